Source: an optimization exercise on an open RTL-to-GDS flow (aim: small area, a short achievable clock period and few clock cycles). Production flows keep margins and buffers that such runs may drop.
The RTL was checked by simulation tests, not by an equivalence proof against the original design.
The runs stand in the order in which they began. Some may have run side by side, so a run need not build on the results above it, and the first need not be the original design.
The series may have gaps, and a smaller design here may also do less where the tests do not look.
No activity file was given, so power comes from the tool's default toggle rates.

[flow/run.sh]
#!/bin/bash
# synth_recipe.tcl (not shown) runs the flow's synth.tcl, then flattens the netlist and writes it again
# the make line also repeats each setting of config.mk as NAME=value (left out here)
make -C /OpenROAD-flow-scripts/flow DESIGN_CONFIG=/design/flow/config.mk WORK_HOME=/design/flow/orfs CLKGATE_MAP_FILE= SYNTH_SCRIPT=/design/flow/synth_recipe.tcl finish
[flow/config.mk]
export PLATFORM = sky130hd
export DESIGN_NAME = frame_engine
export DESIGN_NICKNAME = frame_engine
export VERILOG_FILES = /design/flow/design.v
export SDC_FILE = /design/flow/constraint.sdc
export NUM_CORES = 4
export LEC_CHECK = 0
export CAP_MARGIN = 20
export CORE_MARGIN = 2
export CORE_UTILIZATION = 40
export SLEW_MARGIN = 20
[flow/constraint.sdc]
create_clock -name core_clock -period 10.0 [get_ports {clk}]
set_input_delay 2.0000 -clock core_clock [delete_from_list [all_inputs] [get_ports {clk}]]
set_output_delay 2.0000 -clock core_clock [all_outputs]
set_load 0.01 [all_outputs]
[flow/design.v]
module frame_engine (
    input  wire        clk,
    input  wire        rst,
    input  wire        req_valid,
    input  wire        req_we,
    input  wire [19:0] req_addr,
    input  wire [31:0] req_wdata,
    output reg         req_ack,
    output reg         resp_err,
    output reg  [31:0] resp_rdata
);
  localparam integer MAXP = 32;           
  localparam integer MAXF = MAXP + 9;     
  localparam [3:0] R_OK        = 4'd0;
  localparam [3:0] R_TOOLARGE  = 4'd1;
  localparam [3:0] R_MALFORMED = 4'd2;
  localparam [3:0] R_CRCMIS    = 4'd3;
  localparam [3:0] R_UNKKIND   = 4'd4;
  localparam [3:0] R_IDEXH     = 4'd5;
  localparam [3:0] R_SEQERR    = 4'd6;
  localparam [3:0] R_ILLEGAL   = 4'd7;
  localparam [1:0] TX_IDLE = 2'd0, TX_BUILT = 2'd1, TX_SER = 2'd2;
  localparam [1:0] RX_IDLE = 2'd0, RX_INTRANSIT = 2'd1, RX_VALID = 2'd2, RX_INVALID = 2'd3;
  localparam [2:0] S_IDLE  = 3'd0;    
  localparam [2:0] S_ACK   = 3'd1;    
  localparam [2:0] S_BUILD = 3'd2;    
  localparam [2:0] S_SER   = 3'd3;    
  localparam [2:0] S_DCRC  = 3'd4;    
  localparam [2:0] S_DCOPY = 3'd5;    
  reg [31:0] crc_acc;
  reg [3:0]  result;
  reg [31:0] err_a, err_b;
  reg [16:0] next_id;
  reg [1:0]  txph;
  reg        tx_trunc;
  reg [15:0] tx_id;
  reg [7:0]  tx_kind;
  reg [15:0] tx_len;
  reg [31:0] tx_csum;
  reg [16:0] tx_wlen;
  reg [23:0] rx_wlen;
  reg [1:0]  rxph;
  reg [15:0] rx_id;
  reg [7:0]  rx_kind;
  reg [15:0] rx_len;
  reg [31:0] rx_csum;
  reg [31:0] rx_calc;
  reg [7:0] pbuf  [0:MAXP-1];
  reg [7:0] tpay  [0:MAXP-1];
  reg [7:0] txbuf [0:MAXF-1];
  reg [7:0] rxbuf [0:MAXF-1];
  reg [7:0] rpbuf [0:MAXP-1];
  reg [2:0]  state;
  reg [6:0]  idx;        
  reg [6:0]  last;       
  reg [31:0] fcrc;       
  function [31:0] crc_byte;
    input [31:0] c;
    input [7:0]  b;
    integer k;
    reg [31:0] r;
    begin
      r = c ^ {24'd0, b};
      for (k = 0; k < 8; k = k + 1)
        r = r[0] ? ((r >> 1) ^ 32'hEDB88320) : (r >> 1);
      crc_byte = r;
    end
  endfunction
  wire [4:0]  reg_num  = req_addr[6:2];
  wire        in_regs  = (req_addr < 20'h0004C);
  wire        reg_ok   = in_regs && (req_addr[1:0] == 2'b00);
  wire [2:0]  win      = req_addr[19:17];
  wire [16:0] boff     = req_addr[16:0];
  wire        is_pbuf  = (win == 3'd1) && (boff < MAXP);
  wire        is_txbuf = (win == 3'd2) && (boff < MAXF);
  wire        is_rxbuf = (win == 3'd3) && (boff < MAXF);
  wire        is_rpbuf = (win == 3'd4) && (boff < MAXP);
  wire [5:0]  bidx     = boff[5:0];
  reg [31:0] reg_rdata;
  always @(*) begin
    case (reg_num)
      5'd0:  reg_rdata = 32'd0;
      5'd1:  reg_rdata = {22'd0, tx_trunc, next_id[16], rxph, txph, result};
      5'd2:  reg_rdata = err_a;
      5'd3:  reg_rdata = err_b;
      5'd4:  reg_rdata = MAXP;
      5'd5:  reg_rdata = {15'd0, next_id};
      5'd6:  reg_rdata = crc_acc;
      5'd7:  reg_rdata = ~crc_acc;
      5'd8:  reg_rdata = {16'd0, tx_id};
      5'd9:  reg_rdata = {24'd0, tx_kind};
      5'd10: reg_rdata = {16'd0, tx_len};
      5'd11: reg_rdata = tx_csum;
      5'd12: reg_rdata = {15'd0, tx_wlen};
      5'd13: reg_rdata = {8'd0, rx_wlen};
      5'd14: reg_rdata = {16'd0, rx_id};
      5'd15: reg_rdata = {24'd0, rx_kind};
      5'd16: reg_rdata = {16'd0, rx_len};
      5'd17: reg_rdata = rx_csum;
      5'd18: reg_rdata = rx_calc;
      default: reg_rdata = 32'd0;
    endcase
  end
  wire [7:0]  op  = req_wdata[7:0];
  wire [23:0] arg = req_wdata[31:8];
  wire c_crc_init  = (op == 8'h01) && (arg == 24'd0);
  wire c_crc_byte  = (op == 8'h02) && (req_wdata[31:16] == 16'd0);
  wire c_build     = (op == 8'h10) || (op == 8'h11);
  wire c_serialize = (op == 8'h12) && (arg == 24'd0);
  wire c_recv      = (op == 8'h20);
  wire c_decode    = (op == 8'h21) && (arg == 24'd0);
  wire [15:0] rx_decl = {rxbuf[4], rxbuf[3]};
  reg [7:0] tx_frame_byte;
  always @(*) begin
    if (idx == 7'd0)                 tx_frame_byte = tx_id[7:0];
    else if (idx == 7'd1)            tx_frame_byte = tx_id[15:8];
    else if (idx == 7'd2)            tx_frame_byte = tx_kind;
    else if (idx == 7'd3)            tx_frame_byte = tx_len[7:0];
    else if (idx == 7'd4)            tx_frame_byte = tx_len[15:8];
    else if (idx < 7'd5 + tx_len)    tx_frame_byte = tpay[idx - 7'd5];
    else if (idx == 7'd5 + tx_len)   tx_frame_byte = tx_csum[7:0];
    else if (idx == 7'd6 + tx_len)   tx_frame_byte = tx_csum[15:8];
    else if (idx == 7'd7 + tx_len)   tx_frame_byte = tx_csum[23:16];
    else                             tx_frame_byte = tx_csum[31:24];
  end
  wire [7:0] build_byte = (idx < 7'd5) ? tx_frame_byte : pbuf[idx - 7'd5];
  always @(posedge clk) begin
    if (rst) begin
      crc_acc  <= 32'hFFFFFFFF;
      result   <= R_OK;
      err_a    <= 32'd0;
      err_b    <= 32'd0;
      next_id  <= 17'd1;
      txph     <= TX_IDLE;
      tx_trunc <= 1'b0;
      tx_id    <= 16'd0;
      tx_kind  <= 8'd0;
      tx_len   <= 16'd0;
      tx_csum  <= 32'd0;
      tx_wlen  <= 17'd0;
      rx_wlen  <= 24'd0;
      rxph     <= RX_IDLE;
      rx_id    <= 16'd0;
      rx_kind  <= 8'd0;
      rx_len   <= 16'd0;
      rx_csum  <= 32'd0;
      rx_calc  <= 32'd0;
      state    <= S_IDLE;
      idx      <= 7'd0;
      last     <= 7'd0;
      fcrc     <= 32'hFFFFFFFF;
      req_ack  <= 1'b0;
      resp_err <= 1'b0;
      resp_rdata <= 32'd0;
    end else begin
      req_ack <= 1'b0;
      case (state)
        S_IDLE: begin
          if (req_valid) begin
            state      <= S_ACK;
            req_ack    <= 1'b1;
            resp_err   <= 1'b0;
            resp_rdata <= 32'd0;
            if (in_regs) begin
              if (!reg_ok) begin
                resp_err <= 1'b1;
              end else if (!req_we) begin
                resp_rdata <= reg_rdata;
              end else if (reg_num != 5'd0) begin
                resp_err <= 1'b1;
              end else begin
                result <= R_OK;
                err_a  <= 32'd0;
                err_b  <= 32'd0;
                if (c_crc_init) begin
                  crc_acc <= 32'hFFFFFFFF;
                end else if (c_crc_byte) begin
                  crc_acc <= crc_byte(crc_acc, req_wdata[15:8]);
                end else if (c_build) begin
                  if (next_id[16]) begin
                    tx_id <= 16'd0; tx_kind <= 8'd0; tx_len <= 16'd0;
                    tx_csum <= 32'd0; tx_trunc <= 1'b0; txph <= TX_IDLE;
                    result <= R_IDEXH;
                  end else begin
                    next_id <= next_id + 17'd1;
                    if (arg > MAXP) begin
                      tx_id <= 16'd0; tx_kind <= 8'd0; tx_len <= 16'd0;
                      tx_csum <= 32'd0; tx_trunc <= 1'b0; txph <= TX_IDLE;
                      result <= R_TOOLARGE;
                      err_a  <= {8'd0, arg};
                      err_b  <= MAXP;
                    end else begin
                      tx_id   <= next_id[15:0];
                      tx_kind <= {7'd0, op[0]};
                      if (!op[0] && arg == MAXP) begin
                        tx_len   <= MAXP - 1;
                        tx_trunc <= 1'b1;
                      end else begin
                        tx_len   <= arg[15:0];
                        tx_trunc <= 1'b0;
                      end
                      fcrc    <= 32'hFFFFFFFF;
                      idx     <= 7'd0;
                      req_ack <= 1'b0;
                      state   <= S_BUILD;
                    end
                  end
                end else if (c_serialize) begin
                  if (txph != TX_BUILT) begin
                    result <= R_SEQERR;
                    err_a  <= 32'h00000012;
                    err_b  <= {30'd0, txph};
                  end else begin
                    idx     <= 7'd0;
                    last    <= tx_len[6:0] + 7'd8;
                    req_ack <= 1'b0;
                    state   <= S_SER;
                  end
                end else if (c_recv) begin
                  rx_wlen <= arg;
                  rxph    <= RX_INTRANSIT;
                end else if (c_decode) begin
                  if (rxph != RX_INTRANSIT) begin
                    result <= R_SEQERR;
                    err_a  <= 32'h00000021;
                    err_b  <= {30'd0, rxph};
                  end else if (rx_wlen < 24'd5) begin
                    rx_id <= 16'd0; rx_kind <= 8'd0; rx_len <= 16'd0;
                    rx_csum <= 32'd0; rx_calc <= 32'd0; rxph <= RX_INVALID;
                    result <= R_MALFORMED;
                    err_a  <= 32'd0;
                    err_b  <= {8'd0, rx_wlen};
                  end else if (({8'd0, rx_decl} + 24'd9 != rx_wlen) || (rx_decl > MAXP)) begin
                    rx_id <= 16'd0; rx_kind <= 8'd0; rx_len <= 16'd0;
                    rx_csum <= 32'd0; rx_calc <= 32'd0; rxph <= RX_INVALID;
                    result <= R_MALFORMED;
                    err_a  <= {16'd0, rx_decl};
                    err_b  <= {8'd0, rx_wlen};
                  end else begin
                    fcrc    <= 32'hFFFFFFFF;
                    idx     <= 7'd0;
                    last    <= rx_decl[6:0] + 7'd4;
                    req_ack <= 1'b0;
                    state   <= S_DCRC;
                  end
                end else begin
                  result <= R_ILLEGAL;
                  err_a  <= req_wdata;
                  err_b  <= 32'd0;
                end
              end
            end else if (is_pbuf) begin
              if (req_we) pbuf[bidx] <= req_wdata[7:0];
              else        resp_rdata <= {24'd0, pbuf[bidx]};
            end else if (is_txbuf) begin
              if (req_we) resp_err   <= 1'b1;
              else        resp_rdata <= {24'd0, txbuf[bidx]};
            end else if (is_rxbuf) begin
              if (req_we) rxbuf[bidx] <= req_wdata[7:0];
              else        resp_rdata <= {24'd0, rxbuf[bidx]};
            end else if (is_rpbuf) begin
              if (req_we) resp_err   <= 1'b1;
              else        resp_rdata <= {24'd0, rpbuf[bidx]};
            end else begin
              resp_err <= 1'b1;
            end
          end
        end
        S_ACK: begin
          state <= S_IDLE;
        end
        S_BUILD: begin
          if (idx == 7'd5 + tx_len) begin
            tx_csum <= ~fcrc;
            txph    <= TX_BUILT;
            req_ack <= 1'b1;
            state   <= S_ACK;
          end else begin
            fcrc <= crc_byte(fcrc, build_byte);
            if (idx >= 7'd5) tpay[idx - 7'd5] <= build_byte;
            idx  <= idx + 7'd1;
          end
        end
        S_SER: begin
          txbuf[idx] <= tx_frame_byte;
          idx <= idx + 7'd1;
          if (idx == last) begin
            tx_wlen <= {10'd0, last} + 17'd1;
            txph    <= TX_SER;
            req_ack <= 1'b1;
            state   <= S_ACK;
          end
        end
        S_DCRC: begin
          if (idx == last + 7'd1) begin
            if ({rxbuf[idx + 7'd3], rxbuf[idx + 7'd2], rxbuf[idx + 7'd1], rxbuf[idx]} != ~fcrc) begin
              rx_id <= 16'd0; rx_kind <= 8'd0; rx_len <= 16'd0;
              rx_csum <= 32'd0; rx_calc <= 32'd0; rxph <= RX_INVALID;
              result <= R_CRCMIS;
              err_a  <= {rxbuf[idx + 7'd3], rxbuf[idx + 7'd2], rxbuf[idx + 7'd1], rxbuf[idx]};
              err_b  <= ~fcrc;
              req_ack <= 1'b1;
              state   <= S_ACK;
            end else if (rxbuf[2] > 8'd1) begin
              rx_id <= 16'd0; rx_kind <= 8'd0; rx_len <= 16'd0;
              rx_csum <= 32'd0; rx_calc <= 32'd0; rxph <= RX_INVALID;
              result <= R_UNKKIND;
              err_a  <= {24'd0, rxbuf[2]};
              err_b  <= 32'd0;
              req_ack <= 1'b1;
              state   <= S_ACK;
            end else begin
              rx_id   <= {rxbuf[1], rxbuf[0]};
              rx_kind <= rxbuf[2];
              rx_len  <= rx_decl;
              rx_csum <= ~fcrc;
              rx_calc <= ~fcrc;
              idx     <= 7'd0;
              state   <= S_DCOPY;
            end
          end else begin
            fcrc <= crc_byte(fcrc, rxbuf[idx]);
            idx  <= idx + 7'd1;
          end
        end
        S_DCOPY: begin
          if (idx == rx_len[6:0]) begin
            rxph    <= RX_VALID;
            req_ack <= 1'b1;
            state   <= S_ACK;
          end else begin
            rpbuf[idx] <= rxbuf[idx + 7'd5];
            idx <= idx + 7'd1;
          end
        end
        default: state <= S_IDLE;
      endcase
    end
  end
endmodule
==> notes.md, run 1 <==
==================================================================================
Run status .......................................................... finished clean
Area growth from synthesis to layout ................................        12.1%
Total global routing overflow .......................................            0
Post-route clock period utilization .................................        0.778
Sink Count ..........................................................         1859
Dominant combinational cell family by area after synthesis .......... multiplexers
Detailed Routing Iterations Pass 1 ..................................            9
Clock tree buffer depth .............................................            3
Post-synthesis sequential element count .............................         1859
Setup_tns ...........................................................         0 ps
Max-Cap Viols .......................................................            0
Number of failing setup endpoints in the final timing report ........            0
Skew final ..........................................................       103 ps
Number of buffers added by the clock tree synthesis step ............          197
Vias in the first global route ......................................        63.1k
Main synth FF type .................................................. sky130_fd_sc_hd__edfxtp_1
Post-synthesis xor/xnor area fraction ...............................       0.0312
Hold-fix buffer count after cts .....................................            0
Buffer cell driving the clock tree root ............................. sky130_fd_sc_hd__clkbuf_16
Warnings from Yosys .................................................            1
Min cycle time layout ...............................................      7780 ps
Endpoint class of the critical path .................................         flop
Top Layer Used ......................................................         met5
Total routed wirelength .............................................       345 mm
Met3 WL .............................................................      43.0 mm
Global-route wire length before repair ..............................       486 mm
Startpoint type of the worst setup path .............................         flop
Clock insertion delay at the later pin of the skew report ...........       910 ps
Initial antenna violation count .....................................           12
Met2 wire length ....................................................       154 mm
Count of flip-flops with a built-in enable after synthesis ..........         1480
Cell Pwr Density ....................................................   155 mW/mm²
Remaining number of nets flagged by the antenna check after routing .            0
Multiplexer share of the synthesized area ...........................        0.247
Number of placed I/O pins ...........................................           90
Compound-cell area share of the yosys netlist .......................       0.0731
Vias per cell .......................................................         6.67
Rows ................................................................          179
FFs w/ async S/R, synth .............................................            0
Resized cells post-CTS ..............................................            0
Setup CP Type ....................................................... flop to flop
Part of the Yosys area used for sequential elements .................        0.545
Slew at the pin closest to its max-slew limit .......................      1280 ps
RePlAce Congestion ..................................................        0.964
Required time reported for the critical path endpoint ...............     10690 ps
Number of fillers in the final layout ...............................        20.8k
Number of nets in the final layout ..................................         6601
Hold WS .............................................................       452 ps
Die Span X ..........................................................       492 µm
Hold/Removal Path Class ............................................. flop to flop
Post-detailed-placement half-perimeter wirelength ...................       236 mm
Tightest slew margin relative to the limit ..........................        0.142
DR vias .............................................................        65.7k
Number of hold violations in the final report .......................            0
Die outline area ....................................................    0.242 mm²
Maximum vdd ir drop .................................................   0.000155 V
Initial Utilization .................................................        0.402
TritonCTS clock tree ................................................         done
Depth of the CTS H-tree .............................................            4
Maximum number of pins on one net before global-route repair ........          122
Leakage dissipation .................................................      33.4 nW
Synthesized-area fraction occupied by and/or/nand/nor cells .........       0.0723
Post-synthesis adder-cell area fraction .............................      0.00406
Flop2flop setup slack ...............................................      2220 ps
CP arrival ..........................................................      8470 ps
Detailed Route Iter0 Violations .....................................         9926
Buffer count from post-CTS setup fixing .............................            0
Number of remaining DRC errors ......................................            0
Gate Count Post-Synth ...............................................         6496
Mean Syn Cell Area ..................................................     14.7 µm²
Highest Clock Rate ..................................................      129 MHz
Detailed-route wire length on metal 1 ...............................       129 mm
Min-Delay Startpoint ................................................ rx_csum[29]$_SDFFE_PP0P_
Floorplan core area .................................................    0.238 mm²
Setup repair after global routing missed its margin .................           no
Chip height .........................................................       492 µm
Unique masters post-synth ...........................................           88
Crit-path max FO ....................................................           44
Share of layout cells above drive strength 1 ........................        0.247
Mapped cell area ....................................................   0.0954 mm²
Gr usage total ......................................................        0.279
Number of pins exceeding their max-slew limit in the final report ...            0
PortBufs ............................................................           89
Average wire length per cell after detail routing ...................      35.0 µm
Reg clk slew, reported paths ........................................        60 ps
==================================================================================
==> through the flow <==
step	std cells	utilization	power (mW)	setup slack (ps)	cell area, µm²
6_report	9854	0.450	16.6	2220	107000
5_1_grt	9851	0.450	17.0	2120	107000
4_1_cts	9840	0.449	16.6	2560	107000
3_5_place_dp	9474	0.421	9.19	2180	100000
3_3_place_gp	9472	0.421	9.19	2440	100000
2_1_floorplan	6551	-	8.89	3480	95600
==> cell usage after synthesis, types with 35 or more instances <==
cell / count / area share
sky130_fd_sc_hd__a22oi_1: 83 / 0.0065
sky130_fd_sc_hd__mux2i_1: 108 / 0.011
sky130_fd_sc_hd__nor2_1: 559 / 0.022
sky130_fd_sc_hd__nor3_1: 118 / 0.0062
sky130_fd_sc_hd__xnor2_1: 193 / 0.018
sky130_fd_sc_hd__mux4_2: 986 / 0.23
sky130_fd_sc_hd__o21ai_0: 146 / 0.0077
sky130_fd_sc_hd__or3_1: 54 / 0.0035
sky130_fd_sc_hd__a21oi_1: 344 / 0.018
sky130_fd_sc_hd__nand4_1: 35 / 0.0023
sky130_fd_sc_hd__dfxtp_1: 379 / 0.080
sky130_fd_sc_hd__and3_1: 40 / 0.0026
sky130_fd_sc_hd__buf_1: 63 / 0.0025
sky130_fd_sc_hd__a221oi_1: 91 / 0.0084
sky130_fd_sc_hd__inv_1: 39 / 0.0015
sky130_fd_sc_hd__clkbuf_1: 335 / 0.013
sky130_fd_sc_hd__o211ai_1: 48 / 0.0038
sky130_fd_sc_hd__buf_2: 79 / 0.0041
sky130_fd_sc_hd__nand2_1: 450 / 0.018
sky130_fd_sc_hd__a31oi_1: 50 / 0.0033
sky130_fd_sc_hd__nand3_1: 106 / 0.0056
sky130_fd_sc_hd__xor2_1: 114 / 0.010
sky130_fd_sc_hd__edfxtp_1: 1480 / 0.47
==> cells by family after synthesis <==
family / Yosys count
AO/OA/AOI/OAI: 1050
XOR/XNOR: 322
adder cells (fa/ha/maj): 31
buffers and inverters: 586
flip-flops: 1859
multiplexers: 1115
other: 1
AND/OR/NAND/NOR: 1532
==> power by group <==
| part | internal [mW] | leakage, nW | switching, mW |
|---|---|---|---|
| Combinational | 0.271 | 13.6 | 0.447 |
| Clock | 4.24 | 3.23 | 3.30 |
| Sequential | 8.30 | 16.5 | 0.0302 |
==> worst paths after layout <==
| kind | endpoint | cells past startpoint |
|---|---|---|
| max | err_a[24]$_SDFFE_PP0P_ | 17 |
| max reg2reg | err_a[24]$_SDFFE_PP0P_ | 17 |
| min | rx_csum[29]$_SDFFE_PP0P_ | 2 |
| min reg2reg | rx_csum[29]$_SDFFE_PP0P_ | 2 |
==> per-layer routing <==
| metal | up-vias | track usage |
|---|---|---|
| met3 | 942 | 0.0875 |
| met5 | - | 0 |
| met1 | 34000 | 0.371 |
| met2 | 4686 | 0.416 |
| li1 | 26100 | - |
| met4 | 10 | 0.130 |
==> critical path, stage by stage (launching register included) <==
cell,delay (ps)
sky130_fd_sc_hd__dfxtp_4,940
sky130_fd_sc_hd__buf_12,380
sky130_fd_sc_hd__mux4_2,560
sky130_fd_sc_hd__mux4_2,470
sky130_fd_sc_hd__mux2i_1,510
sky130_fd_sc_hd__nor2_1,90
sky130_fd_sc_hd__a21oi_1,630
sky130_fd_sc_hd__xnor2_1,550
sky130_fd_sc_hd__ha_1,350
sky130_fd_sc_hd__and3_1,180
sky130_fd_sc_hd__nand4_1,270
sky130_fd_sc_hd__or4_1,820
sky130_fd_sc_hd__nand2_1,150
sky130_fd_sc_hd__buf_4,590
sky130_fd_sc_hd__inv_2,350
sky130_fd_sc_hd__nand2_1,360
sky130_fd_sc_hd__and3_1,220
sky130_fd_sc_hd__nor3_1,50
==> cell type report <==
type,count,area [µm²],share of cell area
sequential,1859,52000,0.486
tap,3167,3960,0.0370
inverter,46,174,0.00163
multi-input combinational,4106,41400,0.387
antenna,6,15.0,0.000140
clock buffer,244,5270,0.0492
clock inverter,122,1390,0.0130
timing repair buffer,304,2760,0.0258
==> registers in the layout, summed over array words and instances (netlist names), 17 cells and up, named ones only <==
| register | count |
|---|---|
| rpbuf | 256 |
| tpay | 256 |
| tx_csum | 32 |
| err_b | 32 |
| crc_acc | 32 |
| resp_rdata | 32 |
| rx_csum | 32 |
| rx_wlen | 24 |
| fcrc | 32 |
| txbuf | 328 |
| pbuf | 256 |
| rxbuf | 384 |
| err_a | 32 |
| next_id | 17 |
==> cell usage in the layout (no fill, tap or decap), types with 33 or more instances in the layout <==
master                               n
sky130_fd_sc_hd__clkinv_2           41
sky130_fd_sc_hd__xor2_1            111
sky130_fd_sc_hd__o21ai_0           144
sky130_fd_sc_hd__o211ai_1           48
sky130_fd_sc_hd__a221oi_1           91
sky130_fd_sc_hd__nand3_1           106
sky130_fd_sc_hd__a22oi_1            83
sky130_fd_sc_hd__buf_4             202
sky130_fd_sc_hd__xnor2_1           185
sky130_fd_sc_hd__or3_1              54
sky130_fd_sc_hd__clkdlybuf4s50_1    74
sky130_fd_sc_hd__clkbuf_16         197
sky130_fd_sc_hd__and3_1             40
sky130_fd_sc_hd__nand4_1            35
sky130_fd_sc_hd__o211a_1            33
sky130_fd_sc_hd__edfxtp_1         1480
sky130_fd_sc_hd__a31oi_1            46
sky130_fd_sc_hd__a211oi_1           33
sky130_fd_sc_hd__conb_1             56
sky130_fd_sc_hd__dfxtp_1           372
sky130_fd_sc_hd__nor2_1            538
sky130_fd_sc_hd__mux2i_1           106
sky130_fd_sc_hd__nor3_1            116
sky130_fd_sc_hd__nand2_1           449
sky130_fd_sc_hd__mux4_2            986
sky130_fd_sc_hd__clkinv_1           36
sky130_fd_sc_hd__inv_1              37
sky130_fd_sc_hd__a21oi_1           329
Testbench counts, summed over its fixed seeds: cycles 54,196.
==> run 2, diff against run 1 <==
==> flow/design.v (replaced) <==
module frame_engine (
    input  wire        clk,
    input  wire        rst,
    input  wire        req_valid,
    input  wire        req_we,
    input  wire [19:0] req_addr,
    input  wire [31:0] req_wdata,
    output wire        req_ack,
    output wire        resp_err,
    output wire [31:0] resp_rdata
);
  localparam [31:0] MAGIC = 32'hDEBB20E3;    
  localparam [2:0] R_OK        = 3'd0;
  localparam [2:0] R_TOOLARGE  = 3'd1;
  localparam [2:0] R_MALFORMED = 3'd2;
  localparam [2:0] R_CRCMIS    = 3'd3;
  localparam [2:0] R_UNKKIND   = 3'd4;
  localparam [2:0] R_IDEXH     = 3'd5;
  localparam [2:0] R_SEQERR    = 3'd6;
  localparam [2:0] R_ILLEGAL   = 3'd7;
  localparam [1:0] TX_IDLE = 2'd0, TX_BUILT = 2'd1, TX_SER = 2'd2;
  localparam [1:0] RX_IDLE = 2'd0, RX_INTRANSIT = 2'd1, RX_VALID = 2'd2, RX_INVALID = 2'd3;
  localparam [1:0] S_IDLE  = 2'd0;    
  localparam [1:0] S_BUILD = 2'd1;    
  localparam [1:0] S_DEC   = 2'd2;    
  localparam [1:0] S_EMB   = 2'd3;    
  reg [31:0] crc_acc;
  reg [2:0]  result;
  reg [31:0] err_a, err_b;
  reg [16:0] next_id;
  reg [1:0]  txph;
  reg        tx_trunc;
  reg        tx_kind;
  reg [5:0]  tx_len;
  reg [31:0] tx_csum;
  reg [5:0]  tx_wlen;
  reg [23:0] rx_wlen;
  reg [1:0]  rxph;
  reg [15:0] rx_id;
  reg        rx_kind;
  reg [5:0]  rx_len;
  reg [31:0] rx_csum;      
  reg [8*32-1:0] pbuf;
  reg [8*32-1:0] tpay;
  reg [8*41-1:0] txbuf;
  reg [8*41-1:0] rxbuf;
  reg [8*32-1:0] rpbuf;
  reg [1:0]  st;
  reg [1:0]  ek;           
  reg [5:0]  tp;           
  reg [31:0] tcrc;
  reg [5:0]  rp;           
  reg [31:0] rcrc;
  reg [31:0] rsnap;
  wire [15:0] tx_id = (txph != TX_IDLE) ? (next_id[15:0] - 16'd1) : 16'd0;
  function [31:0] crc_byte;
    input [31:0] c;
    input [7:0]  b;
    integer k;
    reg [31:0] r;
    begin
      r = c ^ {24'd0, b};
      for (k = 0; k < 8; k = k + 1)
        r = r[0] ? ((r >> 1) ^ 32'hEDB88320) : (r >> 1);
      crc_byte = r;
    end
  endfunction
  function [31:0] hdr_crc;
    input [15:0] id;
    begin
      hdr_crc[0] = id[3] ^ id[6] ^ id[8] ^ id[9] ^ id[10] ^ id[11] ^ id[12] ^ id[14] ^ id[15];
      hdr_crc[1] = ~(id[4] ^ id[7] ^ id[9] ^ id[10] ^ id[11] ^ id[12] ^ id[13] ^ id[15]);
      hdr_crc[2] = id[5] ^ id[8] ^ id[10] ^ id[11] ^ id[12] ^ id[13] ^ id[14];
      hdr_crc[3] = id[6] ^ id[9] ^ id[11] ^ id[12] ^ id[13] ^ id[14] ^ id[15];
      hdr_crc[4] = id[0] ^ id[7] ^ id[10] ^ id[12] ^ id[13] ^ id[14] ^ id[15];
      hdr_crc[5] = ~(id[0] ^ id[1] ^ id[8] ^ id[11] ^ id[13] ^ id[14] ^ id[15]);
      hdr_crc[6] = ~(id[1] ^ id[2] ^ id[3] ^ id[6] ^ id[8] ^ id[10] ^ id[11]);
      hdr_crc[7] = ~(id[0] ^ id[2] ^ id[3] ^ id[4] ^ id[7] ^ id[9] ^ id[11] ^ id[12]);
      hdr_crc[8] = id[0] ^ id[1] ^ id[3] ^ id[4] ^ id[5] ^ id[8] ^ id[10] ^ id[12] ^ id[13];
      hdr_crc[9] = id[1] ^ id[2] ^ id[3] ^ id[4] ^ id[5] ^ id[8] ^ id[10] ^ id[12] ^ id[13] ^ id[15];
      hdr_crc[10] = id[2] ^ id[4] ^ id[5] ^ id[8] ^ id[10] ^ id[12] ^ id[13] ^ id[15];
      hdr_crc[11] = ~(id[0] ^ id[3] ^ id[5] ^ id[6] ^ id[9] ^ id[11] ^ id[13] ^ id[14]);
      hdr_crc[12] = id[1] ^ id[4] ^ id[6] ^ id[7] ^ id[10] ^ id[12] ^ id[14] ^ id[15];
      hdr_crc[13] = id[0] ^ id[2] ^ id[5] ^ id[7] ^ id[8] ^ id[11] ^ id[13] ^ id[15];
      hdr_crc[14] = id[1] ^ id[3] ^ id[6] ^ id[8] ^ id[9] ^ id[12] ^ id[14];
      hdr_crc[15] = id[2] ^ id[4] ^ id[7] ^ id[9] ^ id[10] ^ id[13] ^ id[15];
      hdr_crc[16] = ~(id[5] ^ id[6] ^ id[9] ^ id[12] ^ id[15]);
      hdr_crc[17] = id[6] ^ id[7] ^ id[10] ^ id[13];
      hdr_crc[18] = ~(id[7] ^ id[8] ^ id[11] ^ id[14]);
      hdr_crc[19] = ~(id[8] ^ id[9] ^ id[12] ^ id[15]);
      hdr_crc[20] = ~(id[3] ^ id[6] ^ id[8] ^ id[11] ^ id[12] ^ id[13] ^ id[14] ^ id[15]);
      hdr_crc[21] = id[0] ^ id[3] ^ id[4] ^ id[6] ^ id[7] ^ id[8] ^ id[10] ^ id[11] ^ id[13];
      hdr_crc[22] = ~(id[0] ^ id[1] ^ id[3] ^ id[4] ^ id[5] ^ id[6] ^ id[7] ^ id[10] ^ id[15]);
      hdr_crc[23] = ~(id[1] ^ id[2] ^ id[4] ^ id[5] ^ id[6] ^ id[7] ^ id[8] ^ id[11]);
      hdr_crc[24] = ~(id[0] ^ id[2] ^ id[5] ^ id[7] ^ id[10] ^ id[11] ^ id[14] ^ id[15]);
      hdr_crc[25] = id[1] ^ id[9] ^ id[10] ^ id[14];
      hdr_crc[26] = id[0] ^ id[2] ^ id[10] ^ id[11] ^ id[15];
      hdr_crc[27] = ~(id[0] ^ id[1] ^ id[6] ^ id[8] ^ id[9] ^ id[10] ^ id[14] ^ id[15]);
      hdr_crc[28] = ~(id[0] ^ id[1] ^ id[2] ^ id[3] ^ id[6] ^ id[7] ^ id[8] ^ id[12] ^ id[14]);
      hdr_crc[29] = ~(id[0] ^ id[1] ^ id[2] ^ id[3] ^ id[4] ^ id[7] ^ id[8] ^ id[9] ^ id[13] ^ id[15]);
      hdr_crc[30] = id[1] ^ id[2] ^ id[4] ^ id[5] ^ id[6] ^ id[11] ^ id[12] ^ id[15];
      hdr_crc[31] = id[2] ^ id[5] ^ id[7] ^ id[8] ^ id[9] ^ id[10] ^ id[11] ^ id[13] ^ id[14] ^ id[15];
    end
  endfunction
  function [31:0] hdr_fix;
    input       k;
    input [5:0] m;
    reg [31:0] a, b;
    begin
      case (m)
        6'd0: begin a = 32'h01C26A37; b = 32'h00000000; end
        6'd1: begin a = 32'hB8BC6765; b = 32'h01C26A37; end
        6'd2: begin a = 32'h3D6029B0; b = 32'hAA09C88B; end
        6'd3: begin a = 32'hCB5CD3A5; b = 32'h47A07AD0; end
        6'd4: begin a = 32'hA6770BB4; b = 32'h9B914216; end
        6'd5: begin a = 32'hCCAA009E; b = 32'h52382FA7; end
        6'd6: begin a = 32'h177B1443; b = 32'hC66F0987; end
        6'd7: begin a = 32'hEFC26B3E; b = 32'h64616DC9; end
        6'd8: begin a = 32'hC18EDFC0; b = 32'h13D740F4; end
        6'd9: begin a = 32'h9BA54C6F; b = 32'h7B4D3E85; end
        6'd10: begin a = 32'hDD96D985; b = 32'hEA37E861; end
        6'd11: begin a = 32'h9D0FE176; b = 32'hE7C9BFA3; end
        6'd12: begin a = 32'hB9FBDBE8; b = 32'h2AF5912D; end
        6'd13: begin a = 32'hAE689191; b = 32'hFC0E720C; end
        6'd14: begin a = 32'h87A6CB43; b = 32'h2082F6AB; end
        6'd15: begin a = 32'hEF52B6E1; b = 32'hC68233D5; end
        6'd16: begin a = 32'hD7E28058; b = 32'h2EA35C18; end
        6'd17: begin a = 32'h65673B46; b = 32'hC4A0BB52; end
        6'd18: begin a = 32'h9FDA839E; b = 32'h2A08DDA9; end
        6'd19: begin a = 32'h172864C0; b = 32'h30FA900F; end
        6'd20: begin a = 32'h9B73EAD4; b = 32'hF556D941; end
        6'd21: begin a = 32'h81256527; b = 32'h9A5DCD0B; end
        6'd22: begin a = 32'hA58B900E; b = 32'hCF562D6D; end
        6'd23: begin a = 32'hE71DA697; b = 32'h9647DBC6; end
        6'd24: begin a = 32'h6E8C1B41; b = 32'hFF7B76C4; end
        6'd25: begin a = 32'h01B5FD1D; b = 32'hF27A669E; end
        6'd26: begin a = 32'h6307D924; b = 32'h159BC302; end
        6'd27: begin a = 32'h3C60E308; b = 32'h8D1C23CB; end
        6'd28: begin a = 32'h0EE7E8D1; b = 32'hB919AE23; end
        6'd29: begin a = 32'hF1DA05AA; b = 32'hAC39800D; end
        6'd30: begin a = 32'h36F290F3; b = 32'hB7024D82; end
        6'd31: begin a = 32'h24825136; b = 32'h35F370B2; end
        6'd32: begin a = 32'hCF9E17C8; b = 32'h4B6C3346; end
        default: begin a = 32'h0; b = 32'h0; end
      endcase
      hdr_fix = (k ? a : 32'h0) ^ b;
    end
  endfunction
  wire [2:0]  win     = req_addr[19:17];
  wire [5:0]  bi      = req_addr[5:0];
  wire        hz      = (req_addr[16:6] == 11'd0);
  wire        lt32    = hz & ~bi[5];
  wire        lt41    = hz & (bi < 6'd41);
  wire        in_regs = (win == 3'd0) & (req_addr[16:7] == 10'd0) & (req_addr[6:0] < 7'h4C);
  wire        reg_ok  = in_regs & (req_addr[1:0] == 2'b00);
  wire [4:0]  rn      = req_addr[6:2];
  wire        a_pb    = (win == 3'd1) & lt32;
  wire        a_tx    = (win == 3'd2) & lt41;
  wire        a_rx    = (win == 3'd3) & lt41;
  wire        a_rp    = (win == 3'd4) & lt32;
  wire        a_cmd   = reg_ok & (rn == 5'd0);
  wire        a_buf   = a_pb | a_tx | a_rx | a_rp;
  wire        acc_ok  = (reg_ok & (~req_we | (rn == 5'd0))) | a_pb | a_rx | ((a_tx | a_rp) & ~req_we);
  wire idle = (st == S_IDLE);
  wire go   = idle & req_valid;
  wire w_cmd = go & req_we & a_cmd;
  wire w_pb  = go & req_we & a_pb;
  wire w_rx  = go & req_we & a_rx;
  wire [7:0]  op  = req_wdata[7:0];
  wire [23:0] arg = req_wdata[31:8];
  wire c_crc_init  = (op == 8'h01) && (arg == 24'd0);
  wire c_crc_byte  = (op == 8'h02) && (req_wdata[31:16] == 16'd0);
  wire c_build     = (op == 8'h10) || (op == 8'h11);
  wire c_serialize = (op == 8'h12) && (arg == 24'd0);
  wire c_recv      = (op == 8'h20);
  wire c_decode    = (op == 8'h21) && (arg == 24'd0);
  wire [15:0] rx_decl = rxbuf[39:24];
  wire [5:0]  eidx    = rx_decl[5:0] + 6'd5 + {4'd0, ek};
  reg  [2:0]  mwin;
  reg  [5:0]  midx;
  always @(*) begin
    case (st)
      S_IDLE:  begin mwin = win;  midx = bi;   end
      S_BUILD: begin mwin = 3'd1; midx = tp;   end
      S_DEC:   begin mwin = 3'd3; midx = rp;   end
      default: begin mwin = 3'd3; midx = eidx; end
    endcase
  end
  wire [7:0] pb_b = pbuf[midx[4:0]*8 +: 8];
  wire [7:0] rp_b = rpbuf[midx[4:0]*8 +: 8];
  wire [7:0] tx_b = txbuf[midx*8 +: 8];
  wire [7:0] rx_b = rxbuf[midx*8 +: 8];
  reg  [7:0] mb;
  always @(*) begin
    case (mwin)
      3'd1:    mb = pb_b;
      3'd2:    mb = tx_b;
      3'd3:    mb = rx_b;
      3'd4:    mb = rp_b;
      default: mb = 8'd0;
    endcase
  end
  reg [31:0] reg_rdata;
  always @(*) begin
    case (rn)
      5'd1:  reg_rdata = {22'd0, tx_trunc, next_id[16], rxph, txph, 1'b0, result};
      5'd2:  reg_rdata = err_a;
      5'd3:  reg_rdata = err_b;
      5'd4:  reg_rdata = 32'd32;
      5'd5:  reg_rdata = {15'd0, next_id};
      5'd6:  reg_rdata = crc_acc;
      5'd7:  reg_rdata = ~crc_acc;
      5'd8:  reg_rdata = {16'd0, tx_id};
      5'd9:  reg_rdata = {31'd0, tx_kind};
      5'd10: reg_rdata = {26'd0, tx_len};
      5'd11: reg_rdata = tx_csum;
      5'd12: reg_rdata = {26'd0, tx_wlen};
      5'd13: reg_rdata = {8'd0, rx_wlen};
      5'd14: reg_rdata = {16'd0, rx_id};
      5'd15: reg_rdata = {31'd0, rx_kind};
      5'd16: reg_rdata = {26'd0, rx_len};
      5'd17: reg_rdata = rx_csum;
      5'd18: reg_rdata = rx_csum;
      default: reg_rdata = 32'd0;
    endcase
  end
  assign resp_err   = ~acc_ok;
  assign resp_rdata = req_we ? 32'd0 : ((reg_ok ? reg_rdata : 32'd0) | {24'd0, a_buf ? mb : 8'd0});
  wire [31:0] hcrc = hdr_crc(next_id[15:0]);
  wire        u_tx    = idle ? (win == 3'd1) : (st == S_BUILD);
  wire        u_first = idle ? (bi == 6'd0) : (u_tx ? (tp == 6'd0) : (rp == 6'd0));
  wire [31:0] u_state = (idle & a_cmd) ? crc_acc :
                        u_tx ? (u_first ? hcrc : tcrc) :
                               (u_first ? 32'hFFFFFFFF : rcrc);
  wire [7:0]  u_byte  = ~idle ? mb : (a_cmd ? req_wdata[15:8] : req_wdata[7:0]);
  wire [31:0] u_out   = crc_byte(u_state, u_byte);
  wire        b_kind  = op[0];
  wire        b_big   = (arg > 24'd32);
  wire        b_trunc = ~b_kind & arg[5];
  wire [5:0]  b_m     = b_trunc ? 6'd31 : arg[5:0];
  wire        b_ready = (tp == b_m);
  wire [31:0] b_csum  = ~(((tp == 6'd0) ? hcrc : tcrc) ^ hdr_fix(b_kind, b_m));
  wire        d_seq   = (rxph != RX_INTRANSIT);
  wire        d_short = (rx_wlen < 24'd5);
  wire        d_mal   = (({8'd0, rx_decl} + 24'd9) != rx_wlen) || (rx_decl > 16'd32);
  wire        d_ready = (rp == rx_decl[5:0] + 6'd9);
  wire        d_match = (rcrc == MAGIC);
  wire        d_kind  = (rxbuf[23:16] > 8'd1);
  wire        r_stop  = (rp > 6'd4) && ({10'd0, rp} == rx_decl + 16'd9);
  wire        r_snap  = (rp > 6'd4) && ({10'd0, rp} == rx_decl + 16'd5);
  wire slow_build  = c_build & ~next_id[16] & ~b_big & ~b_ready;
  wire slow_decode = c_decode & ~d_seq & ~d_short & ~d_mal & ~(d_ready & d_match);
  reg  done;
  always @(*) begin
    case (st)
      S_IDLE:  done = ~(a_cmd & req_we & (slow_build | slow_decode));
      S_BUILD: done = b_ready;
      S_DEC:   done = d_ready & d_match;
      default: done = (ek == 2'd3);
    endcase
  end
  assign req_ack = req_valid & ~rst & done;
  wire do_build  = req_valid & ((w_cmd & c_build & ~next_id[16] & ~b_big & b_ready) |
                                ((st == S_BUILD) & b_ready));
  wire do_ser    = w_cmd & c_serialize & (txph == TX_BUILT);
  wire dec_ok    = req_valid & ((w_cmd & c_decode & ~d_seq & ~d_short & ~d_mal) | (st == S_DEC)) &
                   d_ready & d_match & ~d_kind;
  wire [31:0] csum_rot = {tx_csum, tx_csum} >> (8 * (4 - {4'd0, tx_len[1:0]}));
  wire [7:0]  tx_hdr [0:4];
  assign tx_hdr[0] = tx_id[7:0];
  assign tx_hdr[1] = tx_id[15:8];
  assign tx_hdr[2] = {7'd0, tx_kind};
  assign tx_hdr[3] = {2'd0, tx_len};
  assign tx_hdr[4] = 8'd0;
  genvar j;
  generate
    for (j = 0; j < 32; j = j + 1) begin : g_p
      always @(posedge clk) begin
        if (w_pb && bi == j) pbuf[8*j +: 8] <= req_wdata[7:0];
        if (do_build) tpay[8*j +: 8] <= pbuf[8*j +: 8];
        if (dec_ok && j < rx_decl[5:0]) rpbuf[8*j +: 8] <= rxbuf[8*(j+5) +: 8];
      end
    end
    for (j = 0; j < 41; j = j + 1) begin : g_f
      always @(posedge clk)
        if (w_rx && bi == j) rxbuf[8*j +: 8] <= req_wdata[7:0];
      if (j < 5) begin : g_h
        always @(posedge clk)
          if (do_ser) txbuf[8*j +: 8] <= tx_hdr[j];
      end else if (j < 37) begin : g_b
        always @(posedge clk)
          if (do_ser && j < tx_len + 6'd9)
            txbuf[8*j +: 8] <= (j - 5 < tx_len) ? tpay[8*(j-5) +: 8] : csum_rot[8*((j-5) % 4) +: 8];
      end else begin : g_t
        always @(posedge clk)
          if (do_ser && j < tx_len + 6'd9) txbuf[8*j +: 8] <= csum_rot[8*((j-5) % 4) +: 8];
      end
    end
  endgenerate
  always @(posedge clk) begin
    if (rst) begin
      crc_acc  <= 32'hFFFFFFFF;
      result   <= R_OK;
      err_a    <= 32'd0;
      err_b    <= 32'd0;
      next_id  <= 17'd1;
      txph     <= TX_IDLE;
      tx_trunc <= 1'b0;
      tx_kind  <= 1'b0;
      tx_len   <= 6'd0;
      tx_csum  <= 32'd0;
      tx_wlen  <= 6'd0;
      rx_wlen  <= 24'd0;
      rxph     <= RX_IDLE;
      rx_id    <= 16'd0;
      rx_kind  <= 1'b0;
      rx_len   <= 6'd0;
      rx_csum  <= 32'd0;
      st       <= S_IDLE;
      ek       <= 2'd0;
      tp       <= 6'd0;
      rp       <= 6'd0;
    end else begin
      if (w_pb) begin
        if (bi == 6'd0) begin
          tcrc <= u_out;
          tp   <= 6'd1;
        end else if (bi == tp) begin
          tcrc <= u_out;
          tp   <= tp + 6'd1;
        end else if (bi < tp) begin
          tp   <= 6'd0;
        end
      end
      if (w_rx) begin
        if (bi == 6'd0) begin
          rcrc <= u_out;
          rp   <= 6'd1;
        end else if (bi == rp && !r_stop) begin
          rcrc <= u_out;
          rp   <= rp + 6'd1;
          if (r_snap) rsnap <= rcrc;
        end else if (bi < rp) begin
          rp   <= 6'd0;
        end
      end
      case (st)
        S_IDLE: begin
          if (w_cmd) begin
            result <= R_OK;
            err_a  <= 32'd0;
            err_b  <= 32'd0;
            if (c_crc_init) begin
              crc_acc <= 32'hFFFFFFFF;
            end else if (c_crc_byte) begin
              crc_acc <= u_out;
            end else if (c_build) begin
              if (next_id[16]) begin
                tx_kind <= 1'b0; tx_len <= 6'd0; tx_csum <= 32'd0;
                tx_trunc <= 1'b0; txph <= TX_IDLE;
                result <= R_IDEXH;
                tp <= 6'd0;
              end else if (b_big) begin
                next_id <= next_id + 17'd1;
                tx_kind <= 1'b0; tx_len <= 6'd0; tx_csum <= 32'd0;
                tx_trunc <= 1'b0; txph <= TX_IDLE;
                result <= R_TOOLARGE;
                err_a  <= {8'd0, arg};
                err_b  <= 32'd32;
                tp <= 6'd0;
              end else if (b_ready) begin
                next_id  <= next_id + 17'd1;
                tx_kind  <= b_kind;
                tx_len   <= b_m;
                tx_trunc <= b_trunc;
                tx_csum  <= b_csum;
                txph     <= TX_BUILT;
                tp       <= 6'd0;
              end else begin
                st <= S_BUILD;
                if (tp > b_m) tp <= 6'd0;
              end
            end else if (c_serialize) begin
              if (txph != TX_BUILT) begin
                result <= R_SEQERR;
                err_a  <= 32'h00000012;
                err_b  <= {30'd0, txph};
              end else begin
                tx_wlen <= tx_len + 6'd9;
                txph    <= TX_SER;
              end
            end else if (c_recv) begin
              rx_wlen <= arg;
              rxph    <= RX_INTRANSIT;
            end else if (c_decode) begin
              if (d_seq) begin
                result <= R_SEQERR;
                err_a  <= 32'h00000021;
                err_b  <= {30'd0, rxph};
              end else if (d_short) begin
                rx_id <= 16'd0; rx_kind <= 1'b0; rx_len <= 6'd0;
                rx_csum <= 32'd0; rxph <= RX_INVALID;
                result <= R_MALFORMED;
                err_b  <= {8'd0, rx_wlen};
              end else if (d_mal) begin
                rx_id <= 16'd0; rx_kind <= 1'b0; rx_len <= 6'd0;
                rx_csum <= 32'd0; rxph <= RX_INVALID;
                result <= R_MALFORMED;
                err_a  <= {16'd0, rx_decl};
                err_b  <= {8'd0, rx_wlen};
              end else if (!d_ready) begin
                st <= S_DEC;
              end else if (!d_match) begin
                st <= S_EMB;
                ek <= 2'd0;
              end else if (d_kind) begin
                rx_id <= 16'd0; rx_kind <= 1'b0; rx_len <= 6'd0;
                rx_csum <= 32'd0; rxph <= RX_INVALID;
                result <= R_UNKKIND;
                err_a  <= {24'd0, rxbuf[23:16]};
              end else begin
                rx_id   <= rxbuf[15:0];
                rx_kind <= rxbuf[16];
                rx_len  <= rx_decl[5:0];
                rx_csum <= ~rsnap;
                rxph    <= RX_VALID;
              end
            end else begin
              result <= R_ILLEGAL;
              err_a  <= req_wdata;
            end
          end
        end
        S_BUILD: begin
          if (b_ready) begin
            next_id  <= next_id + 17'd1;
            tx_kind  <= b_kind;
            tx_len   <= b_m;
            tx_trunc <= b_trunc;
            tx_csum  <= b_csum;
            txph     <= TX_BUILT;
            tp       <= 6'd0;
            st       <= S_IDLE;
          end else begin
            tcrc <= u_out;
            tp   <= tp + 6'd1;
          end
        end
        S_DEC: begin
          if (d_ready) begin
            if (!d_match) begin
              st <= S_EMB;
              ek <= 2'd0;
            end else begin
              st <= S_IDLE;
              if (d_kind) begin
                rx_id <= 16'd0; rx_kind <= 1'b0; rx_len <= 6'd0;
                rx_csum <= 32'd0; rxph <= RX_INVALID;
                result <= R_UNKKIND;
                err_a  <= {24'd0, rxbuf[23:16]};
              end else begin
                rx_id   <= rxbuf[15:0];
                rx_kind <= rxbuf[16];
                rx_len  <= rx_decl[5:0];
                rx_csum <= ~rsnap;
                rxph    <= RX_VALID;
              end
            end
          end else begin
            rcrc <= u_out;
            rp   <= rp + 6'd1;
            if (r_snap) rsnap <= rcrc;
          end
        end
        default: begin    
          err_a <= {mb, err_a[31:8]};
          ek    <= ek + 2'd1;
          if (ek == 2'd3) begin
            rx_id <= 16'd0; rx_kind <= 1'b0; rx_len <= 6'd0;
            rx_csum <= 32'd0; rxph <= RX_INVALID;
            result <= R_CRCMIS;
            err_b  <= ~rsnap;
            st     <= S_IDLE;
          end
        end
      endcase
    end
  end
endmodule
==> notes.md, run 2 <==
==================================================================================
TritonCTS clock tree ................................................         done
Average wire length per cell after detail routing ...................      38.6 µm   +10%
Unique masters post-synth ...........................................           96   +9.1%
Floorplan core area .................................................    0.212 mm²   -11%
Hold Path Depth .....................................................            0   -2
Post-synth top area share ...........................................        0.531   +0.0656
Sink Count ..........................................................         1764   -5.1%
Total routed wirelength .............................................       415 mm   +20%
Endpoint class of the critical path .................................  output port
Hold-fix buffer count after cts .....................................            0   unchanged
Number of remaining DRC errors ......................................            0   unchanged
Hold/Removal Path Class ............................................. flop to flop
Top flop regs ....................................................... rxbuf (328), txbuf (311)
Commonest non-fill, non-tap cell in the layout ...................... sky130_fd_sc_hd__edfxtp_1
PortBufs ............................................................           89   unchanged
Number of nets in the final layout ..................................         7865   +19%
Depth of the CTS H-tree .............................................            4   unchanged
Count of flip-flops with a built-in enable after synthesis ..........         1503   +1.6%
Buffer count from post-CTS setup fixing .............................            0   unchanged
Number of failing setup endpoints in the final timing report ........            1   +1
Cell Pwr Density ....................................................   179 mW/mm²   +15%
Reg clk slew, reported paths ........................................        70 ps   about the same
Worst R2R Path Depth ................................................           18   +1
Final worst slack ...................................................      -134 ps   -2350 ps
Total global routing overflow .......................................            0   unchanged
Post-route clock period utilization .................................         1.01   +0.235
Buffer cell driving the clock tree root ............................. sky130_fd_sc_hd__clkbuf_16
Setup repair after global routing missed its margin .................           no
Skew final ..........................................................       115 ps   +11.8 ps
Cell type with the largest total area after synthesis ............... sky130_fd_sc_hd__edfxtp_1
Gate Count Post-Synth ...............................................         7706   +19%
Max-Cap Viols .......................................................            0   unchanged
Clock tree buffer depth .............................................            3   unchanged
Vias per cell .......................................................         6.71   +0.68%
Mapped cell area ....................................................   0.0849 mm²   -11%
Maximum vdd ir drop .................................................   0.000197 V   +27%
Run status .......................................................... finished with violations
Most common library cells after synthesis ........................... 1503 x sky130_fd_sc_hd__edfxtp_1, 1059 x sky130_fd_sc_hd__nand2_1, 731 x sky130_fd_sc_hd__nor2_1
Min cycle time layout ...............................................     10130 ps   +2350 ps
Required time reported for the critical path endpoint ...............      8000 ps   -2690 ps
Die Span X ..........................................................       465 µm   -5.6%
Remaining number of nets flagged by the antenna check after routing .            0   unchanged
Detailed Route Iter0 Violations .....................................        13.4k   +35%
Mean Syn Cell Area ..................................................     11.0 µm²   -25%
Number of pins exceeding their max-slew limit in the final report ...            0   unchanged
DR vias .............................................................        72.3k   +10%
Number of hold violations in the final report .......................            0   unchanged
Post-synthesis sequential element count .............................         1764   -5.1%
Die outline area ....................................................    0.216 mm²   -11%
FFs w/ async S/R, synth .............................................            0   unchanged
Tightest slew margin relative to the limit ..........................        0.144   +0.00207
Count leader, synth ................................................. sky130_fd_sc_hd__edfxtp_1
Register with the highest flop count ................................        rxbuf
Area growth from synthesis to layout ................................        14.0%
Maximum number of pins on one net before global-route repair ........          126   +3.3%
Slew at the pin closest to its max-slew limit .......................      1260 ps   -20.1 ps
Global-route wire length before repair ..............................       561 mm   +16%
Part of the Yosys area used for sequential elements .................        0.593   +0.0476
Post-detailed-placement half-perimeter wirelength ...................       288 mm   +22%
Main synth FF type .................................................. sky130_fd_sc_hd__edfxtp_1
FF/Latch Area .......................................................   0.0504 mm²   -3.2%
Setup CP Type ....................................................... primary input to output port
Clock insertion delay at the later pin of the skew report ...........       900 ps   about the same
Number of placed I/O pins ...........................................           90   unchanged
Share of layout cells above drive strength 1 ........................        0.130   -0.117
Total power consumption of the routed design ........................      17.3 mW   +4.4%
Resized cells post-CTS ..............................................            0   unchanged
Detailed Routing Iterations Pass 1 ..................................            8   -1
Vias in the first global route ......................................        66.8k   +5.8%
Post-layout utilization of the core .................................        0.457   +0.00707
Most frequent cells in the layout ................................... 1503 x sky130_fd_sc_hd__edfxtp_1, 1055 x sky130_fd_sc_hd__nand2_1, 712 x sky130_fd_sc_hd__nor2_1, 594 x sky130_fd_sc_hd__a21oi_1, 344 x sky130_fd_sc_hd__o21ai_0
Gr usage total ......................................................        0.373   +0.0945
Leakage dissipation .................................................      33.3 nW   -0.24%
RePlAce Congestion ..................................................         1.02   +5.9%
Crit-path max FO ....................................................           42   -4.5%
Number of buffers added by the clock tree synthesis step ............          189   -4.1%
Highest Clock Rate ..................................................     98.7 MHz   -23%
CP arrival ..........................................................      8130 ps   -340 ps
Startpoint type of the worst setup path ............................. primary input
Largest register FFs ................................................          328   -15%
Chip height .........................................................       465 µm   -5.6%
Initial antenna violation count .....................................           30   +18
Combined area of the multi-input logic cells ........................   0.0322 mm²   -22%
Dominant cells by area after synthesis .............................. sky130_fd_sc_hd__edfxtp_1 53%, sky130_fd_sc_hd__dfxtp_1 6.2%, sky130_fd_sc_hd__nand2_1 4.7%
Warnings from Yosys .................................................            1   unchanged
Number of fillers in the final layout ...............................        19.6k   -5.8%
Rows ................................................................          169   -5.6%
Initial Utilization .................................................        0.401   about the same
Layout violations ................................................... setup timing
==================================================================================
run 2: changes by cell type in the layout (fill, tap and decap cells not counted), sizes merged, moves of 56 or more:
| cell | previous run | this run |
|---|---|---|
| mux4 | 986 | 42 |
| nand2 | 450 | 1062 |
| a21oi | 344 | 614 |
| a211oi | 34 | 240 |
| o21ai | 151 | 356 |
| nor2 | 559 | 732 |
| nand3 | 106 | 269 |
| mux2 | 21 | 177 |
| and3 | 40 | 187 |
| buf | 229 | 359 |
| dfxtp | 379 | 261 |
| a311oi | 10 | 111 |
| a31oi | 50 | 125 |
| conb | 56 | 0 |
run 2: cells by family (layout without fill, tap and decap cells):
logic type               after synthesis  after routing  synth area share
AND/OR/NAND/NOR                     2610           2610             0.135
multiplexers                         297            297            0.0438
flip-flops                          1764           1764             0.593
adder cells (fa/ha/maj)               69             69            0.0103
buffers and inverters                681            879            0.0348
XOR/XNOR                             293            293            0.0318
AO/OA/AOI/OAI                       1992           1992             0.152
other                                  0             49                 0
run 2: critical path, cell delays in order:
cell	delay (ps)
sky130_fd_sc_hd__clkdlybuf4s50_1	580
sky130_fd_sc_hd__a222oi_1	150
sky130_fd_sc_hd__buf_4	190
sky130_fd_sc_hd__a21oi_4	630
sky130_fd_sc_hd__buf_16	250
sky130_fd_sc_hd__buf_4	490
sky130_fd_sc_hd__a211oi_1	90
sky130_fd_sc_hd__a311oi_1	410
sky130_fd_sc_hd__a311oi_1	90
sky130_fd_sc_hd__a311oi_1	970
sky130_fd_sc_hd__nor4_1	330
sky130_fd_sc_hd__o32ai_1	690
sky130_fd_sc_hd__buf_4	270
sky130_fd_sc_hd__nand2_1	50
sky130_fd_sc_hd__o21ai_0	220
sky130_fd_sc_hd__clkdlybuf4s50_1	650
run 2: final timing paths:
kind,start,endpoint,slack (ps)
worst max-delay path,req_addr[0],resp_rdata[7],-130
worst min-delay path,rxbuf[86]$_DFFE_PP_,rpbuf[46]$_DFFE_PP_,350
worst max register to register,st[0]$_SDFFE_PP0P_,rcrc[20]$_DFFE_PN_,2190
worst min register to register,rxbuf[86]$_DFFE_PP_,rpbuf[46]$_DFFE_PP_,350
run 2: metal layers:
layer	global-route usage	vias to the layer above	part of all wire	wire [µm]
met5	0	-	0.00062	259
met4	0.276	10	0.091	37800
met3	0.104	1466	0.13	52500
met2	0.548	6153	0.43	177000
met1	0.469	35700	0.36	148000
li1	-	29000	-	-
run 2: cell type report:
class / count / area share
diodes: 49 / 0.00127
multi-input cells: 5261 / 0.332
clock buffers: 218 / 0.0505
well taps: 2821 / 0.0365
inverters: 87 / 0.00340
clock inverters: 137 / 0.0158
repair buffers: 437 / 0.0400
flip-flops and latches: 1764 / 0.520
run 2: per-stage QoR:
step           TNS [ps]  setup slack, ps  hold slack (ps)  instances  area, µm²
5_1_grt               0             79.1              359      10700      96700
3_3_place_gp      -45.0            -45.0              420      10400      90000
4_1_cts               0              205              349      10700      96600
2_1_floorplan         0             1720              417       7706      84900
3_5_place_dp          0              229              425      10400      90200
6_report           -134             -134              347      10800      96800
run 2: power breakdown:
group	switching [mW]	internal [mW]
sequential	0.0798	7.99
clock	3.24	4.12
combinational	1.35	0.532
Testbench counts for the RTL of run 2, summed over its fixed seeds: cycles 19,220.
==> run 3, diff against run 2 <==
--- a/flow/design.v
+++ b/flow/design.v
@@ -49,6 +49,7 @@
   reg [1:0]  ek;           
   reg [5:0]  tp;           
   reg [31:0] tcrc;
+  reg [7:0]  tlast;
   reg [5:0]  rp;           
   reg [31:0] rcrc;
   reg [31:0] rsnap;
@@ -186,10 +187,21 @@
       default: begin mwin = 3'd3; midx = eidx; end
     endcase
   end
-  wire [7:0] pb_b = pbuf[midx[4:0]*8 +: 8];
-  wire [7:0] rp_b = rpbuf[midx[4:0]*8 +: 8];
-  wire [7:0] tx_b = txbuf[midx*8 +: 8];
-  wire [7:0] rx_b = rxbuf[midx*8 +: 8];
+  function [7:0] sel_b;
+    input [8*41-1:0] v;
+    input [5:0] i;
+    input integer n;
+    integer k;
+    begin
+      sel_b = 8'd0;
+      for (k = 0; k < 41; k = k + 1)
+        if (k < n) sel_b = sel_b | (v[8*k +: 8] & {8{i == k}});
+    end
+  endfunction
+  wire [7:0] pb_b = sel_b({72'd0, pbuf}, midx, 32);
+  wire [7:0] rp_b = sel_b({72'd0, rpbuf}, midx, 32);
+  wire [7:0] tx_b = sel_b(txbuf, midx, 41);
+  wire [7:0] rx_b = sel_b(rxbuf, midx, 41);
   reg  [7:0] mb;
   always @(*) begin
     case (mwin)
@@ -227,19 +239,20 @@
   assign resp_err   = ~acc_ok;
   assign resp_rdata = req_we ? 32'd0 : ((reg_ok ? reg_rdata : 32'd0) | {24'd0, a_buf ? mb : 8'd0});
   wire [31:0] hcrc = hdr_crc(next_id[15:0]);
-  wire        u_tx    = idle ? (win == 3'd1) : (st == S_BUILD);
-  wire        u_first = idle ? (bi == 6'd0) : (u_tx ? (tp == 6'd0) : (rp == 6'd0));
-  wire [31:0] u_state = (idle & a_cmd) ? crc_acc :
-                        u_tx ? (u_first ? hcrc : tcrc) :
-                               (u_first ? 32'hFFFFFFFF : rcrc);
-  wire [7:0]  u_byte  = ~idle ? mb : (a_cmd ? req_wdata[15:8] : req_wdata[7:0]);
+  wire        u_tx    = idle ? ((win == 3'd1) | (a_cmd & c_build)) : (st == S_BUILD);
+  wire        u_acc   = idle & a_cmd;
+  wire        u_first = idle ? (bi == 6'd0) : (rp == 6'd0);
+  wire [31:0] u_state = u_tx ? tcrc : u_acc ? crc_acc : (u_first ? 32'hFFFFFFFF : rcrc);
+  wire [7:0]  u_byte  = u_tx ? tlast : u_acc ? req_wdata[15:8] : (idle ? req_wdata[7:0] : mb);
   wire [31:0] u_out   = crc_byte(u_state, u_byte);
   wire        b_kind  = op[0];
   wire        b_big   = (arg > 24'd32);
   wire        b_trunc = ~b_kind & arg[5];
   wire [5:0]  b_m     = b_trunc ? 6'd31 : arg[5:0];
-  wire        b_ready = (tp == b_m);
-  wire [31:0] b_csum  = ~(((tp == 6'd0) ? hcrc : tcrc) ^ hdr_fix(b_kind, b_m));
+  wire        b_zero  = (b_m == 6'd0);
+  wire        b_full  = (tp == b_m);
+  wire        b_ready = b_zero | ((tp != 6'd0) & (b_full | (tp == b_m + 6'd1)));
+  wire [31:0] b_csum  = ~((b_zero ? hcrc : b_full ? u_out : tcrc) ^ hdr_fix(b_kind, b_m));
   wire        d_seq   = (rxph != RX_INTRANSIT);
   wire        d_short = (rx_wlen < 24'd5);
   wire        d_mal   = (({8'd0, rx_decl} + 24'd9) != rx_wlen) || (rx_decl > 16'd32);
@@ -323,13 +336,17 @@
     end else begin
       if (w_pb) begin
         if (bi == 6'd0) begin
-          tcrc <= u_out;
-          tp   <= 6'd1;
+          tcrc  <= hcrc;
+          tlast <= req_wdata[7:0];
+          tp    <= 6'd1;
         end else if (bi == tp) begin
-          tcrc <= u_out;
-          tp   <= tp + 6'd1;
+          tcrc  <= u_out;
+          tlast <= req_wdata[7:0];
+          tp    <= tp + 6'd1;
+        end else if (bi + 6'd1 == tp) begin
+          tlast <= req_wdata[7:0];
         end else if (bi < tp) begin
-          tp   <= 6'd0;
+          tp    <= 6'd0;
         end
       end
       if (w_rx) begin
@@ -378,7 +395,7 @@
                 tp       <= 6'd0;
               end else begin
                 st <= S_BUILD;
-                if (tp > b_m) tp <= 6'd0;
+                if (tp > b_m) tp <= 6'd0;    
               end
             end else if (c_serialize) begin
               if (txph != TX_BUILT) begin
@@ -442,8 +459,9 @@
             tp       <= 6'd0;
             st       <= S_IDLE;
           end else begin
-            tcrc <= u_out;
-            tp   <= tp + 6'd1;
+            tcrc  <= (tp == 6'd0) ? hcrc : u_out;
+            tlast <= mb;
+            tp    <= tp + 6'd1;
           end
         end
         S_DEC: begin
--- a/flow/config.mk
+++ b/flow/config.mk
@@ -8,4 +8,5 @@
 export CAP_MARGIN = 20
 export CORE_MARGIN = 2
 export CORE_UTILIZATION = 40
+export SETUP_SLACK_MARGIN = 3
 export SLEW_MARGIN = 20
==> notes.md, run 3 <==
==================================================================================
Mapped cell area ....................................................   0.0853 mm²   +0.40%
Final worst slack ...................................................      1950 ps   +2090 ps
Reg-to-Reg End ...................................................... tx_csum[18]$_SDFFE_PP0P_
Global-route wire length before repair ..............................       712 mm   +27%
Combined area of the multi-input logic cells ........................   0.0353 mm²   +9.7%
Vias per cell .......................................................         7.11   +5.8%
Hold WS .............................................................       430 ps   +83.5 ps
Initial antenna violation count .....................................           62   +110%
Post-synthesis sequential element count .............................         1772   +0.45%
Critical Path, Cell by Cell ......................................... clkdlybuf4s15_1 -> a22oi_2 -> buf_6 -> a22oi_2 -> buf_6 -> buf_4 -> buf_16 -> mux2i_1 -> o32ai_1 -> a211oi_1 -> nand4_1 -> nand4b_1 -> a221oi_4 -> buf_6 -> o22ai_1 -> buf_2
Leakage dissipation .................................................      36.2 nW   +8.7%
Most common library cells after synthesis ........................... 1511 x sky130_fd_sc_hd__edfxtp_1, 753 x sky130_fd_sc_hd__nand2_1, 663 x sky130_fd_sc_hd__nor2_1
Cell type with the largest total area after synthesis ............... sky130_fd_sc_hd__edfxtp_1
Post-layout utilization of the core .................................        0.496   +0.0384
Gate Count Post-Synth ...............................................         7432   -3.6%
Hold/Removal Path Class ............................................. flop to flop
Synthesized-area fraction occupied by and/or/nand/nor cells .........        0.111   -0.0234
Run status .......................................................... finished clean
Relative contribution of combinational cells to total power .........        0.109   about the same
Count of flip-flops with a built-in enable after synthesis ..........         1511   +0.53%
NetSw ...............................................................      4.58 mW   -1.9%
Met3 GRT Util .......................................................        0.165   +0.0605
Worst setup slack before clock tree synthesis .......................     -39.3 ps   -268 ps
DR vias .............................................................        78.2k   +8.1%
Flop2flop setup slack ...............................................      2970 ps   +780 ps
Compound-cell area share of the yosys netlist .......................        0.169   +0.0177
Fraction of power consumed by sequential logic ......................        0.458   -0.008
TritonCTS clock tree ................................................         done
Skew final ..........................................................      78.1 ps   -37.2 ps
Multiplexer share of the synthesized area ...........................       0.0497   +0.00590
Remaining number of nets flagged by the antenna check after routing .            0   unchanged
Post-detailed-placement half-perimeter wirelength ...................       411 mm   +43%
Most utilized layer in the global route result ......................         met2
Unique masters post-synth ...........................................          118   +23%
Number of failing setup endpoints in the final timing report ........            0   -1
Average wire length per cell after detail routing ...................      50.4 µm   +31%
Gr usage total ......................................................        0.498   +0.125
Setup_tns ...........................................................         0 ps   +134 ps
Setup repair after global routing missed its margin .................          yes
Part of the Yosys area used for sequential elements .................        0.593   about the same
Proportion of total power due to net switching ......................        0.262   -0.00753
Largest register FFs ................................................          328   unchanged
Crit-path max FO ....................................................            6   -86%
Vias in the first global route ......................................        70.8k   +6.0%
Post-synthesis xor/xnor area fraction ...............................       0.0336   +0.00181
Met2 track demand over resource in global routing ...................        0.707   +0.159
Biggest cell delay along the critical path ..........................       650 ps   -320 ps
Reg clk slew, reported paths ........................................        70 ps   about the same
Floorplan core area .................................................    0.212 mm²   +0.20%
Total global routing overflow .......................................            0   unchanged
Maximum vdd ir drop .................................................   0.000188 V   -4.4%
Met1 track demand over resource .....................................        0.624   +0.155
Worst R2R Path Depth ................................................           27   +9
Startpoint type of the worst setup path ............................. primary input
Clock insertion delay at the later pin of the skew report ...........       910 ps   about the same
Top flop regs ....................................................... rxbuf (328), txbuf (311)
Dominant cells by area after synthesis .............................. sky130_fd_sc_hd__edfxtp_1 53%, sky130_fd_sc_hd__dfxtp_1 6.1%, sky130_fd_sc_hd__a21oi_1 3.3%
Clock network power share ...........................................        0.433   +0.008
Worst R2R Start ..................................................... rxbuf[24]$_DFFE_PP_
Sum of buffers and inverters on the critical path ...................            7   +1
RePlAce Congestion ..................................................         1.13   +11%
Slew at the pin closest to its max-slew limit .......................      1310 ps   +55.9 ps
Maximum number of pins on one net before global-route repair ........           88   -30%
Most numerous cell on the critical path ............................. sky130_fd_sc_hd__buf_6
Main synth FF type .................................................. sky130_fd_sc_hd__edfxtp_1
Design Area, Final ..................................................    0.105 mm²   +8.6%
Depth of the CTS H-tree .............................................            4   unchanged
Top delay family on crit path ....................................... buffers and inverters
Highest Clock Rate ..................................................      124 MHz   +26%
FFs w/ async S/R, synth .............................................            0   unchanged
Setup crit end ...................................................... resp_rdata[2]
Sink Count ..........................................................         1772   +0.45%
Rows ................................................................          169   unchanged
Detailed Route Iter0 Violations .....................................        15.1k   +13%
Most frequent cells in the layout ................................... 1511 x sky130_fd_sc_hd__edfxtp_1, 731 x sky130_fd_sc_hd__nand2_1, 662 x sky130_fd_sc_hd__buf_4, 606 x sky130_fd_sc_hd__nor2_1, 530 x sky130_fd_sc_hd__a21oi_1
Die outline area ....................................................    0.217 mm²   +0.40%
Area growth from synthesis to layout ................................        23.3%
Number of remaining DRC errors ......................................            0   unchanged
Post-route clock period utilization .................................        0.805   -0.209
Endpoint class of the critical path .................................  output port
Commonest non-fill, non-tap cell in the layout ...................... sky130_fd_sc_hd__edfxtp_1
Worst path slowest cell ............................................. sky130_fd_sc_hd__a221oi_4
Number of buffers added by the clock tree synthesis step ............          193   +2.1%
Buffer cell driving the clock tree root ............................. sky130_fd_sc_hd__clkbuf_16
Register with the highest flop count ................................        rxbuf
Warnings from Yosys .................................................            1   unchanged
PortBufs ............................................................           89   unchanged
Number of hold violations in the final report .......................            0   unchanged
CP arrival ..........................................................      6050 ps   -2080 ps
Cell internal power dissipation .....................................      12.9 mW   +1.9%
Number of fillers in the final layout ...............................        18.9k   -3.2%
FF/Latch Area .......................................................   0.0506 mm²   +0.48%
Min cycle time layout ...............................................      8050 ps   -2090 ps
Cell Pwr Density ....................................................   166 mW/mm²   -7.1%
Share of layout cells above drive strength 1 ........................        0.234   +0.104
Total routed wirelength .............................................       555 mm   +34%
Tightest slew margin relative to the limit ..........................        0.125   -0.0193
Total number of cells along the worst setup path ....................           16   unchanged
Die Span X ..........................................................       466 µm   +0.20%
Post-synth top area share ...........................................        0.532   +0.000696
Mean Syn Cell Area ..................................................     11.5 µm²   +4.1%
Timing startpoint of the critical path ..............................  req_addr[1]
Number of placed I/O pins ...........................................           90   unchanged
Initial Utilization .................................................        0.402   +0.000805
Number of pins exceeding their max-slew limit in the final report ...            0   unchanged
Max-Cap Viols .......................................................            0   unchanged
Post-detailed-placement cell area ...................................   0.0926 mm²   +2.7%
Dominant combinational cell family by area after synthesis .......... compound AO/OA/AOI/OAI gates
Count leader, synth ................................................. sky130_fd_sc_hd__edfxtp_1
Required time reported for the critical path endpoint ...............      8000 ps   about the same
Setup CP Type ....................................................... primary input to output port
Clock tree buffer depth .............................................            3   unchanged
Detailed Routing Iterations Pass 1 ..................................           23   +15
Post-synthesis adder-cell area fraction .............................       0.0114   +0.00113
Chip height .........................................................       466 µm   +0.20%
Number of nets in the final layout ..................................         8135   +3.4%
==================================================================================
-- run 3: cell count changes in the layout (fill, tap and decap cells not counted), moves of 100 or more --
cell                       delta
sky130_fd_sc_hd__a211oi_1   -146
sky130_fd_sc_hd__a22oi_1    +127
sky130_fd_sc_hd__a311oi_1   -102
sky130_fd_sc_hd__and3_1     -160
sky130_fd_sc_hd__buf_4      +342
sky130_fd_sc_hd__buf_6      +100
sky130_fd_sc_hd__nand2_1    -324
sky130_fd_sc_hd__nand3_1    -123
sky130_fd_sc_hd__nor2_1     -106
-- run 3: cell type report --
cell class / instances / share of cell area
clock buffers: 248 / 0.0492
diodes: 32 / 0.000762
clock inverters: 101 / 0.0130
well taps: 2821 / 0.0336
repair buffers: 925 / 0.0829
flip-flops and latches: 1772 / 0.481
inverters: 94 / 0.00363
multi-input cells: 5016 / 0.336
-- run 3: metrics by stage --
stage               total power, mW  std cells
floorplan                      8.87       7432
global placement               9.75      10400
detailed placement             9.75      10400
CTS                            17.3      10900
global route                   17.7      11000
finish                         17.5      11000
-- run 3: worst register-to-register path: cells and delay by family, from the launching register on --
kind / cells / cell delay, ps
xor gates and xnor gates: 3 / 1160
DFF: 1 / 370
adders and majority gates: 2 / 610
and+or+nand+nor: 4 / 970
buffers and inverters: 11 / 1740
AOI/OAI and AO/OA: 6 / 1600
muxes: 1 / 460
-- run 3: how the worst min path moves through the flow --
stage                                      end                    from  depth (start not counted)  slack [ps]
after floorplan            txbuf[27]$_DFFE_PP_  tx_len[3]$_SDFFE_PP0P_                          0         410
after global routing       rpbuf[41]$_DFFE_PP_     rxbuf[81]$_DFFE_PP_                          0         440
after detailed placement   rpbuf[72]$_DFFE_PP_    rxbuf[112]$_DFFE_PP_                          0         430
final                      rpbuf[41]$_DFFE_PP_     rxbuf[81]$_DFFE_PP_                          0         430
after global placement    rpbuf[176]$_DFFE_PP_    rxbuf[216]$_DFFE_PP_                          0         430
after CTS                  rpbuf[41]$_DFFE_PP_     rxbuf[81]$_DFFE_PP_                          0         430
-- run 3: logic make-up after synthesis --
logic type / after synthesis
AO/OA/AOI/OAI: 2150
AND/OR/NAND/NOR: 2108
flip-flops: 1772
buffers and inverters: 645
multiplexers: 382
XOR/XNOR: 298
adder cells (fa/ha/maj): 77
-- run 3: timing repair --
item | 4_1_cts | 5_1_grt
hold buffers | 0 | 0
resized for setup | 674 | 89
setup endpoints to repair | 162 | 85
cloned | 15 | 2
pin swaps | 156 | 59
hold endpoints to repair | 0 | 0
setup buffers | 212 | 41
-- run 3: per-layer routing --
metal  part of all wire  wire [µm]  up-vias
met4              0.099      55200       34
met2               0.41     227000     7180
li1                   -          -    29700
met1               0.36     200000    39500
met5            0.00046        253        -
met3               0.13      72900     1762
-- run 3: power groups by stage --
stage / combinational [mW] / sequential [mW] / clock (mW)
floorplan: 0.717 / 8.15 / 0
global placement: 1.58 / 8.16 / 0
detailed placement: 1.58 / 8.17 / 0
CTS: 1.77 / 8.01 / 7.52
global route: 1.89 / 8.01 / 7.80
finish: 1.90 / 8.01 / 7.56
Testbench counts for the RTL of run 3, summed over its fixed seeds: cycles 18,676.
==> run 4, diff against run 3 <==
--- a/flow/design.v
+++ b/flow/design.v
@@ -177,16 +177,18 @@
   wire c_decode    = (op == 8'h21) && (arg == 24'd0);
   wire [15:0] rx_decl = rxbuf[39:24];
   wire [5:0]  eidx    = rx_decl[5:0] + 6'd5 + {4'd0, ek};
-  reg  [2:0]  mwin;
-  reg  [5:0]  midx;
+  reg  [2:0]  iwin;
+  reg  [5:0]  iidx;
   always @(*) begin
     case (st)
-      S_IDLE:  begin mwin = win;  midx = bi;   end
-      S_BUILD: begin mwin = 3'd1; midx = tp;   end
-      S_DEC:   begin mwin = 3'd3; midx = rp;   end
-      default: begin mwin = 3'd3; midx = eidx; end
+      S_IDLE:  begin iwin = 3'd0; iidx = 6'd0; end
+      S_BUILD: begin iwin = 3'd1; iidx = tp;   end
+      S_DEC:   begin iwin = 3'd3; iidx = rp;   end
+      default: begin iwin = 3'd3; iidx = eidx; end
     endcase
   end
+  wire [2:0]  mwin = win | iwin;
+  wire [5:0]  midx = bi | iidx;
   function [7:0] sel_b;
     input [8*41-1:0] v;
     input [5:0] i;
@@ -255,12 +257,14 @@
   wire [31:0] b_csum  = ~((b_zero ? hcrc : b_full ? u_out : tcrc) ^ hdr_fix(b_kind, b_m));
   wire        d_seq   = (rxph != RX_INTRANSIT);
   wire        d_short = (rx_wlen < 24'd5);
-  wire        d_mal   = (({8'd0, rx_decl} + 24'd9) != rx_wlen) || (rx_decl > 16'd32);
+  wire        l_small = (rx_decl[15:6] == 10'd0);
+  wire [5:0]  l6      = rx_decl[5:0];
+  wire        d_mal   = ~(l_small & (l6 <= 6'd32) & (rx_wlen[23:6] == 18'd0) & (rx_wlen[5:0] == l6 + 6'd9));
   wire        d_ready = (rp == rx_decl[5:0] + 6'd9);
   wire        d_match = (rcrc == MAGIC);
   wire        d_kind  = (rxbuf[23:16] > 8'd1);
-  wire        r_stop  = (rp > 6'd4) && ({10'd0, rp} == rx_decl + 16'd9);
-  wire        r_snap  = (rp > 6'd4) && ({10'd0, rp} == rx_decl + 16'd5);
+  wire        r_stop  = (rp > 6'd4) & l_small & ({1'b0, rp} == {1'b0, l6} + 7'd9);
+  wire        r_snap  = (rp > 6'd4) & l_small & ({1'b0, rp} == {1'b0, l6} + 7'd5);
   wire slow_build  = c_build & ~next_id[16] & ~b_big & ~b_ready;
   wire slow_decode = c_decode & ~d_seq & ~d_short & ~d_mal & ~(d_ready & d_match);
   reg  done;
--- a/flow/config.mk
+++ b/flow/config.mk
@@ -7,6 +7,6 @@
 export LEC_CHECK = 0
 export CAP_MARGIN = 20
 export CORE_MARGIN = 2
-export CORE_UTILIZATION = 40
+export CORE_UTILIZATION = 55
 export SETUP_SLACK_MARGIN = 3
 export SLEW_MARGIN = 20
==> notes.md, run 4 <==
==================================================================================
Number of placed I/O pins ...........................................           90   unchanged
Max-Cap Viols .......................................................            0   unchanged
Die outline area ....................................................    0.159 mm²   -27%
Buffer cell driving the clock tree root ............................. sky130_fd_sc_hd__clkbuf_16
Initial Utilization .................................................        0.555   +0.153
Met3 GRT Util .......................................................        0.371   +0.206
Slew at the pin closest to its max-slew limit .......................      1390 ps   +79.4 ps
Setup_tns ...........................................................         0 ps   unchanged
DR vias .............................................................        84.6k   +8.1%
Relative contribution of combinational cells to total power .........        0.117   +0.008
Setup repair after global routing missed its margin .................          yes
Reg clk slew, reported paths ........................................        70 ps   about the same
FFs w/ async S/R, synth .............................................            0   unchanged
Hold/Removal Path Class ............................................. flop to flop
Clock tree buffer depth .............................................            3   unchanged
Sink Count ..........................................................         1772   unchanged
Average wire length per cell after detail routing ...................      49.9 µm   -1.1%
Number of nets in the final layout ..................................         8142   +0.086%
Number of buffers added by the clock tree synthesis step ............          178   -7.8%
TritonCTS clock tree ................................................         done
Mean Syn Cell Area ..................................................     11.3 µm²   -1.4%
Count leader, synth ................................................. sky130_fd_sc_hd__edfxtp_1
Required time reported for the critical path endpoint ...............      8000 ps   about the same
Clock insertion delay at the later pin of the skew report ...........       880 ps   -30 ps
Startpoint type of the worst setup path ............................. primary input
Leakage dissipation .................................................      35.2 nW   -2.7%
Final worst slack ...................................................      2220 ps   +271 ps
Post-synthesis sequential element count .............................         1772   unchanged
Crit-path max FO ....................................................            5   -1
Detailed Routing Iterations Pass 1 ..................................           12   -48%
Setup CP Type ....................................................... primary input to output port
Gr usage total ......................................................        0.625   +0.126
Most common library cells after synthesis ........................... 1511 x sky130_fd_sc_hd__edfxtp_1, 813 x sky130_fd_sc_hd__nand2_1, 786 x sky130_fd_sc_hd__nor2_1
Vias per cell .......................................................         8.23   +16%
Total routed wirelength .............................................       513 mm   -7.7%
PortBufs ............................................................           89   unchanged
Post-route clock period utilization .................................        0.778   -0.0271
Min cycle time layout ...............................................      7780 ps   -271 ps
Area growth from synthesis to layout ................................        19.7%
Most utilized layer in the global route result ......................         met2
Die Span X ..........................................................       399 µm   -14%
Total power consumption of the routed design ........................      17.0 mW   -2.8%
Highest Clock Rate ..................................................      129 MHz   +3.5%
Commonest non-fill, non-tap cell in the layout ...................... sky130_fd_sc_hd__edfxtp_1
Number of remaining DRC errors ......................................            0   unchanged
Largest register FFs ................................................          328   unchanged
Tightest slew margin relative to the limit ..........................       0.0682   -0.0564
Unique masters post-synth ...........................................          123   +4.2%
Maximum vdd ir drop .................................................   0.000182 V   -3.3%
Number of failing setup endpoints in the final timing report ........            0   unchanged
Dominant cells by area after synthesis .............................. sky130_fd_sc_hd__edfxtp_1 53%, sky130_fd_sc_hd__dfxtp_1 6.1%, sky130_fd_sc_hd__a21oi_1 3.6%
Remaining number of nets flagged by the antenna check after routing .            0   unchanged
Detailed Route Iter0 Violations .....................................        20.1k   +33%
Top flop regs ....................................................... rxbuf (328), txbuf (311)
Depth of the CTS H-tree .............................................            4   unchanged
Fraction of power consumed by sequential logic ......................        0.471   +0.013
Main synth FF type .................................................. sky130_fd_sc_hd__edfxtp_1
Floorplan core area .................................................    0.154 mm²   -27%
Initial antenna violation count .....................................           59   -4.8%
Flop2flop setup slack ...............................................      2790 ps   -180 ps
Number of hold violations in the final report .......................            0   unchanged
Count of flip-flops with a built-in enable after synthesis ..........         1511   unchanged
Global-route wire length before repair ..............................       664 mm   -6.7%
Register with the highest flop count ................................        rxbuf
Skew final ..........................................................      71.7 ps   -6.34 ps
Cell type with the largest total area after synthesis ............... sky130_fd_sc_hd__edfxtp_1
Total global routing overflow .......................................            0   unchanged
Post-detailed-placement half-perimeter wirelength ...................       359 mm   -13%
Most frequent cells in the layout ................................... 1511 x sky130_fd_sc_hd__edfxtp_1, 785 x sky130_fd_sc_hd__nand2_1, 729 x sky130_fd_sc_hd__nor2_1, 579 x sky130_fd_sc_hd__a21oi_1, 554 x sky130_fd_sc_hd__buf_4
Number of fillers in the final layout ...............................        10.9k   -42%
Cell Pwr Density ....................................................   165 mW/mm²   -0.43%
Proportion of total power due to net switching ......................        0.270   +0.00713
Clock network power share ...........................................        0.411   -0.022
Non-filler instance count after layout ..............................        10.3k   -6.6%
Mapped cell area ....................................................   0.0858 mm²   +0.57%
Cell internal power dissipation .....................................      12.4 mW   -3.7%
Chip height .........................................................       399 µm   -14%
Post-layout utilization of the core .................................        0.665   +0.169
Design Area, Final ..................................................    0.103 mm²   -2.4%
NetSw ...............................................................      4.58 mW   -0.17%
Hold-fix buffer count after cts .....................................            0   unchanged
Maximum number of pins on one net before global-route repair ........          124   +41%
RePlAce Congestion ..................................................         1.18   +4.8%
Number of pins exceeding their max-slew limit in the final report ...            0   unchanged
Endpoint class of the critical path .................................  output port
Gate Count Post-Synth ...............................................         7578   +2.0%
Rows ................................................................          144   -15%
CP arrival ..........................................................      5780 ps   -270 ps
Run status .......................................................... finished clean
Count of placed standard cells including taps .......................         9608   -7.2%
Post-detailed-placement cell area ...................................   0.0908 mm²   -1.9%
Met2 track demand over resource in global routing ...................        0.808   +0.101
Vias in the first global route ......................................        74.5k   +5.3%
Share of layout cells above drive strength 1 ........................        0.213   -0.0209
Worst setup slack before clock tree synthesis .......................       353 ps   +392 ps
Warnings from Yosys .................................................            1   unchanged
Hold WS .............................................................       433 ps   +2.33 ps
Part of the Yosys area used for sequential elements .................        0.590   -0.00338
Met1 track demand over resource .....................................        0.702   +0.0783
Post-synth top area share ...........................................        0.529   -0.00303
==================================================================================
run 4: changes by cell type after synthesis, sizes merged, moves of 27 or more:
cell	delta
nor2	+124
a21oi	+56
and3	+33
a22oi	-76
nand2	+63
mux2i	+42
a211oi	-27
run 4: cell families after synthesis:
group	count (synthesis)	synth area share
compound gates	2124	0.164
flops	1772	0.590
mux	404	0.0517
buf+inv	637	0.0312
xor+xnor	271	0.0324
fa+ha+maj	76	0.0112
simple gates	2294	0.119
run 4: layout make-up:
class | count | area (µm²) | share of cell area
Sequential cell | 1772 | 50600 | 0.493
Clock buffer | 210 | 4660 | 0.0454
Clock inverter | 120 | 1240 | 0.0121
Multi-Input combinational cell | 5174 | 35600 | 0.347
Inverter | 86 | 352 | 0.00343
Antenna cell | 76 | 190 | 0.00185
Timing Repair Buffer | 798 | 7470 | 0.0728
Tap cell | 2044 | 2560 | 0.0249
run 4: path summary, 6_finish.rpt:
path	depth (start not counted)	endpoint	startpoint
max	16	resp_rdata[1]	req_addr[2]
min	0	tpay[110]$_DFFE_PP_	pbuf[110]$_DFFE_PP_
max reg2reg	23	tx_csum[8]$_SDFFE_PP0P_	rxbuf[29]$_DFFE_PP_
min reg2reg	0	tpay[110]$_DFFE_PP_	pbuf[110]$_DFFE_PP_
run 4: critical path: stages:
cell and delay, ps:
sky130_fd_sc_hd__buf_8 130, sky130_fd_sc_hd__nor2_4 140, sky130_fd_sc_hd__a32oi_4 130, sky130_fd_sc_hd__buf_12 180, sky130_fd_sc_hd__buf_4 150, sky130_fd_sc_hd__nor4_4 270
sky130_fd_sc_hd__buf_6 170, sky130_fd_sc_hd__nand3_2 250, sky130_fd_sc_hd__buf_4 300, sky130_fd_sc_hd__o22ai_1 700, sky130_fd_sc_hd__nor3_1 250, sky130_fd_sc_hd__a31oi_1 410
sky130_fd_sc_hd__nor4_4 90, sky130_fd_sc_hd__buf_4 190, sky130_fd_sc_hd__o22ai_1 180, sky130_fd_sc_hd__buf_2 210
run 4: what timing repair did:
action,CTS,global route
gates cloned,9,4
pin swaps,89,99
setup buffers,171,79
resized for setup,543,220
endpoints found under the setup margin,160,81
run 4: layer usage:
layer | vias up | wire length (µm)
li1 | 29900 | -
met1 | 39800 | 155000
met2 | 11200 | 189000
met3 | 3689 | 98400
met4 | 52 | 68100
met5 | - | 2090
run 4: power by group through the flow:
stage	Clock (mW)	Sequential [mW]	Combinational [mW]
2_1_floorplan	0	8.15	0.851
3_3_place_gp	0	8.16	1.60
3_5_place_dp	0	8.16	1.61
4_1_cts	6.85	8.00	1.75
5_1_grt	7.12	8.00	1.94
6_report	6.98	8.01	1.99
Testbench counts for the RTL of run 4, summed over its fixed seeds: cycles 18,676.
==> run 5, diff against run 4 <==
--- a/flow/design.v
+++ b/flow/design.v
@@ -53,6 +53,8 @@
   reg [5:0]  rp;           
   reg [31:0] rcrc;
   reg [31:0] rsnap;
+  reg        sbusy;        
+  reg [5:0]  sidx;         
   wire [15:0] tx_id = (txph != TX_IDLE) ? (next_id[15:0] - 16'd1) : 16'd0;
   function [31:0] crc_byte;
     input [31:0] c;
@@ -163,7 +165,8 @@
   wire        a_buf   = a_pb | a_tx | a_rx | a_rp;
   wire        acc_ok  = (reg_ok & (~req_we | (rn == 5'd0))) | a_pb | a_rx | ((a_tx | a_rp) & ~req_we);
   wire idle = (st == S_IDLE);
-  wire go   = idle & req_valid;
+  wire hold = sbusy & ((a_cmd & req_we) | (a_tx & (bi >= sidx)));
+  wire go   = idle & req_valid & ~hold;
   wire w_cmd = go & req_we & a_cmd;
   wire w_pb  = go & req_we & a_pb;
   wire w_rx  = go & req_we & a_rx;
@@ -270,7 +273,7 @@
   reg  done;
   always @(*) begin
     case (st)
-      S_IDLE:  done = ~(a_cmd & req_we & (slow_build | slow_decode));
+      S_IDLE:  done = ~hold & ~(a_cmd & req_we & (slow_build | slow_decode));
       S_BUILD: done = b_ready;
       S_DEC:   done = d_ready & d_match;
       default: done = (ek == 2'd3);
@@ -279,16 +282,28 @@
   assign req_ack = req_valid & ~rst & done;
   wire do_build  = req_valid & ((w_cmd & c_build & ~next_id[16] & ~b_big & b_ready) |
                                 ((st == S_BUILD) & b_ready));
-  wire do_ser    = w_cmd & c_serialize & (txph == TX_BUILT);
   wire dec_ok    = req_valid & ((w_cmd & c_decode & ~d_seq & ~d_short & ~d_mal) | (st == S_DEC)) &
                    d_ready & d_match & ~d_kind;
-  wire [31:0] csum_rot = {tx_csum, tx_csum} >> (8 * (4 - {4'd0, tx_len[1:0]}));
-  wire [7:0]  tx_hdr [0:4];
-  assign tx_hdr[0] = tx_id[7:0];
-  assign tx_hdr[1] = tx_id[15:8];
-  assign tx_hdr[2] = {7'd0, tx_kind};
-  assign tx_hdr[3] = {2'd0, tx_len};
-  assign tx_hdr[4] = 8'd0;
+  wire [5:0] s_off = sidx - 6'd5;
+  wire [1:0] s_cb  = s_off[1:0] - tx_len[1:0];
+  reg  [7:0] s_pay;
+  integer q;
+  always @(*) begin
+    s_pay = 8'd0;
+    for (q = 0; q < 32; q = q + 1)
+      s_pay = s_pay | (tpay[8*q +: 8] & {8{s_off[4:0] == q}});
+  end
+  reg  [7:0] s_byte;
+  always @(*) begin
+    case (sidx)
+      6'd0: s_byte = tx_id[7:0];
+      6'd1: s_byte = tx_id[15:8];
+      6'd2: s_byte = {7'd0, tx_kind};
+      6'd3: s_byte = {2'd0, tx_len};
+      6'd4: s_byte = 8'd0;
+      default: s_byte = (s_off < tx_len) ? s_pay : tx_csum[8*s_cb +: 8];
+    endcase
+  end
   genvar j;
   generate
     for (j = 0; j < 32; j = j + 1) begin : g_p
@@ -301,17 +316,9 @@
     for (j = 0; j < 41; j = j + 1) begin : g_f
       always @(posedge clk)
         if (w_rx && bi == j) rxbuf[8*j +: 8] <= req_wdata[7:0];
-      if (j < 5) begin : g_h
-        always @(posedge clk)
-          if (do_ser) txbuf[8*j +: 8] <= tx_hdr[j];
-      end else if (j < 37) begin : g_b
-        always @(posedge clk)
-          if (do_ser && j < tx_len + 6'd9)
-            txbuf[8*j +: 8] <= (j - 5 < tx_len) ? tpay[8*(j-5) +: 8] : csum_rot[8*((j-5) % 4) +: 8];
-      end else begin : g_t
-        always @(posedge clk)
-          if (do_ser && j < tx_len + 6'd9) txbuf[8*j +: 8] <= csum_rot[8*((j-5) % 4) +: 8];
-      end
+      always @(posedge clk)
+        if (sbusy && sidx == j)
+          txbuf[8*j +: 8] <= s_byte & ((j == 2) ? 8'h01 : (j == 3) ? 8'h3F : (j == 4) ? 8'h00 : 8'hFF);
     end
   endgenerate
   always @(posedge clk) begin
@@ -335,9 +342,15 @@
       rx_csum  <= 32'd0;
       st       <= S_IDLE;
       ek       <= 2'd0;
+      sbusy    <= 1'b0;
+      sidx     <= 6'd0;
       tp       <= 6'd0;
       rp       <= 6'd0;
     end else begin
+      if (sbusy) begin
+        sidx <= sidx + 6'd1;
+        if (sidx == tx_len + 6'd8) sbusy <= 1'b0;
+      end
       if (w_pb) begin
         if (bi == 6'd0) begin
           tcrc  <= hcrc;
@@ -409,6 +422,8 @@
               end else begin
                 tx_wlen <= tx_len + 6'd9;
                 txph    <= TX_SER;
+                sbusy   <= 1'b1;
+                sidx    <= 6'd0;
               end
             end else if (c_recv) begin
               rx_wlen <= arg;
--- a/flow/config.mk
+++ b/flow/config.mk
@@ -7,6 +7,6 @@
 export LEC_CHECK = 0
 export CAP_MARGIN = 20
 export CORE_MARGIN = 2
-export CORE_UTILIZATION = 55
+export CORE_UTILIZATION = 45
 export SETUP_SLACK_MARGIN = 3
 export SLEW_MARGIN = 20
==> notes.md, run 5 <==
==================================================================================
Leakage dissipation .................................................      34.3 nW   -2.7%
Number of nets in the final layout ..................................         8058   -1.0%
Top flop regs ....................................................... rxbuf (328), txbuf (311)
Post-synth top area share ...........................................        0.541   +0.0117
Commonest non-fill, non-tap cell in the layout ...................... sky130_fd_sc_hd__edfxtp_1
Cell Pwr Density ....................................................   170 mW/mm²   +2.7%
Startpoint type of the worst setup path .............................         flop
Detailed Route Iter0 Violations .....................................        16.9k   -16%
Clock insertion delay at the later pin of the skew report ...........       900 ps   +20 ps
TritonCTS clock tree ................................................         done
Average wire length per cell after detail routing ...................      48.8 µm   -2.2%
Vias in the first global route ......................................        70.3k   -5.6%
Hold/Removal Path Class ............................................. flop to flop
Vias per cell .......................................................         7.44   -9.5%
Number of buffers added by the clock tree synthesis step ............          186   +4.5%
Gr usage total ......................................................        0.525   -0.0997
Setup_tns ...........................................................         0 ps   unchanged
Count of flip-flops with a built-in enable after synthesis ..........         1511   unchanged
Run status .......................................................... finished clean
Post-detailed-placement half-perimeter wirelength ...................       374 mm   +4.0%
Buffer cell driving the clock tree root ............................. sky130_fd_sc_hd__clkbuf_16
Highest Clock Rate ..................................................      127 MHz   -1.2%
Crit-path max FO ....................................................            8   +3
Maximum number of pins on one net before global-route repair ........          173   +40%
Maximum vdd ir drop .................................................   0.000184 V   +1.2%
Global-route wire length before repair ..............................       667 mm   +0.48%
Part of the Yosys area used for sequential elements .................        0.605   +0.0147
Sink Count ..........................................................         1779   +0.40%
Most frequent cells in the layout ................................... 1511 x sky130_fd_sc_hd__edfxtp_1, 825 x sky130_fd_sc_hd__nand2_1, 637 x sky130_fd_sc_hd__buf_4, 606 x sky130_fd_sc_hd__nor2_1, 458 x sky130_fd_sc_hd__a21oi_1
Initial antenna violation count .....................................           50   -15%
Cell type with the largest total area after synthesis ............... sky130_fd_sc_hd__edfxtp_1
Setup CP Type ....................................................... flop to output port
Die Span X ..........................................................       436 µm   +9.3%
Post-route clock period utilization .................................        0.787   +0.00924
Remaining number of nets flagged by the antenna check after routing .            0   unchanged
Number of failing setup endpoints in the final timing report ........            0   unchanged
Die outline area ....................................................    0.190 mm²   +19%
Endpoint class of the critical path .................................  output port
Min cycle time layout ...............................................      7870 ps   +92.4 ps
Number of fillers in the final layout ...............................        15.8k   +44%
Post-synthesis sequential element count .............................         1779   +0.40%
Total routed wirelength .............................................       516 mm   +0.64%
Gate Count Post-Synth ...............................................         7344   -3.1%
Tightest slew margin relative to the limit ..........................       0.0806   +0.0124
RePlAce Congestion ..................................................         1.12   -5.8%
Max-Cap Viols .......................................................            0   unchanged
Number of pins exceeding their max-slew limit in the final report ...            0   unchanged
PortBufs ............................................................           89   unchanged
Floorplan core area .................................................    0.185 mm²   +20%
Share of layout cells above drive strength 1 ........................        0.206   -0.00659
Required time reported for the critical path endpoint ...............      8000 ps   about the same
Warnings from Yosys .................................................            1   unchanged
Number of hold violations in the final report .......................            0   unchanged
Register with the highest flop count ................................        rxbuf
Rows ................................................................          158   +9.7%
Detailed Routing Iterations Pass 1 ..................................           11   -1
FFs w/ async S/R, synth .............................................            0   unchanged
Depth of the CTS H-tree .............................................            4   unchanged
Chip height .........................................................       436 µm   +9.3%
Hold WS .............................................................       418 ps   -14.9 ps
Clock tree buffer depth .............................................            3   unchanged
Number of placed I/O pins ...........................................           90   unchanged
Area growth from synthesis to layout ................................        22.7%
Total global routing overflow .......................................            0   unchanged
Mapped cell area ....................................................   0.0839 mm²   -2.2%
Reg clk slew, reported paths ........................................        70 ps   about the same
Main synth FF type .................................................. sky130_fd_sc_hd__edfxtp_1
Count leader, synth ................................................. sky130_fd_sc_hd__edfxtp_1
CP arrival ..........................................................      5870 ps   +90 ps
DR vias .............................................................        78.7k   -6.9%
Number of remaining DRC errors ......................................            0   unchanged
Slew at the pin closest to its max-slew limit .......................      1380 ps   -17.3 ps
Skew final ..........................................................      66.2 ps   -5.55 ps
Initial Utilization .................................................        0.452   -0.103
Largest register FFs ................................................          328   unchanged
Dominant cells by area after synthesis .............................. sky130_fd_sc_hd__edfxtp_1 54%, sky130_fd_sc_hd__dfxtp_1 6.4%, sky130_fd_sc_hd__nand2_1 3.8%
Unique masters post-synth ...........................................          110   -11%
Most common library cells after synthesis ........................... 1511 x sky130_fd_sc_hd__edfxtp_1, 849 x sky130_fd_sc_hd__nand2_1, 675 x sky130_fd_sc_hd__nor2_1
Mean Syn Cell Area ..................................................     11.4 µm²   +0.96%
Setup repair after global routing missed its margin .................          yes
==================================================================================
run 5: metal layers:
metal  GRT usage  vias to the layer above  routed length (µm)
met4       0.321                       34               42300
met3       0.272                     1872               94700
met1       0.672                    39000              181000
li1            -                    29400                   -
met2       0.694                     8459              197000
met5      0.0136                        -                 586
run 5: cells by family (layout without fill, tap and decap cells):
logic type / Yosys count / after routing / share of synthesized area
AO/OA/AOI/OAI: 2071 / 2072 / 0.169
XOR/XNOR: 325 / 325 / 0.0355
adder cells (fa/ha/maj): 93 / 93 / 0.0140
buffers and inverters: 586 / 1307 / 0.0283
flip-flops: 1779 / 1779 / 0.605
multiplexers: 206 / 206 / 0.0275
other: 0 / 34 / 0
AND/OR/NAND/NOR: 2284 / 2285 / 0.121
run 5: critical path: stages, from the launching register on:
cell and delay [ps]:
sky130_fd_sc_hd__edfxtp_1 410, sky130_fd_sc_hd__inv_2 160, sky130_fd_sc_hd__ha_4 160, sky130_fd_sc_hd__inv_2 40, sky130_fd_sc_hd__fa_2 430, sky130_fd_sc_hd__o21a_4 270, sky130_fd_sc_hd__mux2_4 350, sky130_fd_sc_hd__buf_4 170
sky130_fd_sc_hd__o211ai_1 320, sky130_fd_sc_hd__nor3_1 120, sky130_fd_sc_hd__buf_4 280, sky130_fd_sc_hd__a22o_1 240, sky130_fd_sc_hd__a2111oi_2 340, sky130_fd_sc_hd__buf_4 190, sky130_fd_sc_hd__a21oi_1 110, sky130_fd_sc_hd__buf_4 250
sky130_fd_sc_hd__nor4_4 580, sky130_fd_sc_hd__buf_4 250, sky130_fd_sc_hd__o22ai_2 130, sky130_fd_sc_hd__buf_2 200
run 5: where the power goes:
part	internal (mW)	switching (mW)	total, mW
Clock	4.04	3.28	7.33
Combinational	0.645	1.47	2.12
Sequential	8.00	0.0383	8.04
Total	12.7	4.79	17.5
run 5: metrics by stage:
stage	power [mW]	utilization	cells	setup slack, ps	instance area, µm²
6_report	17.5	0.555	10600	2130	103000
5_1_grt	17.6	0.555	10500	2290	103000
4_1_cts	17.2	0.547	10500	2350	101000
3_5_place_dp	9.89	0.489	9941	153	90700
3_3_place_gp	9.88	0.488	9938	-163	90500
2_1_floorplan	8.94	-	7344	3010	83900
run 5: final cells by class:
cell class / count / area [µm²] / area share
diodes: 34 / 85.1 / 0.000827
clock buffers: 228 / 4880 / 0.0475
clock inverters: 118 / 1410 / 0.0137
inverters: 78 / 309 / 0.00300
multi-input cells: 4981 / 34000 / 0.331
flip-flops and latches: 1779 / 50700 / 0.493
well taps: 2480 / 3100 / 0.0301
repair buffers: 883 / 8370 / 0.0814
run 5: worst paths after layout:
| kind | from | end | slack [ps] | cells after the start |
|---|---|---|---|---|
| worst min-delay path | rxbuf[71]$_DFFE_PP_ | rpbuf[31]$_DFFE_PP_ | 420 | 0 |
| worst min register to register | rxbuf[71]$_DFFE_PP_ | rpbuf[31]$_DFFE_PP_ | 420 | 0 |
| worst max register to register | rxbuf[24]$_DFFE_PP_ | tx_csum[23]$_SDFFE_PP0P_ | 2830 | 26 |
| worst max-delay path | rxbuf[24]$_DFFE_PP_ | resp_rdata[1] | 2130 | 19 |
run 5: what timing repair did:
action | in CTS | in global routing
setup endpoints to repair | 157 | 59
pin swaps | 108 | 62
hold endpoints to repair | 0 | 0
setup buffers | 192 | 52
resized for setup | 586 | 182
gates cloned | 11 | 2
hold buffers | 0 | 0
Testbench counts for the RTL of run 5, summed over its fixed seeds: cycles 18,676.
==> run 6, diff against run 5 <==
--- a/flow/design.v
+++ b/flow/design.v
@@ -26,7 +26,18 @@
   localparam [1:0] S_EMB   = 2'd3;    
   reg [31:0] crc_acc;
   reg [2:0]  result;
-  reg [31:0] err_a, err_b;
+  reg [31:0] err_a;
+  reg [1:0]  eb_ph;        
+  reg [31:0] err_b;
+  always @(*) begin
+    case (result)
+      R_TOOLARGE:  err_b = 32'd32;
+      R_MALFORMED: err_b = {8'd0, rx_wlen};
+      R_CRCMIS:    err_b = ~rsnap;
+      R_SEQERR:    err_b = {30'd0, eb_ph};
+      default:     err_b = 32'd0;
+    endcase
+  end
   reg [16:0] next_id;
   reg [1:0]  txph;
   reg        tx_trunc;
@@ -326,7 +337,7 @@
       crc_acc  <= 32'hFFFFFFFF;
       result   <= R_OK;
       err_a    <= 32'd0;
-      err_b    <= 32'd0;
+      eb_ph    <= 2'd0;
       next_id  <= 17'd1;
       txph     <= TX_IDLE;
       tx_trunc <= 1'b0;
@@ -371,9 +382,13 @@
           rcrc <= u_out;
           rp   <= 6'd1;
         end else if (bi == rp && !r_stop) begin
-          rcrc <= u_out;
-          rp   <= rp + 6'd1;
-          if (r_snap) rsnap <= rcrc;
+          if (r_snap && result == R_CRCMIS) begin
+            rp   <= 6'd0;        
+          end else begin
+            rcrc <= u_out;
+            rp   <= rp + 6'd1;
+            if (r_snap) rsnap <= rcrc;
+          end
         end else if (bi < rp) begin
           rp   <= 6'd0;
         end
@@ -383,7 +398,6 @@
           if (w_cmd) begin
             result <= R_OK;
             err_a  <= 32'd0;
-            err_b  <= 32'd0;
             if (c_crc_init) begin
               crc_acc <= 32'hFFFFFFFF;
             end else if (c_crc_byte) begin
@@ -400,7 +414,6 @@
                 tx_trunc <= 1'b0; txph <= TX_IDLE;
                 result <= R_TOOLARGE;
                 err_a  <= {8'd0, arg};
-                err_b  <= 32'd32;
                 tp <= 6'd0;
               end else if (b_ready) begin
                 next_id  <= next_id + 17'd1;
@@ -418,7 +431,7 @@
               if (txph != TX_BUILT) begin
                 result <= R_SEQERR;
                 err_a  <= 32'h00000012;
-                err_b  <= {30'd0, txph};
+                eb_ph  <= txph;
               end else begin
                 tx_wlen <= tx_len + 6'd9;
                 txph    <= TX_SER;
@@ -432,18 +445,16 @@
               if (d_seq) begin
                 result <= R_SEQERR;
                 err_a  <= 32'h00000021;
-                err_b  <= {30'd0, rxph};
+                eb_ph  <= rxph;
               end else if (d_short) begin
                 rx_id <= 16'd0; rx_kind <= 1'b0; rx_len <= 6'd0;
                 rx_csum <= 32'd0; rxph <= RX_INVALID;
                 result <= R_MALFORMED;
-                err_b  <= {8'd0, rx_wlen};
               end else if (d_mal) begin
                 rx_id <= 16'd0; rx_kind <= 1'b0; rx_len <= 6'd0;
                 rx_csum <= 32'd0; rxph <= RX_INVALID;
                 result <= R_MALFORMED;
                 err_a  <= {16'd0, rx_decl};
-                err_b  <= {8'd0, rx_wlen};
               end else if (!d_ready) begin
                 st <= S_DEC;
               end else if (!d_match) begin
@@ -516,7 +527,6 @@
             rx_id <= 16'd0; rx_kind <= 1'b0; rx_len <= 6'd0;
             rx_csum <= 32'd0; rxph <= RX_INVALID;
             result <= R_CRCMIS;
-            err_b  <= ~rsnap;
             st     <= S_IDLE;
           end
         end
--- a/flow/config.mk
+++ b/flow/config.mk
@@ -8,5 +8,5 @@
 export CAP_MARGIN = 20
 export CORE_MARGIN = 2
 export CORE_UTILIZATION = 45
-export SETUP_SLACK_MARGIN = 3
+export SETUP_SLACK_MARGIN = 4
 export SLEW_MARGIN = 20
==> notes.md, run 6 <==
==================================================================================
Tightest slew margin relative to the limit ..........................        0.164   +0.0835
Highest Clock Rate ..................................................      127 MHz   about the same
Buffer cell driving the clock tree root ............................. sky130_fd_sc_hd__clkbuf_16
Dominant cells by area after synthesis .............................. sky130_fd_sc_hd__edfxtp_1 55%, sky130_fd_sc_hd__dfxtp_1 5.7%, sky130_fd_sc_hd__nand2_1 3.6%
Number of fillers in the final layout ...............................        15.6k   -0.98%
Post-synthesis sequential element count .............................         1749   -1.7%
Setup repair after global routing missed its margin .................          yes
Most common library cells after synthesis ........................... 1511 x sky130_fd_sc_hd__edfxtp_1, 790 x sky130_fd_sc_hd__nand2_1, 652 x sky130_fd_sc_hd__nor2_1
Most frequent cells in the layout ................................... 1511 x sky130_fd_sc_hd__edfxtp_1, 771 x sky130_fd_sc_hd__nand2_1, 660 x sky130_fd_sc_hd__buf_4, 584 x sky130_fd_sc_hd__nor2_1, 498 x sky130_fd_sc_hd__a21oi_1
Initial Utilization .................................................        0.454   +0.00125
Cell Pwr Density ....................................................   172 mW/mm²   +1.3%
Vias per cell .......................................................         7.36   -1.1%
Hold-fix buffer count after cts .....................................            0   unchanged
Post-detailed-placement half-perimeter wirelength ...................       338 mm   -9.5%
CP arrival ..........................................................      5870 ps   about the same
Average wire length per cell after detail routing ...................      46.4 µm   -4.9%
Chip height .........................................................       434 µm   -0.39%
Setup CP Type ....................................................... flop to output port
FF/Latch Area .......................................................   0.0501 mm²   -1.2%
Mean Syn Cell Area ..................................................     11.4 µm²   +0.13%
Number of hold violations in the final report .......................            0   unchanged
Count leader, synth ................................................. sky130_fd_sc_hd__edfxtp_1
Floorplan core area .................................................    0.183 mm²   -1.1%
Number of buffers added by the clock tree synthesis step ............          189   +1.6%
Number of pins exceeding their max-slew limit in the final report ...            0   unchanged
Number of remaining DRC errors ......................................            0   unchanged
Leakage dissipation .................................................      35.0 nW   +2.2%
Total routed wirelength .............................................       489 mm   -5.2%
PortBufs ............................................................           89   unchanged
FFs w/ async S/R, synth .............................................            0   unchanged
Post-synth top area share ...........................................        0.545   +0.00428
Gr usage total ......................................................        0.503   -0.0216
Share of layout cells above drive strength 1 ........................        0.231   +0.0249
Detailed Route Iter0 Violations .....................................        15.5k   -8.1%
Sink Count ..........................................................         1749   -1.7%
Skew final ..........................................................      92.8 ps   +26.6 ps
Top flop regs ....................................................... rxbuf (328), txbuf (311)
Number of placed I/O pins ...........................................           90   unchanged
Slew at the pin closest to its max-slew limit .......................      1250 ps   -126 ps
Clock tree buffer depth .............................................            3   unchanged
Cell type with the largest total area after synthesis ............... sky130_fd_sc_hd__edfxtp_1
Mapped cell area ....................................................   0.0832 mm²   -0.78%
Endpoint class of the critical path .................................  output port
Required time reported for the critical path endpoint ...............      8000 ps   about the same
Rows ................................................................          157   -0.63%
Vias in the first global route ......................................        69.5k   -1.2%
Warnings from Yosys .................................................            1   unchanged
Startpoint type of the worst setup path .............................         flop
Min cycle time layout ...............................................      7870 ps   -0.250 ps
Global-route wire length before repair ..............................       636 mm   -4.7%
Number of failing setup endpoints in the final timing report ........            0   unchanged
Combined area of the multi-input logic cells ........................   0.0342 mm²   +0.65%
Die Span X ..........................................................       434 µm   -0.39%
Maximum number of pins on one net before global-route repair ........          116   -33%
Number of nets in the final layout ..................................         8050   -0.099%
Total power consumption of the routed design ........................      17.9 mW   +2.2%
Register with the highest flop count ................................        rxbuf
Remaining number of nets flagged by the antenna check after routing .            0   unchanged
Commonest non-fill, non-tap cell in the layout ...................... sky130_fd_sc_hd__edfxtp_1
Part of the Yosys area used for sequential elements .................        0.602   -0.00243
Max-Cap Viols .......................................................            0   unchanged
Crit-path max FO ....................................................           30   +22
Total global routing overflow .......................................            0   unchanged
TritonCTS clock tree ................................................         done
Area growth from synthesis to layout ................................        24.7%
Post-layout utilization of the core .................................        0.566   +0.0108
DR vias .............................................................        77.6k   -1.4%
Run status .......................................................... finished clean
Gate Count Post-Synth ...............................................         7277   -0.91%
Detailed Routing Iterations Pass 1 ..................................            9   -2
Hold/Removal Path Class ............................................. flop to flop
Post-route clock period utilization .................................        0.787   about the same
Depth of the CTS H-tree .............................................            4   unchanged
Count of flip-flops with a built-in enable after synthesis ..........         1511   unchanged
Maximum vdd ir drop .................................................   0.000174 V   -5.4%
Die outline area ....................................................    0.188 mm²   -0.78%
Clock insertion delay at the later pin of the skew report ...........       900 ps   about the same
Initial antenna violation count .....................................           40   -20%
Reg clk slew, reported paths ........................................        60 ps   about the same
RePlAce Congestion ..................................................         1.11   -0.30%
Unique masters post-synth ...........................................          116   +5.5%
Largest register FFs ................................................          328   unchanged
Main synth FF type .................................................. sky130_fd_sc_hd__edfxtp_1
==================================================================================
## run 6: area by class of cell
| type | instances | area share |
|---|---|---|
| antenna | 15 | 0.000362 |
| sequential | 1749 | 0.483 |
| timing repair buffer | 966 | 0.0911 |
| clock inverter | 118 | 0.0136 |
| inverter | 76 | 0.00329 |
| multi-input combinational | 4924 | 0.330 |
| tap | 2464 | 0.0297 |
| clock buffer | 235 | 0.0491 |
## run 6: routing by layer
metal  share of wire  track usage
met5          0.0016       0.0156
met4           0.098        0.364
met1            0.35        0.633
met2            0.40        0.693
met3            0.16        0.205
## run 6: per-stage QoR
step                setup slack [ps]  TNS [ps]  area (µm²)  cells  hold slack, ps
global placement                -608     -1340       90000   9813             423
detailed placement             -54.7     -54.7       90000   9817             430
CTS                             2390         0      101000  10400             428
floorplan                       3350         0       83700   7277             417
global route                    2240         0      104000  10500             453
finish                          2130         0      104000  10500             438
## run 6: critical path: stages, from the launching register on
cell and delay (ps):
sky130_fd_sc_hd__dfxtp_4 760, sky130_fd_sc_hd__nor2b_2 560, sky130_fd_sc_hd__a221oi_4 130, sky130_fd_sc_hd__buf_12 180
sky130_fd_sc_hd__buf_6 120, sky130_fd_sc_hd__and2_1 220, sky130_fd_sc_hd__and3_1 190, sky130_fd_sc_hd__o211ai_1 530
sky130_fd_sc_hd__nand4_1 410, sky130_fd_sc_hd__a2111oi_4 300, sky130_fd_sc_hd__a31oi_1 120, sky130_fd_sc_hd__buf_4 240
sky130_fd_sc_hd__a211oi_4 570, sky130_fd_sc_hd__buf_6 190, sky130_fd_sc_hd__and2_4 200, sky130_fd_sc_hd__o22ai_4 110
sky130_fd_sc_hd__buf_2 180
## run 6: what timing repair did
item | 4_1_cts | 5_1_grt
setup endpoints to repair | 1420 | 686
hold endpoints to repair | 0 | 0
gates cloned | 13 | 9
gates resized for setup | 614 | 393
pin swaps | 148 | 131
setup buffers | 203 | 136
## run 6: cells by family after synthesis
group                      Yosys count  share of synthesized area
muxes                              190                     0.0261
buffers and inverters              611                     0.0302
DFF                               1749                      0.602
adders and majority gates           88                     0.0134
AOI/OAI and AO/OA                 2174                      0.178
and+or+nand+nor                   2165                      0.117
xor gates and xnor gates           300                     0.0338
## run 6: worst paths after layout
path	from	slack [ps]	cells after the start	to
max	st[1]$_SDFFE_PP0P_	2130	16	resp_rdata[5]
min reg2reg	rxbuf[265]$_DFFE_PP_	440	0	rpbuf[225]$_DFFE_PP_
min	rxbuf[265]$_DFFE_PP_	440	0	rpbuf[225]$_DFFE_PP_
max reg2reg	st[1]$_SDFFE_PP0P_	3200	26	tx_csum[18]$_SDFFE_PP0P_
## run 6: power by group
group	switching [mW]	total (mW)	internal, mW	leakage (nW)
logic	1.54	2.47	0.921	16.0
clock network	3.23	7.49	4.26	3.18
registers	0.0315	7.92	7.88	15.8
Testbench counts for the RTL of run 6, summed over its fixed seeds: cycles 18,676.
==> run 7, diff against run 6 <==
--- a/flow/config.mk
+++ b/flow/config.mk
@@ -7,6 +7,6 @@
 export LEC_CHECK = 0
 export CAP_MARGIN = 20
 export CORE_MARGIN = 2
-export CORE_UTILIZATION = 45
-export SETUP_SLACK_MARGIN = 4
+export CORE_UTILIZATION = 40
+export SETUP_SLACK_MARGIN = 3
 export SLEW_MARGIN = 20
==> notes.md, run 7 <==
==================================================================================
Post-detailed-placement cell area ...................................   0.0907 mm²   +0.69%
Initial Utilization .................................................        0.402   -0.0517
Compound-cell area share of the yosys netlist .......................        0.178   unchanged
Post-synthesis sequential element count .............................         1749   unchanged
Clock network power share ...........................................        0.422   +0.003
Number of buffers added by the clock tree synthesis step ............          189   unchanged
Number of remaining DRC errors ......................................            0   unchanged
Slew at the pin closest to its max-slew limit .......................      1310 ps   +63.4 ps
Post-synth top area share ...........................................        0.545   unchanged
Run status .......................................................... finished clean
Top delay family on crit path ....................................... buffers and inverters
Maximum vdd ir drop .................................................   0.000197 V   +13%
Main synth FF type .................................................. sky130_fd_sc_hd__edfxtp_1
Number of hold violations in the final report .......................            0   unchanged
Die Span X ..........................................................       460 µm   +6.0%
Biggest cell delay along the critical path ..........................       630 ps   -130 ps
Depth of the CTS H-tree .............................................            4   unchanged
Startpoint type of the worst setup path .............................         flop
Share of layout cells above drive strength 1 ........................        0.208   -0.0237
Warnings from Yosys .................................................            1   unchanged
Cell Pwr Density ....................................................   170 mW/mm²   -1.5%
Vias in the first global route ......................................        69.0k   -0.76%
Proportion of total power due to net switching ......................        0.272   +0.00341
DR vias .............................................................        76.3k   -1.7%
Design Area, Final ..................................................    0.103 mm²   -1.1%
Part of the Yosys area used for sequential elements .................        0.602   unchanged
Number of nets in the final layout ..................................         7972   -0.97%
Mapped cell area ....................................................   0.0832 mm²   unchanged
Maximum number of pins on one net before global-route repair ........           87   -25%
Detailed Route Iter0 Violations .....................................        14.9k   -4.3%
Synthesized-area fraction occupied by and/or/nand/nor cells .........        0.117   unchanged
Setup repair after global routing missed its margin .................          yes
Mean Syn Cell Area ..................................................     11.4 µm²   unchanged
Global-route wire length before repair ..............................       652 mm   +2.6%
Hold-fix buffer count after cts .....................................            0   unchanged
Dominant combinational cell family by area after synthesis .......... compound AO/OA/AOI/OAI gates
Post-synthesis xor/xnor area fraction ...............................       0.0338   unchanged
Hold/Removal Path Class ............................................. flop to flop
Unique masters post-synth ...........................................          116   unchanged
Post-synthesis adder-cell area fraction .............................       0.0134   unchanged
CP arrival ..........................................................      5940 ps   +70 ps
Dominant cells by area after synthesis .............................. sky130_fd_sc_hd__edfxtp_1 55%, sky130_fd_sc_hd__dfxtp_1 5.7%, sky130_fd_sc_hd__nand2_1 3.6%
Most common library cells after synthesis ........................... 1511 x sky130_fd_sc_hd__edfxtp_1, 790 x sky130_fd_sc_hd__nand2_1, 652 x sky130_fd_sc_hd__nor2_1
Endpoint class of the critical path .................................  output port
Total global routing overflow .......................................            0   unchanged
Area growth from synthesis to layout ................................        23.4%
Min cycle time layout ...............................................      7940 ps   +67.4 ps
FFs w/ async S/R, synth .............................................            0   unchanged
Tightest slew margin relative to the limit ..........................        0.125   -0.0392
Largest register FFs ................................................          328   unchanged
TritonCTS clock tree ................................................         done
Required time reported for the critical path endpoint ...............      8000 ps   about the same
Number of failing setup endpoints in the final timing report ........            0   unchanged
Register with the highest flop count ................................        rxbuf
Reg clk slew, reported paths ........................................        60 ps   about the same
Clock tree buffer depth .............................................            3   unchanged
Most frequent cells in the layout ................................... 1511 x sky130_fd_sc_hd__edfxtp_1, 773 x sky130_fd_sc_hd__nand2_1, 632 x sky130_fd_sc_hd__buf_4, 600 x sky130_fd_sc_hd__nor2_1, 511 x sky130_fd_sc_hd__a21oi_1
Commonest non-fill, non-tap cell in the layout ...................... sky130_fd_sc_hd__edfxtp_1
Cell internal power dissipation .....................................      12.7 mW   -3.0%
Number of placed I/O pins ...........................................           90   unchanged
Sink Count ..........................................................         1749   unchanged
Multiplexer share of the synthesized area ...........................       0.0261   unchanged
Skew final ..........................................................      92.3 ps   -0.528 ps
NetSw ...............................................................      4.74 mW   -1.3%
Crit-path max FO ....................................................           12   -60%
Total routed wirelength .............................................       501 mm   +2.5%
Sum of buffers and inverters on the critical path ...................           12   +7
Rows ................................................................          167   +6.4%
Floorplan core area .................................................    0.207 mm²   +13%
Hold WS .............................................................       422 ps   -15.3 ps
Number of pins exceeding their max-slew limit in the final report ...            0   unchanged
Max-Cap Viols .......................................................            0   unchanged
Worst path slowest cell ............................................. sky130_fd_sc_hd__o211ai_1
RePlAce Congestion ..................................................         1.11   -0.21%
Average wire length per cell after detail routing ...................      46.4 µm   about the same
Count of flip-flops with a built-in enable after synthesis ..........         1511   unchanged
PortBufs ............................................................           89   unchanged
Initial antenna violation count .....................................           61   +53%
Fraction of power consumed by sequential logic ......................        0.454   +0.011
Most numerous cell on the critical path ............................. sky130_fd_sc_hd__buf_6
Relative contribution of combinational cells to total power .........        0.124   -0.014
Critical Path, Cell by Cell ......................................... buf_8 -> clkinvlp_4 -> ha_4 -> inv_2 -> fa_2 -> mux2_4 -> a211o_4 -> buf_6 -> buf_4 -> buf_4 -> a221oi_4 -> buf_12 -> nand2_1 -> buf_4 -> o211ai_1 -> nor4_4 -> buf_6 -> o221ai_2 -> buf_6 -> nor2_4 -> o22ai_4 -> buf_6 -> buf_6
Gr usage total ......................................................        0.461   -0.0420
Buffer cell driving the clock tree root ............................. sky130_fd_sc_hd__clkbuf_16
Setup CP Type ....................................................... flop to output port
Clock insertion delay at the later pin of the skew report ...........       930 ps   +30 ps
Gate Count Post-Synth ...............................................         7277   unchanged
Post-route clock period utilization .................................        0.794   +0.00674
Remaining number of nets flagged by the antenna check after routing .            0   unchanged
Count leader, synth ................................................. sky130_fd_sc_hd__edfxtp_1
Cell type with the largest total area after synthesis ............... sky130_fd_sc_hd__edfxtp_1
Vias per cell .......................................................         7.06   -4.1%
Top flop regs ....................................................... rxbuf (328), txbuf (311)
Chip height .........................................................       460 µm   +6.0%
Post-detailed-placement half-perimeter wirelength ...................       351 mm   +3.8%
Highest Clock Rate ..................................................      126 MHz   -0.85%
Leakage dissipation .................................................      34.2 nW   -2.4%
Die outline area ....................................................    0.212 mm²   +12%
Detailed Routing Iterations Pass 1 ..................................            7   -2
Number of fillers in the final layout ...............................        18.6k   +19%
==================================================================================
run 7: routing by layer:
layer	vias up	global-route usage	share of wire
met4	38	0.339	0.092
met5	-	0	0.00049
met2	7093	0.665	0.42
li1	29300	-	-
met1	38200	0.575	0.35
met3	1684	0.156	0.14
run 7: metrics by stage:
| step | TNS (ps) | power [mW] | utilization | setup slack [ps] | cells |
|---|---|---|---|---|---|
| 6_report | 0 | 17.4 | 0.496 | 2060 | 10800 |
| 5_1_grt | 0 | 17.7 | 0.496 | 2120 | 10800 |
| 4_1_cts | 0 | 17.2 | 0.491 | 2200 | 10700 |
| 3_5_place_dp | 0 | 9.87 | 0.438 | 36.3 | 10200 |
| 3_3_place_gp | -633 | 9.86 | 0.437 | -493 | 10200 |
| 2_1_floorplan | 0 | 8.89 | - | 3070 | 7277 |
run 7: cell families after synthesis:
family                   after synthesis
AO/OA/AOI/OAI                       2174
XOR/XNOR                             300
adder cells (fa/ha/maj)               88
buffers and inverters                611
flip-flops                          1749
multiplexers                         190
AND/OR/NAND/NOR                     2165
run 7: repair_timing:
item / CTS / global route
gates cloned: 20 / 1
gates resized for setup: 609 / 119
endpoints found under the setup margin: 406 / 64
pin swaps: 138 / 74
setup buffers: 182 / 34
run 7: worst paths after layout:
kind,start,end,slack [ps],cells past startpoint
max,rxbuf[24]$_DFFE_PP_,resp_rdata[7],2060,23
min,pbuf[95]$_DFFE_PP_,tpay[95]$_DFFE_PP_,420,0
max reg2reg,sidx[2]$_SDFF_PP0_,txbuf[97]$_DFFE_PP_,2960,15
min reg2reg,pbuf[95]$_DFFE_PP_,tpay[95]$_DFFE_PP_,420,0
run 7: worst reg2reg max path, cell delays in order (launching register included):
cell and delay [ps]:
sky130_fd_sc_hd__dfxtp_1 570, sky130_fd_sc_hd__clkinv_1 410, sky130_fd_sc_hd__o21a_1 350, sky130_fd_sc_hd__xnor2_4 650
sky130_fd_sc_hd__inv_1 680, sky130_fd_sc_hd__nand2_1 360, sky130_fd_sc_hd__nor2_1 80, sky130_fd_sc_hd__buf_4 230
sky130_fd_sc_hd__a22o_1 260, sky130_fd_sc_hd__a221oi_1 450, sky130_fd_sc_hd__nand4_1 250, sky130_fd_sc_hd__nor3_1 860
sky130_fd_sc_hd__nor2_1 300, sky130_fd_sc_hd__a21oi_1 710, sky130_fd_sc_hd__o22ai_4 190, sky130_fd_sc_hd__buf_4 330
run 7: area by class of cell:
class	count	area, µm²	share of cell area
Multi-Input combinational cell	4923	33700	0.328
Timing Repair Buffer	889	8630	0.0840
Inverter	76	308	0.00300
Clock buffer	238	5040	0.0490
Antenna cell	34	85.1	0.000828
Tap cell	2788	3490	0.0340
Clock inverter	118	1360	0.0132
Sequential cell	1749	50100	0.488
run 7: power groups by stage:
stage	Clock, mW	Combinational, mW	Sequential [mW]
2_1_floorplan	0	0.831	8.06
3_3_place_gp	0	1.80	8.07
3_5_place_dp	0	1.81	8.07
4_1_cts	7.32	2.00	7.91
5_1_grt	7.60	2.15	7.91
6_report	7.34	2.16	7.91
==> run 8, diff against run 7 <==
--- a/flow/config.mk
+++ b/flow/config.mk
@@ -7,6 +7,6 @@
 export LEC_CHECK = 0
 export CAP_MARGIN = 20
 export CORE_MARGIN = 2
-export CORE_UTILIZATION = 40
+export CORE_UTILIZATION = 47
 export SETUP_SLACK_MARGIN = 3
 export SLEW_MARGIN = 20
==> notes.md, run 8 <==
==================================================================================
Run status .......................................................... finished clean
NetSw ...............................................................      4.66 mW   -1.7%
Dominant cells by area after synthesis .............................. sky130_fd_sc_hd__edfxtp_1 55%, sky130_fd_sc_hd__dfxtp_1 5.7%, sky130_fd_sc_hd__nand2_1 3.6%
Hold-fix buffer count after cts .....................................            0   unchanged
Cell type with the largest total area after synthesis ............... sky130_fd_sc_hd__edfxtp_1
Register with the highest flop count ................................        rxbuf
Initial antenna violation count .....................................           43   -30%
Setup CP Type ....................................................... primary input to output port
Remaining number of nets flagged by the antenna check after routing .            0   unchanged
Most frequent cells in the layout ................................... 1511 x sky130_fd_sc_hd__edfxtp_1, 772 x sky130_fd_sc_hd__nand2_1, 669 x sky130_fd_sc_hd__buf_4, 599 x sky130_fd_sc_hd__nor2_1, 520 x sky130_fd_sc_hd__a21oi_1
Detailed Route Iter0 Violations .....................................        17.1k   +15%
Gate Count Post-Synth ...............................................         7277   unchanged
Vias per cell .......................................................         7.55   +7.0%
Share of layout cells above drive strength 1 ........................        0.202   -0.00593
Largest register FFs ................................................          328   unchanged
TritonCTS clock tree ................................................         done
Buffer cell driving the clock tree root ............................. sky130_fd_sc_hd__clkbuf_16
Startpoint type of the worst setup path ............................. primary input
Min-Delay Startpoint ................................................ rxbuf[154]$_DFFE_PP_
Setup_tns ...........................................................         0 ps   unchanged
Gr usage total ......................................................        0.522   +0.0603
Mean Syn Cell Area ..................................................     11.4 µm²   unchanged
Floorplan core area .................................................    0.176 mm²   -15%
Unique masters post-synth ...........................................          116   unchanged
Post-detailed-placement half-perimeter wirelength ...................       339 mm   -3.4%
Slew at the pin closest to its max-slew limit .......................      1350 ps   +37.4 ps
DR vias .............................................................        78.3k   +2.6%
Worst R2R Path Depth ................................................           30   +15
Clock network power share ...........................................        0.420   -0.002
Max-Cap Viols .......................................................            0   unchanged
Initial Utilization .................................................        0.473   +0.0707
FF/Latch Area .......................................................   0.0501 mm²   about the same
Reg clk slew, reported paths ........................................        60 ps   about the same
Top flop regs ....................................................... rxbuf (328), txbuf (311)
Chip height .........................................................       425 µm   -7.7%
Total routed wirelength .............................................       485 mm   -3.2%
Number of buffers added by the clock tree synthesis step ............          187   -1.1%
RePlAce Congestion ..................................................         1.16   +4.9%
Worst R2R Start ..................................................... rxbuf[24]$_DFFE_PP_
Clock insertion delay at the later pin of the skew report ...........       930 ps   about the same
Min cycle time layout ...............................................      7800 ps   -133 ps
Area growth from synthesis to layout ................................        21.5%
Reg-to-Reg End ...................................................... tx_csum[1]$_SDFFE_PP0P_
Setup crit end ...................................................... resp_rdata[2]
Total global routing overflow .......................................            0   unchanged
Proportion of total power due to net switching ......................        0.271   -0.00118
Total power consumption of the routed design ........................      17.2 mW   -1.3%
Die outline area ....................................................    0.181 mm²   -15%
Maximum vdd ir drop .................................................   0.000167 V   -15%
Post-synth top area share ...........................................        0.545   unchanged
Post-route clock period utilization .................................        0.780   -0.0133
Post-synthesis sequential element count .............................         1749   unchanged
Fraction of power consumed by sequential logic ......................        0.461   +0.007
Clock tree buffer depth .............................................            3   unchanged
Number of placed I/O pins ...........................................           90   unchanged
Number of pins exceeding their max-slew limit in the final report ...            0   unchanged
Main synth FF type .................................................. sky130_fd_sc_hd__edfxtp_1
Timing startpoint of the critical path ..............................  req_addr[5]
Skew final ..........................................................       106 ps   +13.5 ps
Tightest slew margin relative to the limit ..........................       0.0990   -0.0259
Number of fillers in the final layout ...............................        14.8k   -21%
Detailed Routing Iterations Pass 1 ..................................           14   +7
FFs w/ async S/R, synth .............................................            0   unchanged
CP arrival ..........................................................      5800 ps   -140 ps
Mapped cell area ....................................................   0.0832 mm²   unchanged
Most common library cells after synthesis ........................... 1511 x sky130_fd_sc_hd__edfxtp_1, 790 x sky130_fd_sc_hd__nand2_1, 652 x sky130_fd_sc_hd__nor2_1
Global-route wire length before repair ..............................       633 mm   -3.0%
Rows ................................................................          154   -7.8%
Endpoint class of the critical path .................................  output port
Leakage dissipation .................................................      33.8 nW   -1.2%
Number of remaining DRC errors ......................................            0   unchanged
Vias in the first global route ......................................        70.0k   +1.4%
Number of nets in the final layout ..................................         7973   +0.013%
Part of the Yosys area used for sequential elements .................        0.602   unchanged
Hold WS .............................................................       442 ps   +19.5 ps
Average wire length per cell after detail routing ...................      46.8 µm   +1.1%
Combined area of the multi-input logic cells ........................   0.0331 mm²   -1.9%
Setup repair after global routing missed its margin .................          yes
Hold/Removal Path Class ............................................. flop to flop
Maximum number of pins on one net before global-route repair ........          114   +31%
Number of failing setup endpoints in the final timing report ........            0   unchanged
Warnings from Yosys .................................................            1   unchanged
Commonest non-fill, non-tap cell in the layout ...................... sky130_fd_sc_hd__edfxtp_1
Crit-path max FO ....................................................            9   -3
Highest Clock Rate ..................................................      128 MHz   +1.7%
Required time reported for the critical path endpoint ...............      8000 ps   about the same
Number of hold violations in the final report .......................            0   unchanged
Die Span X ..........................................................       425 µm   -7.7%
Cell Pwr Density ....................................................   170 mW/mm²   +0.31%
Post-layout utilization of the core .................................        0.574   +0.0780
Count leader, synth ................................................. sky130_fd_sc_hd__edfxtp_1
Depth of the CTS H-tree .............................................            4   unchanged
Count of flip-flops with a built-in enable after synthesis ..........         1511   unchanged
PortBufs ............................................................           89   unchanged
Cell internal power dissipation .....................................      12.5 mW   -1.1%
Flop2flop setup slack ...............................................      2880 ps   -80 ps
Sink Count ..........................................................         1749   unchanged
Relative contribution of combinational cells to total power .........        0.119   -0.005
==================================================================================
## run 8: cell counts after synthesis
Identical to the previous run, type by type.
## run 8: cell type report
class | instances | area share
Antenna cell | 31 | 0.000767
Timing Repair Buffer | 892 | 0.0824
Inverter | 76 | 0.00301
Clock inverter | 128 | 0.0138
Multi-Input combinational cell | 4923 | 0.327
Clock buffer | 222 | 0.0481
Tap cell | 2340 | 0.0290
Sequential cell | 1749 | 0.496
## run 8: critical path, stage by stage
cell and delay [ps]:
sky130_fd_sc_hd__buf_4 140, sky130_fd_sc_hd__a221oi_2 170, sky130_fd_sc_hd__buf_4 190, sky130_fd_sc_hd__o211ai_1 260, sky130_fd_sc_hd__buf_4 240, sky130_fd_sc_hd__buf_4 140, sky130_fd_sc_hd__buf_4 200, sky130_fd_sc_hd__nor3_4 230
sky130_fd_sc_hd__buf_4 390, sky130_fd_sc_hd__nand3_1 450, sky130_fd_sc_hd__o2111ai_1 390, sky130_fd_sc_hd__nor4_4 120, sky130_fd_sc_hd__o21ai_1 130, sky130_fd_sc_hd__buf_4 190, sky130_fd_sc_hd__nor3_4 60, sky130_fd_sc_hd__o22ai_2 290
sky130_fd_sc_hd__buf_2 190
## run 8: worst min path at each step
stage                                 to  depth (start not counted)
global route          tpay[50]$_DFFE_PP_                          0
detailed placement   tpay[136]$_DFFE_PP_                          0
finish              rpbuf[114]$_DFFE_PP_                          0
CTS                 rpbuf[114]$_DFFE_PP_                          0
floorplan            tpay[199]$_DFFE_PP_                          0
global placement    rpbuf[195]$_DFFE_PP_                          0
## run 8: repair_timing
item / CTS / global route
gates cloned: 16 / 3
setup endpoints to repair: 156 / 41
pin swaps: 121 / 74
resized for setup: 517 / 112
setup buffers: 164 / 57
## run 8: kinds of logic (layout without fill, tap and decap cells)
| group | Yosys count | after routing | share of synthesized area |
|---|---|---|---|
| mux | 190 | 191 | 0.0261 |
| flops | 1749 | 1749 | 0.602 |
| xor+xnor | 300 | 300 | 0.0338 |
| compound gates | 2174 | 2175 | 0.178 |
| fa+ha+maj | 88 | 88 | 0.0134 |
| simple gates | 2165 | 2169 | 0.117 |
| other cells | 0 | 31 | 0 |
| buf+inv | 611 | 1318 | 0.0302 |
## run 8: through the flow
stage          std cells  worst slack (ps)  cell area [µm²]
5_1_grt            10300              2400           101000
4_1_cts            10300              2530            99900
3_5_place_dp        9738               220            89900
3_3_place_gp        9735              -101            89800
6_report           10400              2200           101000
2_1_floorplan       7277              3070            83300
## run 8: routing by layer
metal | up-vias | global-route usage | wire length (µm)
met5 | - | 0.0101 | 875
met2 | 8628 | 0.702 | 189000
met1 | 38200 | 0.645 | 164000
li1 | 29200 | - | -
met4 | 48 | 0.365 | 45000
met3 | 2110 | 0.262 | 86100
## run 8: power groups by stage
stage	registers, mW	logic [mW]	clock network [mW]
2_1_floorplan	8.06	0.831	0
3_3_place_gp	8.07	1.71	0
3_5_place_dp	8.07	1.71	0
4_1_cts	7.91	1.87	7.16
5_1_grt	7.91	2.03	7.45
6_report	7.92	2.05	7.22

==> re-timing with driven ports <==
Ports are ideal in the flow. The routed layouts listed here were re-timed in OpenROAD.
Step 1, drivers: a clkbuf_16 drives clk and a buf_2 each remaining input, both assumed.
Step 2 moves the port delays by t, midway between the first and last clock arrival at a register: inputs arrive t later, outputs are due t later. That takes back most of the time a late clock gives input paths.
Slacks: no drivers / after step 1 / after step 2; pairs: no drivers / after step 1.
run	t, ns	slack for setup (ns)	worst setup path at the end	worst slew at a driven data input, ns
run 1	0.954	2.218 / 2.218 / 1.871	input to register	0.19
run 2	0.941	-0.134 / -0.157 / -0.157	input to output	0.13
run 3	0.975	1.951 / 1.895 / 1.819	input to register	0.19
run 4	0.943	2.222 / 2.143 / 1.930	input to register	0.23
run 5	0.964	2.130 / 2.038 / 1.915	input to register	0.14
run 6	0.952	2.130 / 2.029 / 2.045	input to output	0.20
run 7	0.980	2.063 / 1.965 / 2.034	input to output	0.15
run 8	0.970	2.196 / 2.117 / 2.008	input to register	0.18
The setup slack of run 1, which loses most, moves by 0.000 ns with the drivers and by -0.347 ns with both steps.
